Context: an optimization exercise on an open-source flow, tuned for a short achievable clock period and few clock cycles. The choices shown serve that exercise and are no tape-out recipe. Where RTL was checked, it was by simulation tests only, not by an equivalence proof against the original. Order is by start time. A run may have started before the one above it ended, and the first run may already hold edits. The series may have gaps, and a smaller design here may also do less where the tests do not look. The RTL of run 2 was laid out without a check of its function.

`run.sh`:
```
#!/bin/bash
# synth_recipe.tcl (not shown) runs the flow's synth.tcl, then flattens the netlist and writes it again
# the make line also repeats each setting of config.mk as NAME=value (left out here)
make -C /OpenROAD-flow-scripts/flow DESIGN_CONFIG=/design/flow/config.mk WORK_HOME=/design/flow/orfs CLKGATE_MAP_FILE= SYNTH_SCRIPT=/design/flow/synth_recipe.tcl finish
```
`config.mk`:
```
export PLATFORM = sky130hd
export DESIGN_NAME = vig_permcore
export DESIGN_NICKNAME = vig_permcore
export VERILOG_FILES = /design/flow/design.v
export SDC_FILE = /design/flow/constraint.sdc
export NUM_CORES = 8
export LEC_CHECK = 0
export CAP_MARGIN = 20
export CORE_MARGIN = 2
export CORE_UTILIZATION = 25
export PLACE_DENSITY = 0.45
export SLEW_MARGIN = 20
```
`constraint.sdc`:
```
create_clock -name core_clock -period 55.0 [get_ports {clk}]
set_input_delay 11.0000 -clock core_clock [delete_from_list [all_inputs] [get_ports {clk}]]
set_output_delay 11.0000 -clock core_clock [all_outputs]
set_load 0.01 [all_outputs]
```
`design.v`:
```
module vig_permcore (
    input  wire       clk,
    input  wire       rst,         
    input  wire       in_valid,
    input  wire [1:0] in_op,       
    input  wire [7:0] in_data,
    input  wire [7:0] in_key,
    output wire       in_ready,
    output reg        out_valid,
    output reg  [7:0] out_data,
    input  wire       out_ready,
    output reg        pvalid
);
    localparam OP_SEED      = 2'd0;
    localparam OP_SEED_LAST = 2'd1;
    localparam OP_ENC       = 2'd2;
    localparam OP_DEC       = 2'd3;
    localparam S_IDLE  = 3'd0;
    localparam S_INIT  = 3'd1;
    localparam S_DRAW1 = 3'd2;
    localparam S_DRAW2 = 3'd3;
    localparam S_INV   = 3'd4;
    reg  [2:0]    state;
    reg  [15:0]   h;           
    reg  [16:0]   s;           
    reg  [7:0]    b1;          
    reg  [7:0]    i;           
    reg  [7:0]    k;           
    reg  [2047:0] perm;        
    reg  [2047:0] iperm;       
    assign in_ready = (state == S_IDLE) && (!out_valid || out_ready);
    wire in_fire  = in_valid && in_ready && !rst;
    wire out_fire = out_valid && out_ready;
    wire [15:0] h_next = h * 16'd33 + {8'd0, in_data};
    wire [23:0] s_mul  = s * 24'd75 + 24'd74;
    wire [16:0] s_next = s_mul % 24'd65537;
    wire [15:0] v     = {b1, s_next[7:0]};
    wire [8:0]  bound = {1'b0, i} + 9'd1;
    wire [15:0] j16   = v % bound;
    wire [7:0]  j     = j16[7:0];
    wire [7:0] perm_i = perm[8*i +: 8];
    wire [7:0] perm_j = perm[8*j +: 8];
    wire [7:0] perm_k = perm[8*k +: 8];
    wire [7:0] enc_idx = in_data + in_key;
    wire [7:0] enc_val = perm[8*enc_idx +: 8];
    wire [7:0] dec_val = iperm[8*in_data +: 8] - in_key;
    integer e;
    always @(posedge clk) begin
        if (rst) begin
            state  <= S_IDLE;
            h      <= 16'd5381;
            s      <= 17'd0;
            b1     <= 8'd0;
            i      <= 8'd0;
            k      <= 8'd0;
            pvalid <= 1'b0;
        end else begin
            case (state)
                S_IDLE: begin
                    if (in_fire && in_op == OP_SEED) begin
                        h <= h_next;
                    end else if (in_fire && in_op == OP_SEED_LAST) begin
                        s     <= {1'b0, h_next};
                        h     <= 16'd5381;
                        state <= S_INIT;
                    end
                end
                S_INIT: begin
                    i     <= 8'd255;
                    state <= S_DRAW1;
                end
                S_DRAW1: begin
                    s     <= s_next;
                    b1    <= s_next[7:0];
                    state <= S_DRAW2;
                end
                S_DRAW2: begin
                    s <= s_next;
                    if (i == 8'd1) begin
                        k     <= 8'd0;
                        state <= S_INV;
                    end else begin
                        i     <= i - 8'd1;
                        state <= S_DRAW1;
                    end
                end
                S_INV: begin
                    k <= k + 8'd1;
                    if (k == 8'd255) begin
                        pvalid <= 1'b1;
                        state  <= S_IDLE;
                    end
                end
                default: state <= S_IDLE;
            endcase
        end
    end
    always @(posedge clk) begin
        if (!rst) begin
            if (state == S_INIT) begin
                for (e = 0; e < 256; e = e + 1)
                    perm[8*e +: 8] <= e[7:0];
            end else if (state == S_DRAW2) begin
                for (e = 0; e < 256; e = e + 1) begin
                    if (e[7:0] == i)
                        perm[8*e +: 8] <= perm_j;
                    else if (e[7:0] == j)
                        perm[8*e +: 8] <= perm_i;
                end
            end
        end
    end
    always @(posedge clk) begin
        if (!rst && state == S_INV) begin
            for (e = 0; e < 256; e = e + 1)
                if (e[7:0] == perm_k)
                    iperm[8*e +: 8] <= k;
        end
    end
    always @(posedge clk) begin
        if (rst) begin
            out_valid <= 1'b0;
            out_data  <= 8'd0;
        end else begin
            if (in_fire && in_op == OP_ENC) begin
                out_valid <= 1'b1;
                out_data  <= enc_val;
            end else if (in_fire && in_op == OP_DEC) begin
                out_valid <= 1'b1;
                out_data  <= dec_val;
            end else if (out_fire) begin
                out_valid <= 1'b0;
            end
        end
    end
endmodule
```
==> summary.txt, run 1 <==
Run status:
- The flow ran to the end and the layout has no timing, DRC or antenna violations.

Clock network:
- TritonCTS built the clock tree.
- The number of hold-repair buffers added at the cts stage is 0.
- The number of clock buffers added by TritonCTS is ~470.
- After clock tree synthesis, the repair step resized 0 gates.
- Clock latency on the worst-skew pair, taken at its later pin, is roughly 1.2 ns.
- In this run the post-CTS setup repair buffer count came out at 0.
- The longest clock path from root to sink contains 4 buffers.
- The H-tree was split into 5 levels.
- The total clock sinks is 4166.
- CTS placed an instance of sky130_fd_sc_hd__clkbuf_16 at the clock tree root.
- After clock tree synthesis, the clock-pin slew on the worst setup and hold paths is 0.07 ns.

Die:
- The top-level I/O count is 33.
- Measured along the x axis, the die boundary spans slightly above 1000 um.
- The starting density of the core is between 20% and 30%.
- The initialized floorplan defines 373 standard-cell rows.
- After floorplanning, the core was sized to cover 1030000 um2.
- The die outline area is 1040000 um2.
- The die is 1020 um tall.

Finish:
- In the layout the commonest cells are 4096 x sky130_fd_sc_hd__edfxtp_1, 2749 x sky130_fd_sc_hd__mux4_2, 1564 x sky130_fd_sc_hd__nand2_1, 1335 x sky130_fd_sc_hd__a21oi_1, 1077 x sky130_fd_sc_hd__o21ai_0.
- The share of post-route cells with drive strength above 1 is about a quarter.
- The count of filler cells inserted in the layout is 104000.
- The final design instance area without fill is 290000 um2.
- The leading cell type in the layout, fill and taps excluded is sky130_fd_sc_hd__edfxtp_1.
- In the final design database the tool counted 18900 nets.
- From synthesis to final layout, the design area changed by 12.4%.

Global route:
- The initial antenna violation count was 236.
- Entering global routing, the biggest net connects 187 pins.
- Global routing consumed, over all layers together, between 20% and 30% of the routing resources.
- After global routing the overflow that remains totals 0.
- The number of global-route vias before repair was 192000.
- The first global-routing pass estimated 1780000 um of wire.

Worst setup path:
- Together, buffers and inverters on the worst path number 13.
- The biggest cell delay along the critical path is 0.91 ns.
- Among all stages on the critical path, the largest delay is contributed by sky130_fd_sc_hd__nor3_1.
- Setup slack on the worst reg-to-reg path comes out at approximately 5.7 ns.
- In this run the worst path has a maximum fanout of 74.
- The critical path data required time is 55.79 ns.
- The cell that appears most often on the critical path is sky130_fd_sc_hd__o21a_1.
- The type of the setup path with the least slack is reg -> reg.
- STA classifies the critical path startpoint as a register.
- The category of cells accounting for the largest share of critical-path delay is compound AO/OA/AOI/OAI gates.
- Data on the critical path arrives at its endpoint at 50.12 ns.
- The worst setup path is captured at a register.

Logic synthesis:
- Synthesis produced 19500 cells.
- The sequential share of the synthesized area is 48.2%.
- The async set-reset flop share out of synthesis is 0%.
- The number of flip-flops and latches in the synthesized netlist is 4166.
- The average size of a mapped cell is 13.3 um2.
- In this run, distinct cell masters in the synthesized netlist total 128.
- The most common flop cell mapped by yosys is sky130_fd_sc_hd__edfxtp_1.
- The cell area that synthesis handed to floorplanning was 258000 um2.
- The count of warnings emitted by yosys is 1.
- The number of flops mapped to enable cells by yosys is 4096.

Routing:
- The detail-routed via count per cell is 6.40.
- In this run the remaining antenna-violating nets after routing total 0.
- In the routed design, unresolved DRC markers number 0.
- The routed layout has 211000 vias.
- Wires add up to around 1300000 um.
- The count of TritonRoute iterations in the first routing pass is 13.
- The detailed router finished its first iteration with 37000 violations.
- The detailed-routed wire length on met3 is 196000 um.
- The detailed router put a total of approximately 480000 um of wire on met1.
- The detailed-route wire length per cell is just over 40 um.
- The routed design uses 558000 um of met2 wire.
- The highest routing layer actually used is met5.

STA:
- The highest clock rate is 20.3 MHz.
- The final critical-path required period is 49.32 ns.
- The final total negative setup slack is 0 ns.
- The headroom to the max-slew limit is 4.07%.
- The worst setup skew after layout is 0.224 ns.
- The final-report setup violation count is 0.
- The actual transition at the worst max-transition pin is 1.44 ns.
- Setup repair after global routing left no endpoint under its margin.
- The number of endpoints with negative hold slack in the final report is 0.
- In the finished design, the share of the clock period the worst path needs comes to 89.7%.
- The number of max-slew violations in the final report is 0.

Worst hold path:
- The type of the worst min-delay path is reg -> reg.

Placement:
- In this run the cell area measured after placement is approximately 270000 um2.
- Input and output buffers added on the ports amount to 32.
- Once detailed placement completed, the half-perimeter wirelength came to 900000 um.
- At the end of routability-driven placement, the weighted congestion stood at 1.06.

Job:
- Across the run, the number of max-cap violations was 0.
==> cells by family after synthesis <==
group,Yosys count,synth area share (%)
compound gates,5267,13.2
simple gates,4363,7.85
flops,4166,48.2
mux,2963,24.9
buf+inv,2272,3.87
fa+ha+maj,288,1.50
xor+xnor,135,0.467
==> path summary, 6_finish.rpt <==
check | start | endpoint | depth (start not counted)
worst min register to register | h[15] | h[15] | 2
worst min-delay path | h[15] | h[15] | 2
worst max-delay path | s[0] | perm[801] | 167
worst max register to register | s[0] | perm[801] | 167
==> worst register-to-register path: cells and delay by family (launching register included) <==
family	cells	cell delay, ns
buf+inv	13	4.77
fa+ha+maj	13	5.13
mux	5	1.84
xor+xnor	4	1.32
flops	1	0.64
simple gates	48	16.91
compound gates	84	18.48
==> Yosys cell counts, types with 70 or more instances <==
cell type | instances | area [um2]
sky130_fd_sc_hd__o41ai_1 | 130 | 1140
sky130_fd_sc_hd__inv_1 | 134 | 503
sky130_fd_sc_hd__a21oi_1 | 1356 | 6790
sky130_fd_sc_hd__o21ai_0 | 1079 | 5400
sky130_fd_sc_hd__o31ai_1 | 264 | 1980
sky130_fd_sc_hd__o211ai_1 | 89 | 668
sky130_fd_sc_hd__nand4_1 | 247 | 1550
sky130_fd_sc_hd__clkbuf_1 | 1308 | 4910
sky130_fd_sc_hd__nand3_1 | 400 | 2000
sky130_fd_sc_hd__dfxtp_1 | 70 | 1400
sky130_fd_sc_hd__buf_1 | 317 | 1190
sky130_fd_sc_hd__a22oi_1 | 747 | 5610
sky130_fd_sc_hd__a311oi_1 | 222 | 1940
sky130_fd_sc_hd__a211oi_1 | 354 | 2660
sky130_fd_sc_hd__and3_1 | 318 | 1990
sky130_fd_sc_hd__ha_1 | 254 | 3180
sky130_fd_sc_hd__mux4_2 | 2749 | 61900
sky130_fd_sc_hd__nand2_1 | 1596 | 5990
sky130_fd_sc_hd__nor2_1 | 1023 | 3840
sky130_fd_sc_hd__edfxtp_1 | 4096 | 123000
sky130_fd_sc_hd__a31oi_1 | 127 | 795
sky130_fd_sc_hd__mux2i_1 | 163 | 1630
sky130_fd_sc_hd__buf_2 | 294 | 1470
sky130_fd_sc_hd__o21a_1 | 205 | 1540
sky130_fd_sc_hd__xnor2_1 | 83 | 727
sky130_fd_sc_hd__nor3_1 | 352 | 1760
sky130_fd_sc_hd__buf_4 | 147 | 1100
sky130_fd_sc_hd__o21ai_1 | 208 | 1040
==> routing by layer <==
metal | global-route usage, % | up-vias
met5 | 2.05 | -
met4 | 15.9 | 110
met3 | 11.6 | 4294
met2 | 35.0 | 18400
met1 | 29.9 | 109000
li1 | - | 78700
==> area by class of cell <==
class / instances / area [um2] / share of cell area, %
flip-flops and latches: 4166 / 124000 / 43.0
clock inverters: 306 / 3100 / 1.07
repair buffers: 767 / 6550 / 2.26
well taps: 13700 / 17100 / 5.91
clock buffers: 570 / 12200 / 4.22
diodes: 281 / 703 / 0.243
multi-input cells: 13000 / 125000 / 43.2
inverters: 137 / 524 / 0.181
==> per-stage QoR <==
stage | hold slack, ns | std cells | util, % | setup WS, ns
3_5_place_dp | 0.464 | 31800 | 26.5 | 6.97
6_report | 0.474 | 32900 | 28.1 | 5.68
4_1_cts | 0.471 | 32600 | 28.0 | 6.84
2_1_floorplan | 0.444 | 19500 | - | 16.17
5_1_grt | 0.482 | 32800 | 28.1 | 3.24
3_3_place_gp | 0.456 | 31800 | 26.5 | 7.06
==> registers in the layout, indices dropped and copies added, names as in the netlist <==
| name | flops |
|---|---|
| k | 8 |
| iperm | 2048 |
| perm | 2048 |
| pvalid | 1 |
| h | 16 |
| out_valid | 1 |
| i | 8 |
| state | 3 |
| s | 17 |
| out_data | 8 |
| b1 | 8 |
Testbench counts, summed over its fixed seeds: cycles 52,277.
Power of run 1 is not shown: default switching activity piles up to over one toggle a cycle in this logic, so the estimate is an artifact.
==> inputs of run 2 (changes only) <==
==> design.v (replaced) <==
module vig_permcore (
    input  wire       clk,
    input  wire       rst,         
    input  wire       in_valid,
    input  wire [1:0] in_op,       
    input  wire [7:0] in_data,
    input  wire [7:0] in_key,
    output wire       in_ready,
    output reg        out_valid,
    output reg  [7:0] out_data,
    input  wire       out_ready,
    output reg        pvalid
);
    localparam OP_SEED      = 2'd0;
    localparam OP_SEED_LAST = 2'd1;
    localparam K   = 8;            
    localparam LK  = 3;            
    localparam NC  = 256 / K;      
    localparam LC  = 8 - LK;       
    function automatic [16:0] wconst(input integer q, input integer k, input integer dg);
        integer n;
        reg [40:0] acc;
        begin
            acc = dg;
            for (n = 0; n < 3 * k; n = n + 1)
                acc = (acc * 2) % 65537;
            for (n = 0; n < q; n = n + 1)
                acc = (acc * 75) % 65537;
            wconst = acc[16:0];
        end
    endfunction
    function automatic [7:0] mod4step(input [7:0] r, input [1:0] bb,
                                      input [8:0] d1, input [9:0] d2, input [10:0] d3);
        reg [9:0]  r4;
        reg [10:0] x1, x2, x3;
        begin
            r4 = {r, bb};
            x1 = {1'b0, r4} - {2'b00, d1};
            x2 = {1'b0, r4} - {1'b0, d2};
            x3 = {1'b0, r4} - d3;
            if (!x3[10])
                mod4step = x3[7:0];
            else if (!x2[10])
                mod4step = x2[7:0];
            else if (!x1[10])
                mod4step = x1[7:0];
            else
                mod4step = r4[7:0];
        end
    endfunction
    reg        in_ready_r;
    reg        a_fire;
    reg  [1:0] a_op;
    reg  [7:0] a_data;
    reg  [7:0] a_key;
    assign in_ready = in_ready_r;
    wire in_fire  = in_valid && in_ready_r && !rst;
    wire out_fire = out_valid && out_ready;
    always @(posedge clk) begin
        a_op   <= in_op;
        a_data <= in_data;
        a_key  <= in_key;
        a_fire <= in_fire;
    end
    wire a_seed = a_fire && (a_op == OP_SEED);
    wire a_last = a_fire && (a_op == OP_SEED_LAST);
    wire a_xfrm = a_fire && a_op[1];
    reg  [15:0] h;
    wire [15:0] h_next = {h[10:0], 5'd0} + h + {8'd0, a_data};
    always @(posedge clk) begin
        if (rst)
            h <= 16'd5381;
        else if (a_seed)
            h <= h_next;
        else if (a_last)
            h <= 16'd5381;
    end
    reg           gen_run;
    reg  [LC-1:0] gen_c;
    reg  [16:0]   t_reg;       
    wire [17*2*K-1:0] u;       
    wire [16*K-1:0]   gb;      
    genvar gq, gk;
    generate
        for (gq = 1; gq <= 2 * K; gq = gq + 1) begin : g_mul
            wire [17*6-1:0] term;
            for (gk = 0; gk < 6; gk = gk + 1) begin : g_dig
                localparam [16:0] W1 = wconst(gq, gk, 1);
                localparam [16:0] W2 = wconst(gq, gk, 2);
                localparam [16:0] W3 = wconst(gq, gk, 3);
                localparam [16:0] W4 = wconst(gq, gk, 4);
                localparam [16:0] W5 = wconst(gq, gk, 5);
                localparam [16:0] W6 = wconst(gq, gk, 6);
                localparam [16:0] W7 = wconst(gq, gk, 7);
                wire [2:0] dg = (gk == 5) ? {1'b0, t_reg[16:15]} : t_reg[3 * gk +: 3];
                assign term[17 * gk +: 17] =
                    (dg == 3'd1) ? W1 : (dg == 3'd2) ? W2 : (dg == 3'd3) ? W3 :
                    (dg == 3'd4) ? W4 : (dg == 3'd5) ? W5 : (dg == 3'd6) ? W6 :
                    (dg == 3'd7) ? W7 : 17'd0;
            end
            wire [19:0] sum = term[0 +: 17] + term[17 +: 17] + term[34 +: 17] + term[51 +: 17] + term[68 +: 17] + term[85 +: 17];
            wire [16:0] lo  = {1'b0, sum[15:0]};
            wire [3:0]  hi  = sum[19:16];
            wire        neg = (lo < {13'd0, hi});
            wire [16:0] dif = lo - {13'd0, hi};
            assign u[17 * (gq - 1) +: 17] = neg ? dif + 17'd65537 : dif;
            assign gb[8 * (gq - 1) +: 8] = dif[7:0] - {7'd0, !neg};
        end
    endgenerate
    reg           g_v;
    reg  [LC-1:0] g_c;
    reg  [16*K-1:0] g_b;           
    reg  [9*K-1:0]  g_d1;          
    reg  [10*K-1:0] g_d2;          
    reg  [11*K-1:0] g_d3;          
    integer m, b;
    reg [8:0] dv;
    always @(posedge clk) begin
        if (rst) begin
            gen_run <= 1'b0;
            g_v     <= 1'b0;
        end else begin
            g_v <= gen_run;
            if (a_last)
                gen_run <= 1'b1;
            else if (gen_c == NC - 1)
                gen_run <= 1'b0;
        end
        if (a_last) begin
            t_reg <= {1'b0, h_next} + 17'd1;
            gen_c <= {LC{1'b0}};
        end else begin
            t_reg <= u[17 * (2 * K - 1) +: 17];
            gen_c <= gen_c + 1'b1;
        end
        g_c <= gen_c;
        g_b <= gb;
        for (m = 0; m < K; m = m + 1) begin
            dv = 9'd256 - {1'b0, gen_c, {LK{1'b0}}} - m;
            g_d1[9 * m +: 9]   <= dv;
            g_d2[10 * m +: 10] <= {dv, 1'b0};
            g_d3[11 * m +: 11] <= {dv, 1'b0} + dv;
        end
    end
    reg            d1_v;
    reg  [LC-1:0]  d1_c;
    reg  [8*K-1:0] d1_r;
    reg  [8*K-1:0] d1_b2;
    reg  [9*K-1:0]  d1_d1;
    reg  [10*K-1:0] d1_d2;
    reg  [11*K-1:0] d1_d3;
    reg            j_v;
    reg  [LC-1:0]  j_c;
    reg  [8*K-1:0] jr;
    reg [7:0] rr;
    always @(posedge clk) begin
        if (rst)
            d1_v <= 1'b0;
        else
            d1_v <= g_v;
        d1_c  <= g_c;
        d1_d1 <= g_d1;
        d1_d2 <= g_d2;
        d1_d3 <= g_d3;
        for (m = 0; m < K; m = m + 1) begin
            rr = 8'd0;
            for (b = 3; b >= 0; b = b - 1)
                rr = mod4step(rr, g_b[16 * m + 2 * b +: 2],
                              g_d1[9 * m +: 9], g_d2[10 * m +: 10], g_d3[11 * m +: 11]);
            d1_r[8 * m +: 8]  <= rr;
            d1_b2[8 * m +: 8] <= g_b[16 * m + 8 +: 8];
        end
    end
    always @(posedge clk) begin
        if (rst)
            j_v <= 1'b0;
        else
            j_v <= d1_v;
        j_c <= d1_c;
        for (m = 0; m < K; m = m + 1) begin
            rr = d1_r[8 * m +: 8];
            for (b = 3; b >= 0; b = b - 1)
                rr = mod4step(rr, d1_b2[8 * m + 2 * b +: 2],
                              d1_d1[9 * m +: 9], d1_d2[10 * m +: 10], d1_d3[11 * m +: 11]);
            jr[8 * m +: 8] <= rr;
        end
    end
    reg  [2047:0] perm;        
    wire [LC-1:0] blk = (NC - 1) - j_c;           
    wire          last_cyc = (j_c == NC - 1);
    reg  [K-1:0]   sv;                           
    reg  [8*K-1:0] pos_i;                        
    reg  [8*K-1:0] ival;                         
    reg  [8*K-1:0] jval;                         
    reg  [K-1:0]   eff;                          
    integer m2;
    always @(*) begin
        for (m = 0; m < K; m = m + 1) begin
            sv[m] = !(last_cyc && (m == K - 1));
            pos_i[8 * m +: 8] = {blk, {LK{1'b0}}} + (K - 1 - m);
        end
        for (m = 0; m < K; m = m + 1) begin
            ival[8 * m +: 8] = perm[8 * pos_i[8 * m +: 8] +: 8];
            jval[8 * m +: 8] = perm[8 * jr[8 * m +: 8] +: 8];
            for (m2 = 0; m2 < m; m2 = m2 + 1) begin
                if (jr[8 * m2 +: 8] == pos_i[8 * m +: 8])
                    ival[8 * m +: 8] = ival[8 * m2 +: 8];
                if (jr[8 * m2 +: 8] == jr[8 * m +: 8])
                    jval[8 * m +: 8] = ival[8 * m2 +: 8];
            end
        end
        for (m = 0; m < K; m = m + 1) begin
            eff[m] = sv[m];
            for (m2 = m + 1; m2 < K; m2 = m2 + 1)
                if (sv[m2] && jr[8 * m2 +: 8] == jr[8 * m +: 8])
                    eff[m] = 1'b0;
        end
    end
    wire [2047:0] perm_nx;
    genvar ge, gm;
    generate
        for (ge = 0; ge < 256; ge = ge + 1) begin : g_pos
            localparam [LK-1:0] SLOT = (K - 1) - (ge % K);
            wire [K-1:0] hit;
            wire [7:0]   jw_terms [0:K];
            assign jw_terms[0] = 8'd0;
            for (gm = 0; gm < K; gm = gm + 1) begin : g_hit
                assign hit[gm] = eff[gm] && (jr[8 * gm +: 8] == ge);
                assign jw_terms[gm + 1] = jw_terms[gm] | (hit[gm] ? ival[8 * gm +: 8] : 8'd0);
            end
            wire iw = (blk == (ge >> LK)) && sv[SLOT];
            assign perm_nx[8 * ge +: 8] =
                a_last           ? ge :
                (j_v && iw)      ? jval[8 * SLOT +: 8] :
                (j_v && |hit)    ? jw_terms[K] :
                                   perm[8 * ge +: 8];
        end
    endgenerate
    always @(posedge clk)
        perm <= perm_nx;
    reg        busy;
    reg  [1:0] cnt;            
    wire build_done = d1_v && (d1_c == NC - 1);    
    wire busy_nx    = (in_fire && in_op == OP_SEED_LAST) || (busy && !build_done);
    wire acc        = in_fire && in_op[1];
    wire [1:0] cnt_nx = cnt + acc - out_fire;
    always @(posedge clk) begin
        if (rst) begin
            busy       <= 1'b0;
            cnt        <= 2'd0;
            pvalid     <= 1'b0;
            in_ready_r <= 1'b1;
        end else begin
            busy       <= busy_nx;
            cnt        <= cnt_nx;
            in_ready_r <= !busy_nx && (cnt_nx != 2'd3);
            if (build_done)
                pvalid <= 1'b1;
        end
    end
    wire [7:0] enc_idx = a_data + a_key;
    wire [7:0] enc_val = perm[8 * enc_idx +: 8];
    reg  [7:0] inv_val;
    integer e;
    always @(*) begin
        inv_val = 8'd0;
        for (e = 0; e < 256; e = e + 1)
            if (perm[8 * e +: 8] == a_data)
                inv_val = inv_val | e[7:0];
    end
    wire [7:0] res = a_op[0] ? (inv_val - a_key) : enc_val;
    reg       q1v, q2v;
    reg [7:0] q1d, q2d;
    always @(posedge clk) begin
        if (rst) begin
            out_valid <= 1'b0;
            q1v       <= 1'b0;
            q2v       <= 1'b0;
        end else begin
            if (!out_valid || out_fire) begin
                if (q1v) begin
                    out_valid <= 1'b1;
                    out_data  <= q1d;
                    if (q2v) begin
                        q1d <= q2d;
                        q2v <= a_xfrm;
                        q2d <= res;
                    end else begin
                        q1v <= a_xfrm;
                        q1d <= res;
                    end
                end else begin
                    out_valid <= a_xfrm;
                    out_data  <= res;
                end
            end else if (a_xfrm) begin
                if (!q1v) begin
                    q1v <= 1'b1;
                    q1d <= res;
                end else begin
                    q2v <= 1'b1;
                    q2d <= res;
                end
            end
        end
    end
endmodule
--- a/config.mk
+++ b/config.mk
@@ -7,6 +7,7 @@
 export LEC_CHECK = 0
+export ABC_CLOCK_PERIOD_IN_PS = 8000
 export CAP_MARGIN = 20
 export CORE_MARGIN = 2
-export CORE_UTILIZATION = 25
-export PLACE_DENSITY = 0.45
+export CORE_UTILIZATION = 30
+export PLACE_DENSITY = 0.5
 export SLEW_MARGIN = 20
==> run 2 against run 1 <==
Effect of this change: the run now fails in global routing; synthesized cell count increased to 2.8 times the previous value; synthesized area up 90%.
==> summary.txt, run 2 <==
Clock network:
- The number of buffers created by CTS is 413 (-13%).
- The total setup buffers inserted after CTS is 0 (unchanged).
- The buffer cell driving the clock tree root is sky130_fd_sc_hd__clkbuf_16.
- The buffer levels on the longest clock path was 5 (+1).
- The number of gates resized after CTS came to 0 (unchanged).
- The CTS H-tree depth is 5 (unchanged).
- The number of hold-repair buffers added at the cts stage is 0 (unchanged).
- The total clock sinks was 2562 (-39%).

Logic synthesis:
- The count of warnings emitted by yosys was 1 (unchanged).
- The largest area contributor in the synthesized netlist is sky130_fd_sc_hd__mux4_2.
- The gate count after technology mapping is 54500 (+180%).
- The sequential share of the synthesized area is 10.5% (-38 points).
- The portion of synthesized cell area occupied by the leading cell type came to 30.3% (-17 points).
- The post-synthesis instance area is 490000 um2 (+90%).
- In the post-synthesis netlist, the biggest area contributors are sky130_fd_sc_hd__mux4_2 30%, sky130_fd_sc_hd__dfxtp_1 10%, sky130_fd_sc_hd__o221ai_1 5.9%.
- The number of flip-flops and latches in the synthesized netlist was 2562 (-39%).
- The most frequent cell after synthesis is sky130_fd_sc_hd__mux4_2.
- The most common flop cell mapped by yosys is sky130_fd_sc_hd__dfxtp_1.
- The async set-reset flop share out of synthesis was 0% (unchanged).
- The average size of a mapped cell is 8.99 um2 (-32%).
- The number of flops mapped to enable cells by yosys was 24 (-99%).
- After synthesis, the most frequently instantiated cells are 6584 x sky130_fd_sc_hd__mux4_2, 6423 x sky130_fd_sc_hd__clkbuf_1, 4245 x sky130_fd_sc_hd__nor2_1.
- The count of unique library cells instantiated by Yosys is 107 (-16%).

Die:
- The count of standard-cell rows is 469 (+26%).
- The top-level I/O count came to 33 (unchanged).
- The height of the die is 1280 um (+26%).
- The starting density of the core came to 30.1% (+5.0 points).
- The width of the die is 1280 um (+26%).

Placement:
- The half-perimeter wire length after detailed placement is 5250000 um (+480%).
- The global placement routability congestion is 1.32 (+25%).
- The number of buffers inserted by port buffering is 32 (unchanged).

Global route:
- Entering global routing, the biggest net connects 123 pins.
- The number of global-route vias before repair is 767000.
- The global-route wire length before repair is 9970000 um.
- After global routing the overflow that remains totals ~10000.
- The global-route total usage across every layer is 90.0%.

Run status:
- The tool reported: "[ERROR GRT-0116] Global routing finished with congestion. Check the congestion regions in the DRC Viewer".
- The failing step is global routing.
- The flow did not finish.
-- run 2: worst max-delay path by stage --
stage	start	to	slack, ns	depth (start not counted)
after floorplan	out_ready	q2d[0]	42.43	4
after CTS	j_c[1]	perm[1667]	41.08	28
after global placement	out_ready	q2d[3]	40.75	5
after detailed placement	out_ready	q2d[3]	40.74	5
-- run 2: per-layer routing --
layer / GRT overflow / GRT usage (%)
met5: 180 / 75.8
met4: 2672 / 86.0
met3: 1678 / 84.7
met2: 4066 / 96.2
met1: 1472 / 91.0
-- run 2: through the flow --
| step | instance area (um2) | setup WS, ns | hold WS [ns] | cells |
|---|---|---|---|---|
| after CTS | 559000 | 41.08 | 0.322 | 75400 |
| after detailed placement | 545000 | 40.74 | 0.312 | 74700 |
| after global placement | 544000 | 40.75 | 0.310 | 74600 |
| after floorplan | 490000 | 42.43 | 0.310 | 54500 |
-- run 2: logic make-up after synthesis --
group                    Yosys count  synth area share [%]
multiplexers                    7372                  31.9
XOR/XNOR                        3393                  6.07
buffers and inverters           9391                  7.27
AO/OA/AOI/OAI                  17000                  24.9
adder cells (fa/ha/maj)         2641                  8.17
flip-flops                      2562                  10.5
AND/OR/NAND/NOR                12100                  11.1
==> inputs of run 3 (changes only) <==
==> design.v (replaced) <==
module vig_permcore (
    input  wire       clk,
    input  wire       rst,         
    input  wire       in_valid,
    input  wire [1:0] in_op,       
    input  wire [7:0] in_data,
    input  wire [7:0] in_key,
    output wire       in_ready,
    output reg        out_valid,
    output reg  [7:0] out_data,
    input  wire       out_ready,
    output reg        pvalid
);
    localparam OP_SEED      = 2'd0;
    localparam OP_SEED_LAST = 2'd1;
    localparam OP_ENC       = 2'd2;
    localparam OP_DEC       = 2'd3;
    localparam NS = 32;            
    localparam QN = 40;            
    function automatic [47:0] onehot(input [16:0] t);
        integer k;
        reg [2:0] dg;
        begin
            onehot = 48'd0;
            for (k = 0; k < 6; k = k + 1) begin
                dg = (k == 5) ? {1'b0, t[16:15]} : t[3 * k +: 3];
                onehot[8 * k + dg] = 1'b1;
            end
        end
    endfunction
    reg        in_ready_r;
    reg        a_fire;
    reg  [1:0] a_op;
    reg  [7:0] a_data;
    reg  [7:0] a_key;
    assign in_ready = in_ready_r;
    wire in_fire  = in_valid && in_ready_r && !rst;
    wire out_fire = out_valid && out_ready;
    always @(posedge clk) begin
        a_op   <= in_op;
        a_data <= in_data;
        a_key  <= in_key;
        a_fire <= in_fire;
    end
    wire a_seed = a_fire && (a_op == OP_SEED);
    wire a_last = a_fire && (a_op == OP_SEED_LAST);
    wire a_enc  = a_fire && (a_op == OP_ENC);
    wire a_dec  = a_fire && (a_op == OP_DEC);
    reg  [15:0] h;
    wire [15:0] h_next = {h[10:0], 5'd0} + h + {8'd0, a_data};
    always @(posedge clk) begin
        if (rst)
            h <= 16'd5381;
        else if (a_seed)
            h <= h_next;
        else if (a_last)
            h <= 16'd5381;
    end
    reg         pend;
    reg  [47:0] pend_t;
    wire        gen_free;
    wire        gen_start = gen_free && (a_last || pend);
    wire [47:0] gen_t     = pend ? pend_t : onehot({1'b0, h_next} + 17'd1);
    always @(posedge clk) begin
        if (rst) begin
            pend <= 1'b0;
        end else if (a_last && !gen_free) begin
            pend   <= 1'b1;
            pend_t <= onehot({1'b0, h_next} + 17'd1);
        end else if (gen_start) begin
            pend <= 1'b0;
        end
    end
    wire          asc_v, dsc_v, asc_d1, dsc_d1;
    wire [4:0]    asc_c, dsc_c, asc_c1, dsc_c1;
    wire [63:0]   asc_j, dsc_j;
    wire          asc_free, dsc_free;
    vig_stream #(.ASC(1)) u_asc (
        .clk(clk), .rst(rst), .start(gen_start), .t0_oh(gen_t), .free(asc_free),
        .d1_v(asc_d1), .d1_c(asc_c1), .j_v(asc_v), .j_c(asc_c), .j(asc_j));
    vig_stream #(.ASC(0)) u_dsc (
        .clk(clk), .rst(rst), .start(gen_start), .t0_oh(gen_t), .free(dsc_free),
        .d1_v(dsc_d1), .d1_c(dsc_c1), .j_v(dsc_v), .j_c(dsc_c), .j(dsc_j));
    assign gen_free = asc_free;
    function automatic integer bits(input integer x);
        integer n;
        begin
            bits = 0;
            for (n = x; n > 0; n = n / 2)
                bits = bits + 1;
        end
    endfunction
    wire [2047:0] je;          
    wire [2047:0] jd;          
    assign je[7:0] = 8'd0;
    assign jd[7:0] = 8'd0;
    genvar gi;
    generate
        for (gi = 1; gi < 256; gi = gi + 1) begin : g_j
            localparam integer W  = bits(gi);
            localparam integer CE = gi / 8;             
            localparam integer RE = gi % 8;             
            localparam integer CD = (255 - gi) / 8;     
            localparam integer RD = (255 - gi) % 8;     
            reg [W-1:0] e_r, d_r;
            always @(posedge clk) begin
                if (asc_v && asc_c == CE)
                    e_r <= asc_j[8 * RE +: W];
                if (dsc_v && dsc_c == CD)
                    d_r <= dsc_j[8 * RD +: W];
            end
            assign je[8 * gi +: 8] = e_r;
            assign jd[8 * gi +: 8] = d_r;
        end
    endgenerate
    reg  [NS-1:0]   e_v, d_v;
    reg  [8*NS-1:0] e_y, d_y;
    reg  [8*NS-1:0] d_k;       
    wire [8*NS-1:0] e_nx, d_nx;
    genvar gs, gu;
    generate
        for (gs = 0; gs < NS; gs = gs + 1) begin : g_stage
            wire [7:0] ey [0:8];
            wire [7:0] dy [0:8];
            if (gs == 0) begin : g_in
                assign ey[0] = a_data + a_key;
                assign dy[0] = a_data;
            end else begin : g_mid
                assign ey[0] = e_y[8 * (gs - 1) +: 8];
                assign dy[0] = d_y[8 * (gs - 1) +: 8];
            end
            for (gu = 0; gu < 8; gu = gu + 1) begin : g_unit
                localparam [7:0] IE = 8 * gs + gu;
                localparam [7:0] ID = 255 - 8 * gs - gu;
                wire [7:0] je_i = je[8 * IE +: 8];
                wire [7:0] jd_i = jd[8 * ID +: 8];
                if (IE == 0) begin : g_e0
                    assign ey[gu + 1] = ey[gu];
                end else begin : g_e
                    assign ey[gu + 1] = (ey[gu] == IE)   ? je_i :
                                        (ey[gu] == je_i) ? IE : ey[gu];
                end
                if (ID == 0) begin : g_d0
                    assign dy[gu + 1] = dy[gu];
                end else begin : g_d
                    assign dy[gu + 1] = (dy[gu] == ID)   ? jd_i :
                                        (dy[gu] == jd_i) ? ID : dy[gu];
                end
            end
            assign e_nx[8 * gs +: 8] = ey[8];
            assign d_nx[8 * gs +: 8] = dy[8];
        end
    endgenerate
    always @(posedge clk) begin
        if (rst) begin
            e_v <= {NS{1'b0}};
            d_v <= {NS{1'b0}};
        end else begin
            e_v <= {e_v[NS-2:0], a_enc};
            d_v <= {d_v[NS-2:0], a_dec};
        end
        e_y <= e_nx;
        d_y <= d_nx;
        d_k <= {d_k[8*(NS-1)-1:0], a_key};
    end
    wire       p_v = e_v[NS-1] || d_v[NS-1];
    wire [7:0] p_d = e_v[NS-1] ? e_y[8 * (NS - 1) +: 8]
                               : (d_y[8 * (NS - 1) +: 8] - d_k[8 * (NS - 1) +: 8]);
    reg        busy;
    reg  [5:0] cnt;            
    wire build_done = asc_d1 && (asc_c1 == 5'd0);   
    wire busy_nx    = (in_fire && in_op == OP_SEED_LAST) || (busy && !build_done);
    wire acc        = in_fire && in_op[1];
    wire [5:0] cnt_p1 = cnt + 6'd1;
    wire [5:0] cnt_m1 = cnt - 6'd1;
    wire [5:0] cnt_nx = (acc && !out_fire) ? cnt_p1 : (out_fire && !acc) ? cnt_m1 : cnt;
    always @(posedge clk) begin
        if (rst) begin
            busy       <= 1'b0;
            cnt        <= 6'd0;
            pvalid     <= 1'b0;
            in_ready_r <= 1'b1;
        end else begin
            busy       <= busy_nx;
            cnt        <= cnt_nx;
            in_ready_r <= !busy_nx && (cnt_nx < QN);
            if (build_done)
                pvalid <= 1'b1;
        end
    end
    reg  [8*QN-1:0] qd;
    reg  [5:0]      qw, qr;    
    reg  [5:0]      qc;        
    wire            head_free = !out_valid || out_fire;
    wire            q_pop     = head_free && (qc != 6'd0 || p_v);
    always @(posedge clk) begin
        if (rst) begin
            out_valid <= 1'b0;
            qw        <= 6'd0;
            qr        <= 6'd0;
            qc        <= 6'd0;
        end else begin
            if (head_free) begin
                out_valid <= (qc != 6'd0) || p_v;
                out_data  <= (qc != 6'd0) ? qd[8 * qr +: 8] : p_d;
            end
            if (p_v) begin
                qd[8 * qw +: 8] <= p_d;
                qw <= (qw == QN - 1) ? 6'd0 : qw + 6'd1;
            end
            if (q_pop)
                qr <= (qr == QN - 1) ? 6'd0 : qr + 6'd1;
            qc <= (p_v && !q_pop) ? qc + 6'd1 : (q_pop && !p_v) ? qc - 6'd1 : qc;
        end
    end
endmodule
module vig_stream #(parameter ASC = 0) (
    input  wire        clk,
    input  wire        rst,
    input  wire        start,
    input  wire [47:0] t0_oh,
    output wire        free,      
    output reg         d1_v,      
    output reg  [4:0]  d1_c,
    output wire        j_v,       
    output wire [4:0]  j_c,
    output reg  [63:0] j          
);
    function automatic [47:0] onehot(input [16:0] t);
        integer k;
        reg [2:0] dg;
        begin
            onehot = 48'd0;
            for (k = 0; k < 6; k = k + 1) begin
                dg = (k == 5) ? {1'b0, t[16:15]} : t[3 * k +: 3];
                onehot[8 * k + dg] = 1'b1;
            end
        end
    endfunction
    function automatic [7:0] mod4step(input [7:0] r, input [1:0] bb,
                                      input [8:0] d1, input [9:0] d2, input [10:0] d3);
        reg [9:0]  r4;
        reg [10:0] x1, x2, x3;
        begin
            r4 = {r, bb};
            x1 = {1'b0, r4} - {2'b00, d1};
            x2 = {1'b0, r4} - {1'b0, d2};
            x3 = {1'b0, r4} - d3;
            if (!x3[10])
                mod4step = x3[7:0];
            else if (!x2[10])
                mod4step = x2[7:0];
            else if (!x1[10])
                mod4step = x1[7:0];
            else
                mod4step = r4[7:0];
        end
    endfunction
    function automatic integer pexp(input integer k);
        begin
            if (ASC)
                pexp = (k % 2 == 0) ? 511 - k : 513 - k;
            else
                pexp = k + 1;
        end
    endfunction
    localparam integer STEP = ASC ? 65536 - 16 : 16;    
    reg        run;
    reg  [4:0] c;
    reg  [47:0] t_oh;
    assign free = !run || (c == 5'd31);
    wire [16:0] t_step;
    vig_mulmod75 #(.Q(STEP)) u_step (.t_oh(t_oh), .u(t_step), .sb());
    always @(posedge clk) begin
        if (rst) begin
            run <= 1'b0;
        end else begin
            if (start)
                run <= 1'b1;
            else if (c == 5'd31)
                run <= 1'b0;
        end
        if (start) begin
            t_oh <= t0_oh;
            c    <= 5'd0;
        end else begin
            t_oh <= onehot(t_step);
            c    <= c + 5'd1;
        end
    end
    wire [127:0] gb;           
    genvar gk;
    generate
        for (gk = 0; gk < 16; gk = gk + 1) begin : g_prod
            vig_mulmod75 #(.Q(pexp(gk))) u_prod (.t_oh(t_oh), .u(), .sb(gb[8 * gk +: 8]));
        end
    endgenerate
    reg          g_v;
    reg  [4:0]   g_c;
    reg  [127:0] g_b;
    reg  [71:0]  g_d1;         
    reg  [87:0]  g_d3;         
    integer m, b;
    reg [8:0] dv;
    always @(posedge clk) begin
        if (rst)
            g_v <= 1'b0;
        else
            g_v <= run;
        g_c <= c;
        g_b <= gb;
        for (m = 0; m < 8; m = m + 1) begin
            if (ASC)
                dv = 8 * c + m + 1;
            else
                dv = 9'd256 - 8 * c - m;
            g_d1[9 * m +: 9]   <= dv;
            g_d3[11 * m +: 11] <= {dv, 1'b0} + dv;
        end
    end
    reg          d2_v;
    reg  [4:0]   d2_c;
    reg  [63:0]  d1_r, d2_r;
    reg  [79:0]  d1_b;         
    reg  [31:0]  d2_b;         
    reg  [71:0]  d1_d1, d2_d1;
    reg  [87:0]  d1_d3, d2_d3;
    reg [7:0]  rr;
    reg [15:0] vv;
    always @(posedge clk) begin
        if (rst) begin
            d1_v <= 1'b0;
            d2_v <= 1'b0;
        end else begin
            d1_v <= g_v;
            d2_v <= d1_v;
        end
        d1_c  <= g_c;
        d2_c  <= d1_c;
        d1_d1 <= g_d1;
        d1_d3 <= g_d3;
        d2_d1 <= d1_d1;
        d2_d3 <= d1_d3;
        for (m = 0; m < 8; m = m + 1) begin
            vv = {g_b[16 * m +: 8], g_b[16 * m + 8 +: 8]};
            rr = 8'd0;
            for (b = 7; b >= 5; b = b - 1)
                rr = mod4step(rr, vv[2 * b +: 2],
                              g_d1[9 * m +: 9], {g_d1[9 * m +: 9], 1'b0}, g_d3[11 * m +: 11]);
            d1_r[8 * m +: 8]   <= rr;
            d1_b[10 * m +: 10] <= vv[9:0];
            rr = d1_r[8 * m +: 8];
            for (b = 4; b >= 2; b = b - 1)
                rr = mod4step(rr, d1_b[10 * m + 2 * b +: 2],
                              d1_d1[9 * m +: 9], {d1_d1[9 * m +: 9], 1'b0}, d1_d3[11 * m +: 11]);
            d2_r[8 * m +: 8] <= rr;
            d2_b[4 * m +: 4] <= d1_b[10 * m +: 4];
        end
    end
    assign j_v = d2_v;
    assign j_c = d2_c;
    integer m3, b3;
    reg [7:0] rr3;
    always @(*) begin
        for (m3 = 0; m3 < 8; m3 = m3 + 1) begin
            rr3 = d2_r[8 * m3 +: 8];
            for (b3 = 1; b3 >= 0; b3 = b3 - 1)
                rr3 = mod4step(rr3, d2_b[4 * m3 + 2 * b3 +: 2],
                               d2_d1[9 * m3 +: 9], {d2_d1[9 * m3 +: 9], 1'b0},
                               d2_d3[11 * m3 +: 11]);
            j[8 * m3 +: 8] = rr3;
        end
    end
endmodule
module vig_mulmod75 #(parameter Q = 1) (
    input  wire [47:0] t_oh,
    output wire [16:0] u,
    output wire [7:0]  sb
);
    function automatic [16:0] wconst(input integer q, input integer k, input integer dg);
        integer n, e;
        reg [40:0] acc, base;
        begin
            acc  = dg;
            for (n = 0; n < 3 * k; n = n + 1)
                acc = (acc * 2) % 65537;
            base = 75;
            e    = q;
            while (e > 0) begin
                if (e % 2 == 1)
                    acc = (acc * base) % 65537;
                base = (base * base) % 65537;
                e    = e / 2;
            end
            wconst = acc[16:0];
        end
    endfunction
    function automatic [19:0] ks20(input [19:0] a, input [19:0] b);
        reg [19:0] g, p, g2, p2;
        integer i, d;
        begin
            g = a & b;
            p = a ^ b;
            ks20 = p;
            for (d = 1; d < 20; d = d * 2) begin
                g2 = g;
                p2 = p;
                for (i = d; i < 20; i = i + 1) begin
                    g2[i] = g[i] | (p[i] & g[i - d]);
                    p2[i] = p[i] & p[i - d];
                end
                g = g2;
                p = p2;
            end
            ks20 = ks20 ^ {g[18:0], 1'b0};
        end
    endfunction
    wire [17*6-1:0] term;
    genvar gk;
    generate
        for (gk = 0; gk < 6; gk = gk + 1) begin : g_dig
            localparam [16:0] W1 = wconst(Q, gk, 1);
            localparam [16:0] W2 = wconst(Q, gk, 2);
            localparam [16:0] W3 = wconst(Q, gk, 3);
            localparam [16:0] W4 = wconst(Q, gk, 4);
            localparam [16:0] W5 = wconst(Q, gk, 5);
            localparam [16:0] W6 = wconst(Q, gk, 6);
            localparam [16:0] W7 = wconst(Q, gk, 7);
            wire [7:0] oh = t_oh[8 * gk +: 8];
            assign term[17 * gk +: 17] =
                ({17{oh[1]}} & W1) | ({17{oh[2]}} & W2) | ({17{oh[3]}} & W3) |
                ({17{oh[4]}} & W4) | ({17{oh[5]}} & W5) | ({17{oh[6]}} & W6) |
                ({17{oh[7]}} & W7);
        end
    endgenerate
    wire [19:0] x0 = term[0 +: 17],  x1 = term[17 +: 17], x2 = term[34 +: 17],
                x3 = term[51 +: 17], x4 = term[68 +: 17], x5 = term[85 +: 17];
    wire [19:0] s1a = x0 ^ x1 ^ x2;
    wire [19:0] c1a = ((x0 & x1) | (x0 & x2) | (x1 & x2)) << 1;
    wire [19:0] s1b = x3 ^ x4 ^ x5;
    wire [19:0] c1b = ((x3 & x4) | (x3 & x5) | (x4 & x5)) << 1;
    wire [19:0] s2  = s1a ^ c1a ^ s1b;
    wire [19:0] c2  = ((s1a & c1a) | (s1a & s1b) | (c1a & s1b)) << 1;
    wire [19:0] s3  = s2 ^ c2 ^ c1b;
    wire [19:0] c3  = ((s2 & c2) | (s2 & c1b) | (c2 & c1b)) << 1;
    wire [19:0] sum = ks20(s3, c3);
    wire [16:0] lo  = {1'b0, sum[15:0]};
    wire [2:0]  hi  = sum[18:16];                   
    wire        neg = (sum[15:3] == 13'd0) && (sum[2:0] < hi);
    wire [16:0] dif = lo - {14'd0, hi};
    assign u  = neg ? dif + 17'd65537 : dif;
    assign sb = neg ? (sum[7:0] - {5'd0, hi}) : (sum[7:0] - {5'd0, hi} - 8'd1);
endmodule
==> flow/run.sh (new file) <==
#!/bin/bash
# Layout flow: the standard layout (standard.sh: ORFS from the standard synthesis to
# finish, unchanged), with two settings ORFS reads from the environment:
#  - the input and output ports are buffered by sky130_fd_sc_hd__buf_4 instead of the
#    cell buffer_ports picks by default;
#  - antenna repair after detailed routing may run up to 10 rounds instead of 5.
# The full output of the run goes to flow_standard.log here; ORFS's per-step logs stay
# under orfs/logs/.
set -euo pipefail
export BUFFER_PORTS_ARGS="-buffer_cell sky130_fd_sc_hd__buf_4"
export MAX_REPAIR_ANTENNAS_ITER_DRT=10
bash standard.sh > flow_standard.log 2>&1
==> standard.sh (new file) <==
#!/bin/bash
# synth_recipe.tcl (not shown) runs the flow's synth.tcl, then flattens the netlist and writes it again
# the make line also repeats each setting of config.mk as NAME=value (left out here)
make -C /OpenROAD-flow-scripts/flow DESIGN_CONFIG=/design/flow/config.mk WORK_HOME=/design/flow/orfs CLKGATE_MAP_FILE= SYNTH_SCRIPT=/design/flow/synth_recipe.tcl "${@:-finish}"
--- a/config.mk
+++ b/config.mk
@@ -8,3 +8,3 @@
 export ABC_CLOCK_PERIOD_IN_PS = 8000
-export CAP_MARGIN = 20
+export CAP_MARGIN = 50
 export CORE_MARGIN = 2
@@ -12,2 +12,2 @@
 export PLACE_DENSITY = 0.5
-export SLEW_MARGIN = 20
+export SLEW_MARGIN = 70
removed: run.sh
==> run 3 against run 2 <==
Effect of this change: the run now finishes clean; synthesized area grew 4.1%; synthesized cell count grew 4.2%.
==> summary.txt, run 3 <==
Run status:
- The flow ran to the end and the layout has no timing, DRC or antenna violations.

Clock network:
- The total setup buffers inserted after CTS is 0 (unchanged).
- The number of hold-repair buffers added at the cts stage is 0 (unchanged).
- The buffer cell driving the clock tree root is sky130_fd_sc_hd__clkbuf_16.
- The insertion delay to the later sink of the worst-skew pair is approximately 1.3 ns.
- The number of buffers created by CTS is 731 (+77%).
- Clock-pin slew was measured on the worst setup and hold paths at 0.06 ns.
- The buffer levels on the longest clock path is 5 (unchanged).
- The number of gates resized after CTS is 0 (unchanged).
- The CTS H-tree depth is 6 (+1).
- The total clock sinks is 5954 (+130%).
- TritonCTS built the clock tree.

Routing:
- The total wire length is between 2000000 and 2500000 um.
- In this run the remaining antenna-violating nets after routing total 0.
- Across all layers, the routed design uses 467000 vias.
- Wire segments on met3 add up to ~170000 um in the final route.
- The detail-routed via count per cell is 5.71.
- The highest metal layer carrying signal wires in the routed design is met5.
- After detailed routing, the number of remaining DRC violations is 0.
- After detailed routing, the wire length on met1 is 917000 um.
- The count of TritonRoute iterations in the first routing pass is 12.
- The met2 layer wire length in the routed design is 923000 um.
- After detailed routing, the average wire length per cell comes to 26.1 um.
- For this block, the initial DRC count from the detailed router was 54100.

Worst hold path:
- For hold timing, the worst endpoint is u_dsc.d2_b[8].
- The type of the worst min-delay path is reg -> reg.
- The launch point of the worst hold path is u_dsc.d1_b[20].
- The instance count along the most critical hold path is 0.

STA:
- Of the available clock period, the critical path in the final layout requires a little under a quarter.
- Summed over all failing endpoints, the final setup total negative slack is 0 ns.
- The actual transition at the worst max-transition pin is 0.537 ns.
- The number of max-slew violations in the final report is 0.
- The clock arrives with 0.146 ns of skew.
- Measured against its own limit, the worst slew margin works out to 64.2%.
- The number of endpoints with negative hold slack in the final report is 0.
- The final critical-path required period is 12.96 ns.
- Setup repair after global routing left no endpoint under its margin.
- The final-report setup violation count is 0.
- The highest clock rate is 77.2 MHz.

Logic synthesis:
- The number of flip-flops and latches in the synthesized netlist was 5954 (+130%).
- The gate count after technology mapping is 56800 (+4.2%).
- The parity-gate share of the synthesized area counting xor and xnor cells was 5.73% (-0.34 points).
- Among all cell types in the netlist, the one instantiated most often is sky130_fd_sc_hd__inv_1.
- The portion of synthesized cell area occupied by the leading cell type was 23.3% (-7.0 points).
- The post-synthesis adder-cell area fraction is 15.8% (+7.6 points).
- The mux share of post-synthesis cell area is 1.73% (-30 points).
- The async set-reset flop share out of synthesis is 0% (unchanged).
- After synthesis, the largest family of logic cells by area is compound AO/OA/AOI/OAI gates.
- The number of flops mapped to enable cells by yosys is 3956 (+16000%).
- The average size of a mapped cell is 8.99 um2 (about the same).
- The sequential share of the synthesized area was 31.1% (+21 points).
- Yosys attributes the largest share of cell area to sky130_fd_sc_hd__edfxtp_1 23%, sky130_fd_sc_hd__ha_1 8.0%, sky130_fd_sc_hd__dfxtp_1 7.8%.
- By count the netlist is led by 6892 x sky130_fd_sc_hd__inv_1, 3956 x sky130_fd_sc_hd__edfxtp_1, 3608 x sky130_fd_sc_hd__a21oi_1.
- The count of unique library cells instantiated by Yosys is 114 (+6.5%).
- The post-synthesis instance area is 510000 um2 (+4.1%).
- The synthesized-area fraction occupied by ao, oa, aoi and oai cells is 24.5% (-0.45 points).
- The synthesized design spends more area on one cell type than any other, namely sky130_fd_sc_hd__edfxtp_1.
- The fraction of the mapped netlist area in simple logic gates is 14.9% (+3.8 points).
- In the synthesized netlist the dominant register cell turns out to be sky130_fd_sc_hd__edfxtp_1.
- The count of warnings emitted by yosys was 36 (+35).

Die:
- The height of the die is 1310 um (+2.0%).
- The total core area is 1700000 um2.
- The die outline area is 1710000 um2.
- The starting density of the core is 30.0% (about the same).
- The top-level I/O count is 33 (unchanged).
- The count of standard-cell rows is 479 (+2.1%).
- The width of the die is 1310 um (+2.0%).

Global route:
- The first global-routing pass estimated 3070000 um of wire.
- Entering global routing, the biggest net connects 57 pins.
- The number of global-route vias before repair is 439000.
- The global-route total usage across every layer is 23.8%.
- The initial antenna violation count is 344.
- The total grt overflow is 0.

Job:
- The tool flagged a number of max-cap violations equal to 0.

Worst setup path:
- The critical path data required time is 44.00 ns.
- The setup slack of the most critical reg-to-reg path is 43.79 ns.
- STA classifies the critical path endpoint as an output port.
- Measured in cells, the most critical reg-to-reg path has a length of 48.
- For this design, the slowest cell found on the critical path is sky130_fd_sc_hd__dfxtp_4.
- The launching element type of the critical path is a register.
- The data arrival time of the critical path is 1.96 ns.
- The critical path in this run is classified as reg -> out.
- The buffer and inverter count on the worst path is 1.
- The critical path goes through buf_4.
- The largest fanout on the critical path is 2.
- The biggest cell delay along the critical path is 0.53 ns.
- The startpoint identified for the worst register-to-register timing path is u_dsc.t_oh[9].
- The reg-to-reg critical path endpoint is u_dsc.t_oh[6].
- The cell family contributing the most delay on the critical path is flip-flops.

Finish:
- Cells fill a little over a third of the core in the end.
- The area added between synthesis and finish is 17.8%.
- The largest registers in the layout are g_j.d_r x1793, g_j.e_r x1793, qd x320.
- The finished cells cover 601000 um2.
- The share of post-route cells with drive strength above 1 is 12.6%.
- The net count of the finished layout is 63400.
- Leaving out fill and tap cells, the most frequent cell in the layout is sky130_fd_sc_hd__inv_1.
- The library cells used most frequently in the layout, excluding fill and tap cells, are 6691 x sky130_fd_sc_hd__inv_1, 3956 x sky130_fd_sc_hd__edfxtp_1, 3501 x sky130_fd_sc_hd__nand2_1, 3332 x sky130_fd_sc_hd__a21oi_1, 3249 x sky130_fd_sc_hd__ha_1.

Placement:
- The global placement routability congestion is 1.04 (-21%).
- The post-detailed-placement cell area is 568000 um2 (+4.2%).
- The half-perimeter wire length after detailed placement was 1640000 um (-69%).
- The number of buffers inserted by port buffering is 32 (unchanged).
## run 3: cell types whose count changed after synthesis, sizes merged, moves of 646 or more
cell	delta
nor2	-853
buf	-1006
fa	+1065
edfxtp	+3932
o221ai	-2870
xor2	-700
inv	+5072
o22ai	+1292
ha	+1542
clkbuf	-5064
xnor2	+646
o211ai	-725
mux4	-6488
a221oi	-1585
## run 3: how the worst max path moves through the flow
stage | slack [ns] | end | depth (start not counted) | start
floorplan | 29.31 | qd[0] | 3 | rst
global placement | 41.36 | in_ready_r | 12 | rst
detailed placement | 41.53 | in_ready_r | 12 | rst
CTS | 41.89 | pvalid | 1 | pvalid
global route | 41.99 | pvalid | 1 | pvalid
finish | 42.04 | pvalid | 1 | pvalid
## run 3: per-stage QoR
stage,worst slack (ns),hold slack (ns),instances
after detailed placement,41.53,0.312,79800
after global routing,41.99,0.258,81500
after global placement,41.36,0.310,78900
final,42.04,0.260,81700
after CTS,41.89,0.251,81200
after floorplan,29.31,0.310,56800
## run 3: layout make-up
type,instances,area (um2)
clock buffer,939,20300
timing repair buffer,2080,20700
antenna,361,903
clock inverter,427,5170
inverter,6897,26000
sequential,5954,159000
tap,22600,28300
fill,173000,1100000
multi-input combinational,42400,340000
## run 3: logic make-up (layout without fill, tap and decap cells)
family	after synthesis	count (layout)
DFF	5954	5954
xor gates and xnor gates	3339	3339
AOI/OAI and AO/OA	18200	18200
adders and majority gates	5249	5249
muxes	739	739
buffers and inverters	8391	10300
and+or+nand+nor	14900	14900
other	1	389
## run 3: routing by layer
layer | vias up | global-route usage [%]
met1 | 227000 | 32.2
li1 | 214000 | -
met3 | 4248 | 4.02
met2 | 21000 | 36.4
met5 | - | 0
met4 | 46 | 12.2
Testbench counts for the RTL of run 3, summed over its fixed seeds: cycles 15,917.
Power of run 3 is left out for the same reason.
==> inputs of run 4 (changes only) <==
--- a/design.v
+++ b/design.v
@@ -271,8 +271,14 @@
     assign free = !run || (c == 5'd31);
-    wire [16:0] t_step;
+    wire [16:0] t_step, t_anc;
     vig_mulmod75 #(.Q(STEP)) u_step (.t_oh(t_oh), .u(t_step), .sb());
+    vig_mulmod75 #(.Q(8))    u_anc  (.t_oh(t_oh), .u(t_anc),  .sb());
+    reg         g1_v;
+    reg  [4:0]  g1_c;
+    reg  [95:0] anc_oh;        
     always @(posedge clk) begin
         if (rst) begin
-            run <= 1'b0;
+            run  <= 1'b0;
+            g1_v <= 1'b0;
         end else begin
+            g1_v <= run;
             if (start)
@@ -289,2 +295,5 @@
         end
+        g1_c          <= c;
+        anc_oh[47:0]  <= t_oh;
+        anc_oh[95:48] <= onehot(t_anc);
     end
@@ -294,3 +303,5 @@
         for (gk = 0; gk < 16; gk = gk + 1) begin : g_prod
-            vig_mulmod75 #(.Q(pexp(gk))) u_prod (.t_oh(t_oh), .u(), .sb(gb[8 * gk +: 8]));
+            localparam integer A = (gk >= 8) ? 1 : 0;
+            vig_mulmod75 #(.Q(pexp(gk) - 8 * A)) u_prod (
+                .t_oh(anc_oh[48 * A +: 48]), .u(), .sb(gb[8 * gk +: 8]));
         end
@@ -308,4 +319,4 @@
         else
-            g_v <= run;
-        g_c <= c;
+            g_v <= g1_v;
+        g_c <= g1_c;
         g_b <= gb;
@@ -313,5 +324,5 @@
             if (ASC)
-                dv = 8 * c + m + 1;
+                dv = 8 * g1_c + m + 1;
             else
-                dv = 9'd256 - 8 * c - m;
+                dv = 9'd256 - 8 * g1_c - m;
             g_d1[9 * m +: 9]   <= dv;
==> run.sh (new file) <==
#!/bin/bash
# synth_recipe.tcl (not shown) runs the flow's synth.tcl, then flattens the netlist and writes it again
# the make line also repeats each setting of config.mk as NAME=value (left out here)
make -C /OpenROAD-flow-scripts/flow DESIGN_CONFIG=/design/flow/config.mk WORK_HOME=/design/flow/orfs CLKGATE_MAP_FILE= SYNTH_SCRIPT=/design/flow/synth_recipe.tcl finish
removed: flow/run.sh
removed: standard.sh
==> run 4 against run 3 <==
Effect of this change: the layout now fails its checks (antenna rules); maximum frequency shrank 1.1%; via count rose by 3.7%; routed wire length shrank 1.7%; hold slack gained 0.039 ns; design area increased by 4.1%; critical path depth unchanged; critical endpoint is now out_valid; largest cell class unchanged.
==> summary.txt, run 4 <==
Logic synthesis:
- The largest area contributor in the synthesized netlist is sky130_fd_sc_hd__edfxtp_1.
- The number of flip-flops and latches in the synthesized netlist is 6134 (+3.0%).
- The count of warnings emitted by yosys is 29 (-19%).
- The number of flops mapped to enable cells by yosys was 3956 (unchanged).
- The average size of a mapped cell is 9.00 um2 (+0.11%).
- The async set-reset flop share out of synthesis came to 0% (unchanged).
- The fraction of the mapped netlist area in simple logic gates is 15.3% (+0.43 points).
- The sequential share of the synthesized area is 30.5% (-0.60 points).
- After synthesis, the largest family of logic cells by area is compound AO/OA/AOI/OAI gates.
- The mux share of post-synthesis cell area is 1.88% (+0.16 points).
- By count the netlist is led by 7265 x sky130_fd_sc_hd__inv_1, 3956 x sky130_fd_sc_hd__edfxtp_1, 3787 x sky130_fd_sc_hd__a21oi_1.
- Ranked by total cell area, the synthesized netlist is headed by sky130_fd_sc_hd__edfxtp_1 22%, sky130_fd_sc_hd__dfxtp_1 8.2%, sky130_fd_sc_hd__fa_1 8.2%.
- The gate count after technology mapping was 59100 (+4.2%).
- The count of unique library cells instantiated by Yosys was 140 (+23%).
- The parity-gate share of the synthesized area counting xor and xnor cells was 5.45% (-0.29 points).
- The post-synthesis adder-cell area fraction came to 16.0% (+0.22 points).
- The synthesized-area fraction occupied by ao, oa, aoi and oai cells is 24.5% (about the same).
- The portion of synthesized cell area occupied by the leading cell type came to 22.3% (-0.95 points).
- In the synthesized netlist the dominant register cell turns out to be sky130_fd_sc_hd__edfxtp_1.
- The most frequent cell after synthesis is sky130_fd_sc_hd__inv_1.
- The post-synthesis instance area came to 532000 um2 (+4.3%).

Die:
- The total core area was 1770000 um2 (+4.2%).
- The height of the die was 1340 um (+2.1%).
- The top-level I/O count is 33 (unchanged).
- The starting density of the core is 30.0% (about the same).
- The die outline area is 1780000 um2 (+4.3%).
- The count of standard-cell rows was 489 (+2.1%).
- The width of the die was 1340 um (+2.1%).

Global route:
- The number of global-route vias before repair was 457000 (+4.0%).
- The global-route total usage across every layer is 22.4% (-1.4 points).
- The global-route wire length before repair was 3060000 um (-0.26%).
- The largest net degree at the start of global routing was 57 (unchanged).
- The total grt overflow was 0 (unchanged).
- The initial antenna violation count is 345 (+0.29%).

Clock network:
- The clock-pin slew on the worst setup and hold paths was 0.06 ns (about the same).
- The number of buffers created by CTS is 743 (+1.6%).
- The number of gates resized after CTS was 0 (unchanged).
- The clock tree from TritonCTS is done.
- The total setup buffers inserted after CTS is 0 (unchanged).
- The buffer levels on the longest clock path was 5 (unchanged).
- The number of hold-repair buffers added at the cts stage is 0 (unchanged).
- The CTS H-tree depth was 6 (unchanged).
- The total clock sinks is 6134 (+3.0%).
- The buffer cell driving the clock tree root is sky130_fd_sc_hd__clkbuf_16.
- The insertion delay to the later sink of the worst-skew pair is 1.28 ns (about the same).

STA:
- The portion of the clock cycle consumed by the worst path in the final layout came to 23.8% (+0.25 points).
- Setup repair after global routing left no endpoint under its margin.
- The final critical-path required period is 13.10 ns (+0.139 ns).
- The number of endpoints with negative hold slack in the final report is 0 (unchanged).
- The actual transition at the worst max-transition pin is 0.551 ns (+0.0141 ns).
- The number of max-slew violations in the final report is 0 (unchanged).
- The headroom to the max-slew limit is 62.9% (-1.3 points).
- The final-report setup violation count was 0 (unchanged).
- The worst setup skew after layout was 0.162 ns (+0.0156 ns).
- The highest clock rate came to 76.3 MHz (-1.1%).
- The final total negative setup slack is 0 ns (unchanged).

Worst setup path:
- The depth of the worst register-to-register path is 45 (-6.3%).
- The critical path data required time was 44.00 ns (about the same).
- The biggest cell delay along the critical path was 0.55 ns (+0.02 ns).
- The kind of end point of the critical path is an output port.
- The library cell contributing the largest single delay on the critical path is sky130_fd_sc_hd__clkdlybuf4s50_1.
- The worst setup path is of the reg -> out kind.
- Walking the worst path, the cells encountered are clkdlybuf4s50_1.
- The data arrival time of the critical path is 2.10 ns (+0.14 ns).
- The setup slack of the most critical reg-to-reg path is 44.25 ns (+0.46 ns).
- The buffer and inverter count on the worst path came to 1 (unchanged).
- The path length in cells of the critical path is 1 (unchanged).
- The category of cells accounting for the largest share of critical-path delay is buffers and inverters.
- The launching element type of the critical path is a register.
- The largest fanout on the critical path is 3 (+1).

Routing:
- The routed via count came to 484000 (+3.7%).
- The detail-routed via count per cell is 5.69 (-0.30%).
- The total wire length was 2100000 um (-1.7%).
- The number of DRC markers after the initial detailed-route iteration is 54300 (+0.33%).
- The residual DRC count was 0 (unchanged).
- The number of nets with antenna violations after detailed routing is 1 (+1).
- The detailed-route wire length per cell is 24.7 um (-5.5%).
- The count of TritonRoute iterations in the first routing pass is 10 (-2).

Finish:
- The leading cell type in the layout, fill and taps excluded is sky130_fd_sc_hd__inv_1.
- The share of post-route cells with drive strength above 1 was 12.5% (-0.10 points).
- In the layout the commonest cells are 7132 x sky130_fd_sc_hd__inv_1, 3956 x sky130_fd_sc_hd__edfxtp_1, 3547 x sky130_fd_sc_hd__a21oi_1, 3388 x sky130_fd_sc_hd__nor2_1, 3366 x sky130_fd_sc_hd__nand2_1.
- The layout net count was 66000 (+4.1%).
- The area added between synthesis and finish is 17.6%.
- In the final layout, the registers with the most flip-flops are g_j.d_r x1793, g_j.e_r x1793, qd x320.

Placement:
- The number of buffers inserted by port buffering was 32 (unchanged).
- The global placement routability congestion is 0.994 (-4.5%).
- The half-perimeter wire length after detailed placement is 1620000 um (-1.2%).

Job:
- The number of max-capacitance violations reported is 0 (unchanged).

Worst hold path:
- The worst hold path belongs to the class reg -> reg.
- The instance count along the most critical hold path came to 0 (unchanged).

Run status:
- The run finished, with violations left.
- In this run the layout check failures are antenna rules.
[run 4: changes by cell type after synthesis, sizes merged, moves of 108 or more]
cell | previous run | this run
nand2 | 3598 | 3440
inv | 6892 | 7267
or4 | 256 | 364
fa | 1992 | 2166
a21oi | 3608 | 3791
dfxtp | 1998 | 2178
nor2 | 3393 | 3623
or3 | 606 | 815
o21ai | 3234 | 3092
[run 4: stage by stage]
stage	hold slack (ns)	setup slack, ns	util (%)	instance area (um2)	cells
global route	0.315	41.82	35.3	625000	84700
global placement	0.310	40.08	31.9	564000	82000
detailed placement	0.312	40.87	33.4	592000	83100
floorplan	0.310	29.14	-	532000	59200
CTS	0.307	41.80	34.9	617000	84500
finish	0.299	41.90	35.3	625000	84900
[run 4: kinds of logic (layout without fill, tap and decap cells)]
logic type,after synthesis,in the layout
buf+inv,8821,10800
other cells,1,304
simple gates,15700,15700
mux,852,852
fa+ha+maj,5514,5514
flops,6134,6134
compound gates,18800,18800
xor+xnor,3307,3307
[run 4: metal layers]
| layer | track usage (%) | routed length, um | up-vias | part of all wire [%] |
|---|---|---|---|---|
| met5 | 0 | 318 | - | 0.015 |
| met1 | 30.4 | 902000 | 235000 | 43 |
| li1 | - | - | 223000 | - |
| met3 | 3.79 | 171000 | 4171 | 8.2 |
| met2 | 34.9 | 920000 | 21500 | 44 |
| met4 | 9.72 | 104000 | 44 | 4.9 |
[run 4: final timing paths]
kind,from,endpoint
setup / recovery,out_valid,out_valid
hold / removal,u_asc.g_b[31],u_asc.d1_b[17]
setup reg to reg,u_asc.t_oh[14],u_asc.t_oh[28]
hold reg to reg,u_asc.g_b[31],u_asc.d1_b[17]
[run 4: final cells by class]
type                    instances  area, um2
clock buffers                 972      20800
flip-flops and latches       6134     163000
multi-input cells           44200     358000
inverters                    7273      27300
well taps                   23600      29500
repair buffers               2109      21600
fillers                    180000    1140000
clock inverters               417       4840
diodes                        268        671
Testbench counts for the RTL of run 4, summed over its fixed seeds: cycles 15,965.
Power of run 4 is left out for the same reason.
==> inputs of run 5 (changes only) <==
--- a/design.v
+++ b/design.v
@@ -92,2 +92,25 @@
     endfunction
+    reg  [3:0]   aq_v, dq_v;
+    reg  [31:0]  aq_c, dq_c;   
+    reg  [255:0] aq_j, dq_j;   
+    integer q;
+    always @(posedge clk) begin
+        for (q = 0; q < 4; q = q + 1) begin
+            if (rst) begin
+                aq_v[q] <= 1'b0;
+                dq_v[q] <= 1'b0;
+            end else begin
+                aq_v[q] <= asc_v && asc_c[4:3] == q;
+                dq_v[q] <= dsc_v && dsc_c[4:3] == q;
+            end
+            if (asc_v && asc_c[4:3] == q) begin
+                aq_c[8 * q +: 8] <= {3'd0, asc_c};
+                aq_j[64 * q +: 64] <= asc_j;
+            end
+            if (dsc_v && dsc_c[4:3] == q) begin
+                dq_c[8 * q +: 8] <= {3'd0, dsc_c};
+                dq_j[64 * q +: 64] <= dsc_j;
+            end
+        end
+    end
     wire [2047:0] je;          
@@ -106,6 +129,6 @@
             always @(posedge clk) begin
-                if (asc_v && asc_c == CE)
-                    e_r <= asc_j[8 * RE +: W];
-                if (dsc_v && dsc_c == CD)
-                    d_r <= dsc_j[8 * RD +: W];
+                if (aq_v[CE / 8] && aq_c[8 * (CE / 8) +: 5] == CE)
+                    e_r <= aq_j[64 * (CE / 8) + 8 * RE +: W];
+                if (dq_v[CD / 8] && dq_c[8 * (CD / 8) +: 5] == CD)
+                    d_r <= dq_j[64 * (CD / 8) + 8 * RD +: W];
             end
@@ -170,3 +193,3 @@
     reg  [5:0] cnt;            
-    wire build_done = asc_d1 && (asc_c1 == 5'd0);   
+    wire build_done = asc_v && (asc_c == 5'd0);     
     wire busy_nx    = (in_fire && in_op == OP_SEED_LAST) || (busy && !build_done);
@@ -195,2 +218,5 @@
     wire            q_pop     = head_free && (qc != 6'd0 || p_v);
+    always @(posedge clk)
+        if (p_v)
+            qd[8 * qw +: 8] <= p_d;
     always @(posedge clk) begin
@@ -206,6 +232,4 @@
             end
-            if (p_v) begin
-                qd[8 * qw +: 8] <= p_d;
+            if (p_v)
                 qw <= (qw == QN - 1) ? 6'd0 : qw + 6'd1;
-            end
             if (q_pop)
@@ -271,14 +295,8 @@
     assign free = !run || (c == 5'd31);
-    wire [16:0] t_step, t_anc;
+    wire [16:0] t_step;
     vig_mulmod75 #(.Q(STEP)) u_step (.t_oh(t_oh), .u(t_step), .sb());
-    vig_mulmod75 #(.Q(8))    u_anc  (.t_oh(t_oh), .u(t_anc),  .sb());
-    reg         g1_v;
-    reg  [4:0]  g1_c;
-    reg  [95:0] anc_oh;        
     always @(posedge clk) begin
         if (rst) begin
-            run  <= 1'b0;
-            g1_v <= 1'b0;
+            run <= 1'b0;
         end else begin
-            g1_v <= run;
             if (start)
@@ -295,5 +313,2 @@
         end
-        g1_c          <= c;
-        anc_oh[47:0]  <= t_oh;
-        anc_oh[95:48] <= onehot(t_anc);
     end
@@ -303,5 +318,3 @@
         for (gk = 0; gk < 16; gk = gk + 1) begin : g_prod
-            localparam integer A = (gk >= 8) ? 1 : 0;
-            vig_mulmod75 #(.Q(pexp(gk) - 8 * A)) u_prod (
-                .t_oh(anc_oh[48 * A +: 48]), .u(), .sb(gb[8 * gk +: 8]));
+            vig_mulmod75 #(.Q(pexp(gk))) u_prod (.t_oh(t_oh), .u(), .sb(gb[8 * gk +: 8]));
         end
@@ -319,4 +332,4 @@
         else
-            g_v <= g1_v;
-        g_c <= g1_c;
+            g_v <= run;
+        g_c <= c;
         g_b <= gb;
@@ -324,5 +337,5 @@
             if (ASC)
-                dv = 8 * g1_c + m + 1;
+                dv = 8 * c + m + 1;
             else
-                dv = 9'd256 - 8 * g1_c - m;
+                dv = 9'd256 - 8 * c - m;
             g_d1[9 * m +: 9]   <= dv;
==> flow/run.sh (new file) <==
#!/bin/bash
# Layout flow: the standard layout (standard.sh: ORFS from the standard synthesis to
# finish, unchanged), with two settings ORFS reads from the environment:
#  - the input and output ports are buffered by sky130_fd_sc_hd__buf_4 instead of the
#    cell buffer_ports picks by default;
#  - antenna repair after detailed routing may run up to 10 rounds instead of 5.
# The full output of the run goes to flow_standard.log here; ORFS's per-step logs stay
# under orfs/logs/.
set -euo pipefail
export BUFFER_PORTS_ARGS="-buffer_cell sky130_fd_sc_hd__buf_4"
export MAX_REPAIR_ANTENNAS_ITER_DRT=10
bash standard.sh > flow_standard.log 2>&1
==> standard.sh (new file) <==
#!/bin/bash
# synth_recipe.tcl (not shown) runs the flow's synth.tcl, then flattens the netlist and writes it again
# the make line also repeats each setting of config.mk as NAME=value (left out here)
make -C /OpenROAD-flow-scripts/flow DESIGN_CONFIG=/design/flow/config.mk WORK_HOME=/design/flow/orfs CLKGATE_MAP_FILE= SYNTH_SCRIPT=/design/flow/synth_recipe.tcl "${@:-finish}"
removed: run.sh
==> run 5 against run 4 <==
Effect of this change: now clean on timing, DRC and antenna; global-route usage grew 1.5 points; non-clock buffer count rose by 576; synthesized area fell by 1.6%; critical path depth unchanged; clock skew up 0.0099 ns; routed wire length grew 4.5%.
==> summary.txt, run 5 <==
Worst setup path:
- The endpoint identified for the worst register-to-register timing path is u_asc.t_oh[28].
- The path length in cells of the critical path is 1 (unchanged).
- The depth of the worst register-to-register path is 45 (unchanged).
- Among all stages on the critical path, the largest delay is contributed by sky130_fd_sc_hd__dfxtp_1.
- The largest fanout on the critical path is 3 (unchanged).
- The critical path is of the reg -> out type.
- The critical path data required time is 44.00 ns (about the same).
- The setup slack of the most critical reg-to-reg path came to 43.90 ns (-0.35 ns).
- The category of cells accounting for the largest share of critical-path delay is flip-flops.
- The critical path goes through buf_4.
- The buffer and inverter count on the worst path came to 1 (unchanged).
- The biggest cell delay along the critical path is 0.49 ns (-0.06 ns).
- The data arrival time of the critical path is 1.96 ns (-0.14 ns).
- STA classifies the critical path endpoint as an output port.
- The worst setup path is launched from a register.
- The beginning of the worst register-to-register path is u_asc.t_oh[13].

Logic synthesis:
- Yosys attributes the largest share of cell area to sky130_fd_sc_hd__edfxtp_1 26%, sky130_fd_sc_hd__ha_1 7.8%, sky130_fd_sc_hd__dfxtp_1 7.7%.
- The average size of a mapped cell is 9.25 um2 (+2.8%).
- The number of flops mapped to enable cells by yosys was 4460 (+13%).
- The async set-reset flop share out of synthesis is 0% (unchanged).
- The portion of synthesized cell area occupied by the leading cell type is 25.6% (+3.3 points).
- The sequential share of the synthesized area came to 33.3% (+2.7 points).
- In the synthesized netlist, the cells that appear most often are 6899 x sky130_fd_sc_hd__inv_1, 4460 x sky130_fd_sc_hd__edfxtp_1, 3668 x sky130_fd_sc_hd__a21oi_1.
- The post-synthesis instance area came to 523000 um2 (-1.6%).
- The largest area contributor in the synthesized netlist is sky130_fd_sc_hd__edfxtp_1.
- The number of flip-flops and latches in the synthesized netlist was 6466 (+5.4%).
- The count of warnings emitted by yosys is 36 (+24%).
- The gate count after technology mapping is 56600 (-4.3%).
- The count of unique library cells instantiated by Yosys was 131 (-6.4%).
- The most frequent cell after synthesis is sky130_fd_sc_hd__inv_1.
- For this run, the leading register cell type out of synthesis is sky130_fd_sc_hd__edfxtp_1.

Routing:
- The number of DRC markers after the initial detailed-route iteration is 53500 (-1.4%).
- The total wire length came to 2190000 um (+4.5%).
- The detailed-route wire length per cell came to 26.5 um (+7.2%).
- The number of nets with antenna violations after detailed routing was 0 (-1).
- The residual DRC count is 0 (unchanged).
- The detail-routed via count per cell was 5.68 (-0.31%).
- The count of TritonRoute iterations in the first routing pass is 13 (+3).
- The routed via count is 470000 (-2.8%).

Placement:
- The global placement routability congestion was 1.04 (+4.2%).
- The number of buffers inserted by port buffering is 32 (unchanged).
- The number of instances in the placed design is 80900 (-2.7%).
- The half-perimeter wire length after detailed placement was 1710000 um (+5.4%).
- The post-detailed-placement cell area came to 581000 um2 (-1.7%).

STA:
- The number of endpoints with negative hold slack in the final report was 0 (unchanged).
- The portion of the clock cycle consumed by the worst path in the final layout is 23.6% (-0.25 points).
- The headroom to the max-slew limit was 65.5% (+2.7 points).
- The final-report setup violation count was 0 (unchanged).
- The number of max-slew violations in the final report is 0 (unchanged).
- The final total negative setup slack is 0 ns (unchanged).
- The highest clock rate is 77.2 MHz (+1.1%).
- The final critical-path required period is 12.96 ns (-0.139 ns).
- The final worst hold slack came to 0.233 ns (-0.0656 ns).
- Setup repair after global routing left no endpoint under its margin.
- The actual transition at the worst max-transition pin came to 0.513 ns (-0.0379 ns).
- The worst setup skew after layout was 0.172 ns (+0.00988 ns).

Global route:
- The total grt overflow came to 0 (unchanged).
- The global-route wire length before repair is 3120000 um (+2.1%).
- The global-route total usage across every layer is 23.8% (+1.5 points).
- The largest net degree at the start of global routing is 57 (unchanged).
- The initial antenna violation count was 383 (+11%).
- The number of global-route vias before repair came to 438000 (-4.0%).

Run status:
- The flow ran to the end and the layout has no timing, DRC or antenna violations.

Worst hold path:
- The type of the worst min-delay path is reg -> reg.
- For hold timing, the worst endpoint is u_dsc.d2_b[28].
- In this run the most critical hold path is launched from u_dsc.d1_b[70].
- The instance count along the most critical hold path came to 0 (unchanged).

Clock network:
- The number of gates resized after CTS came to 0 (unchanged).
- The buffer levels on the longest clock path came to 5 (unchanged).
- The number of hold-repair buffers added at the cts stage is 0 (unchanged).
- CTS placed an instance of sky130_fd_sc_hd__clkbuf_16 at the clock tree root.
- The CTS H-tree depth was 6 (unchanged).
- The total clock sinks was 6466 (+5.4%).
- The number of buffers created by CTS was 767 (+3.2%).
- The insertion delay to the later sink of the worst-skew pair was 1.30 ns (+0.02 ns).
- The total setup buffers inserted after CTS is 0 (unchanged).
- The clock-pin slew on the worst setup and hold paths came to 0.06 ns (about the same).
- TritonCTS built the clock tree.

Die:
- The count of standard-cell rows came to 485 (-0.82%).
- The die outline area is 1750000 um2 (-1.6%).
- The total core area came to 1740000 um2 (-1.6%).
- The top-level I/O count is 33 (unchanged).
- The height of the die came to 1320 um (-0.82%).
- The starting density of the core came to 30.0% (about the same).
- The width of the die was 1320 um (-0.82%).

Job:
- The number of max-capacitance violations reported is 0 (unchanged).

Finish:
- The final design instance area without fill came to 615000 um2 (-1.6%).
- The final standard cell count with taps included and fillers excluded is 82800 (-2.5%).
- The largest registers in the layout are g_j.d_r x1793, g_j.e_r x1793, qd x320.
- The top cell types in the final layout, fill and taps aside, are 6702 x sky130_fd_sc_hd__inv_1, 4460 x sky130_fd_sc_hd__edfxtp_1, 3436 x sky130_fd_sc_hd__a21oi_1, 3247 x sky130_fd_sc_hd__ha_1, 3211 x sky130_fd_sc_hd__nor2_1.
- The share of post-route cells with drive strength above 1 is 13.4% (+0.94 points).
- The layout net count is 64000 (-3.1%).
- The leading cell type in the layout, fill and taps excluded is sky130_fd_sc_hd__inv_1.
- The area added between synthesis and finish was 17.6% (about the same).
run 5: how the worst max path moves through the flow:
stage / startpoint / to / slack (ns)
floorplan: out_ready / qc[5] / 41.73
global placement: rst / in_ready_r / 40.51
detailed placement: out_ready / qc[5] / 41.18
CTS: out_valid / out_valid / 41.93
global route: out_valid / out_valid / 41.99
finish: out_valid / out_valid / 42.04
run 5: metrics by stage:
stage          worst slack (ns)  utilization, %
2_1_floorplan             41.73               -
5_1_grt                   41.99            35.3
4_1_cts                   41.93            34.9
3_5_place_dp              41.18            33.4
3_3_place_gp              40.51            31.9
6_report                  42.04            35.3
run 5: layer usage:
layer / vias to the layer above / track usage, % / share of wire [%]
met1: 229000 / 32.9 / 44
met3: 4055 / 4.61 / 8.4
met2: 21300 / 35.3 / 42
met5: - / 0 / 0.020
met4: 66 / 12.5 / 5.7
li1: 215000 / - / -
run 5: logic make-up after synthesis:
logic type,synth area share (%)
AOI/OAI and AO/OA,23.6
xor gates and xnor gates,5.59
adders and majority gates,15.4
buffers and inverters,5.99
DFF,33.3
muxes,1.80
other,0.000717
and+or+nand+nor,14.3
run 5: cell type report:
| cell class | instances | area [um2] |
|---|---|---|
| Antenna cell | 328 | 821 |
| Clock buffer | 966 | 21000 |
| Clock inverter | 466 | 5350 |
| Fill cell | 177000 | 1130000 |
| Inverter | 6914 | 26100 |
| Multi-Input combinational cell | 41800 | 338000 |
| Sequential cell | 6466 | 174000 |
| Tap cell | 23100 | 28900 |
| Timing Repair Buffer | 2685 | 20900 |
Testbench counts for the RTL of run 5, summed over its fixed seeds: cycles 15,965.
Power of run 5 is left out for the same reason.
==> inputs of run 6 (changes only) <==
--- a/design.v
+++ b/design.v
@@ -77,8 +77,9 @@
     wire          asc_free, dsc_free;
+    wire          asc_g0, dsc_g0;
     vig_stream #(.ASC(1)) u_asc (
         .clk(clk), .rst(rst), .start(gen_start), .t0_oh(gen_t), .free(asc_free),
-        .d1_v(asc_d1), .d1_c(asc_c1), .j_v(asc_v), .j_c(asc_c), .j(asc_j));
+        .g0(asc_g0), .d1_v(asc_d1), .d1_c(asc_c1), .j_v(asc_v), .j_c(asc_c), .j(asc_j));
     vig_stream #(.ASC(0)) u_dsc (
         .clk(clk), .rst(rst), .start(gen_start), .t0_oh(gen_t), .free(dsc_free),
-        .d1_v(dsc_d1), .d1_c(dsc_c1), .j_v(dsc_v), .j_c(dsc_c), .j(dsc_j));
+        .g0(dsc_g0), .d1_v(dsc_d1), .d1_c(dsc_c1), .j_v(dsc_v), .j_c(dsc_c), .j(dsc_j));
     assign gen_free = asc_free;
@@ -92,25 +93,2 @@
     endfunction
-    reg  [3:0]   aq_v, dq_v;
-    reg  [31:0]  aq_c, dq_c;   
-    reg  [255:0] aq_j, dq_j;   
-    integer q;
-    always @(posedge clk) begin
-        for (q = 0; q < 4; q = q + 1) begin
-            if (rst) begin
-                aq_v[q] <= 1'b0;
-                dq_v[q] <= 1'b0;
-            end else begin
-                aq_v[q] <= asc_v && asc_c[4:3] == q;
-                dq_v[q] <= dsc_v && dsc_c[4:3] == q;
-            end
-            if (asc_v && asc_c[4:3] == q) begin
-                aq_c[8 * q +: 8] <= {3'd0, asc_c};
-                aq_j[64 * q +: 64] <= asc_j;
-            end
-            if (dsc_v && dsc_c[4:3] == q) begin
-                dq_c[8 * q +: 8] <= {3'd0, dsc_c};
-                dq_j[64 * q +: 64] <= dsc_j;
-            end
-        end
-    end
     wire [2047:0] je;          
@@ -129,6 +107,6 @@
             always @(posedge clk) begin
-                if (aq_v[CE / 8] && aq_c[8 * (CE / 8) +: 5] == CE)
-                    e_r <= aq_j[64 * (CE / 8) + 8 * RE +: W];
-                if (dq_v[CD / 8] && dq_c[8 * (CD / 8) +: 5] == CD)
-                    d_r <= dq_j[64 * (CD / 8) + 8 * RD +: W];
+                if (asc_v && asc_c == CE)
+                    e_r <= asc_j[8 * RE +: W];
+                if (dsc_v && dsc_c == CD)
+                    d_r <= dsc_j[8 * RD +: W];
             end
@@ -192,4 +170,5 @@
     reg        busy;
+    reg        pv_int;         
     reg  [5:0] cnt;            
-    wire build_done = asc_v && (asc_c == 5'd0);     
+    wire build_done = asc_d1 && (asc_c1 == 5'd0);   
     wire busy_nx    = (in_fire && in_op == OP_SEED_LAST) || (busy && !build_done);
@@ -204,2 +183,3 @@
             pvalid     <= 1'b0;
+            pv_int     <= 1'b0;
             in_ready_r <= 1'b1;
@@ -209,4 +189,5 @@
             in_ready_r <= !busy_nx && (cnt_nx < QN);
-            if (build_done)
-                pvalid <= 1'b1;
+            if (asc_g0)
+                pv_int <= 1'b1;
+            pvalid <= pv_int;
         end
@@ -246,2 +227,3 @@
     output wire        free,      
+    output wire        g0,        
     output reg         d1_v,      
@@ -323,2 +305,3 @@
     reg  [4:0]   g_c;
+    assign g0 = g_v && (g_c == 5'd0);
     reg  [127:0] g_b;
==> run 6 against run 5 <==
Effect of this change: synthesized area decreased by 2.8%; global-route usage decreased by 0.74 points; critical path depth increased by 1; critical endpoint is now pvalid; flip-flop and latch count decreased by 511; largest cell class unchanged; routed wire length decreased by 5.4%; final cell count decreased by 2.0%; setup slack got worse by 0.066 ns; core utilization about the same.
==> summary.txt, run 6 <==
Worst hold path:
- The launch point of the worst hold path is u_asc.d1_b[50].
- The path class of the tightest hold or removal check is reg -> reg.
- The instance count along the most critical hold path is 0 (unchanged).

STA:
- The number of endpoints with negative hold slack in the final report is 0 (unchanged).
- The final worst hold slack is 0.267 ns (+0.0337 ns).
- The actual transition at the worst max-transition pin is 0.517 ns (+0.00390 ns).
- The portion of the clock cycle consumed by the worst path in the final layout is 23.7% (+0.12 points).
- The final-report setup violation count is 0 (unchanged).
- Setup repair after global routing left no endpoint under its margin.
- The highest clock rate was 76.8 MHz (-0.50%).
- The headroom to the max-slew limit is 65.5% (about the same).
- The final total negative setup slack came to 0 ns (unchanged).
- The number of max-slew violations in the final report came to 0 (unchanged).
- The worst setup skew after layout is 0.124 ns (-0.0475 ns).
- The final critical-path required period was 13.03 ns (+0.0655 ns).

Routing:
- The count of TritonRoute iterations in the first routing pass is 9 (-4).
- The routed via count is 460000 (-2.0%).
- The detailed-route wire length per cell was 25.5 um (-3.5%).
- The residual DRC count was 0 (unchanged).
- The number of DRC markers after the initial detailed-route iteration is 52800 (-1.3%).
- The total wire length came to 2070000 um (-5.4%).
- The detail-routed via count per cell was 5.67 (about the same).
- The number of nets with antenna violations after detailed routing is 0 (unchanged).

Worst setup path:
- The data arrival time of the critical path is 2.03 ns (+0.07 ns).
- The critical path is of the reg -> out type.
- The critical path data required time is 44.00 ns (about the same).
- The reg-to-reg critical path endpoint is u_asc.t_oh[5].
- Following the worst setup path forward leads to its endpoint at pvalid.
- The beginning of the worst register-to-register path is u_asc.t_oh[13].
- The worst setup path is launched from a register.
- The start point of the critical path is pvalid.
- The worst setup path is captured at an output port.
- The largest fanout on the critical path is 1 (-2).
- The setup slack of the most critical reg-to-reg path was 44.08 ns (+0.18 ns).
- The depth of the worst register-to-register path is 43 (-4.4%).

Logic synthesis:
- The count of warnings emitted by yosys is 36 (unchanged).
- By area the synthesized netlist is led by sky130_fd_sc_hd__edfxtp_1 23%, sky130_fd_sc_hd__ha_1 8.0%, sky130_fd_sc_hd__dfxtp_1 7.9%.
- The portion of synthesized cell area occupied by the leading cell type came to 23.4% (-2.2 points).
- The async set-reset flop share out of synthesis came to 0% (unchanged).
- The post-synthesis instance area is 508000 um2 (-2.8%).
- The most frequent cell after synthesis is sky130_fd_sc_hd__inv_1.
- The gate count after technology mapping is 56300 (-0.55%).
- In the synthesized netlist the dominant register cell turns out to be sky130_fd_sc_hd__edfxtp_1.
- The largest area contributor in the synthesized netlist is sky130_fd_sc_hd__edfxtp_1.
- The average size of a mapped cell came to 9.04 um2 (-2.3%).
- The number of flops mapped to enable cells by yosys is 3956 (-11%).
- The sequential share of the synthesized area is 31.2% (-2.0 points).
- The number of flip-flops and latches in the synthesized netlist came to 5955 (-7.9%).
- The count of unique library cells instantiated by Yosys was 136 (+3.8%).
- Counting instances in the post-synthesis netlist gives the leading cell types as 6922 x sky130_fd_sc_hd__inv_1, 3956 x sky130_fd_sc_hd__edfxtp_1, 3585 x sky130_fd_sc_hd__a21oi_1.

Clock network:
- The number of hold-repair buffers added at the cts stage is 0 (unchanged).
- The clock-pin slew on the worst setup and hold paths is 0.06 ns (about the same).
- The total clock sinks is 5955 (-7.9%).
- The number of gates resized after CTS is 0 (unchanged).
- The total setup buffers inserted after CTS came to 0 (unchanged).
- The buffer levels on the longest clock path was 5 (unchanged).
- The CTS H-tree depth is 6 (unchanged).
- TritonCTS built the clock tree.
- The insertion delay to the later sink of the worst-skew pair is 1.25 ns (-0.05 ns).
- The buffer cell driving the clock tree root is sky130_fd_sc_hd__clkbuf_16.
- The number of buffers created by CTS is 731 (-4.7%).

Finish:
- In the final layout, the registers with the most flip-flops are g_j.d_r x1793, g_j.e_r x1793, qd x320.
- The sequential cell area in the final layout is 159000 um2 (-8.7%).
- The area added between synthesis and finish is 17.5% (about the same).
- In the layout the commonest cells are 6732 x sky130_fd_sc_hd__inv_1, 3956 x sky130_fd_sc_hd__edfxtp_1, 3338 x sky130_fd_sc_hd__a21oi_1, 3334 x sky130_fd_sc_hd__nand2_1, 3246 x sky130_fd_sc_hd__ha_1.
- The share of post-route cells with drive strength above 1 is 12.5% (-0.92 points).
- The area of the multi-input gates is 338000 um2 (about the same).
- Leaving out fill and tap cells, the most frequent cell in the layout is sky130_fd_sc_hd__inv_1.
- The count of filler cells inserted in the layout is 172000 (-2.7%).
- The layout net count is 62900 (-1.6%).
- The final standard cell count with taps included and fillers excluded is 81100 (-2.0%).

Global route:
- The total grt overflow is 0 (unchanged).
- The initial antenna violation count is 371 (-3.1%).
- The global-route total usage across every layer is 23.1% (-0.74 points).
- The largest net degree at the start of global routing is 57 (unchanged).
- The global-route wire length before repair came to 2990000 um (-4.2%).
- The number of global-route vias before repair is 434000 (-1.1%).

Die:
- The total core area is 1690000 um2 (-2.9%).
- The die outline area is 1710000 um2 (-2.8%).
- The height of the die is 1310 um (-1.4%).
- The count of standard-cell rows was 478 (-1.4%).
- The starting density of the core is 30.1% (about the same).
- The top-level I/O count was 33 (unchanged).
- The width of the die is 1310 um (-1.4%).

Job:
- The number of max-capacitance violations reported came to 0 (unchanged).

Run status:
- The run finished with no timing, DRC or antenna violations.

Placement:
- The global placement routability congestion is 1.03 (-0.62%).
- The number of instances in the placed design is 79300 (-1.9%).
- The number of buffers inserted by port buffering is 32 (unchanged).
- The half-perimeter wire length after detailed placement is 1590000 um (-6.7%).
## run 6: changes by cell type after synthesis, moves of 50 or more
cell                       change
sky130_fd_sc_hd__edfxtp_1    -504
sky130_fd_sc_hd__nor2_1       -77
sky130_fd_sc_hd__a21o_1       -53
sky130_fd_sc_hd__nand2_1     +199
sky130_fd_sc_hd__a21oi_1      -83
sky130_fd_sc_hd__clkbuf_1     +50
sky130_fd_sc_hd__o21ai_0     +165
## run 6: cells by family (layout without fill, tap and decap cells)
group	Yosys count	count (layout)	share of synthesized area (%)
xor+xnor	3337	3337	5.75
buf+inv	8360	10300	6.22
mux	792	792	1.84
fa+ha+maj	5251	5251	15.9
compound gates	18000	18000	24.4
simple gates	14600	14600	14.7
flops	5955	5955	31.2
other cells	1	338	0.000738
## run 6: worst max-delay path, stage by stage (launching register included)
cell	delay (ns)
sky130_fd_sc_hd__dfxtp_1	0.31
sky130_fd_sc_hd__buf_4	0.26
sky130_fd_sc_hd__buf_4	0.18
## run 6: through the flow
| stage | util, % | setup slack, ns | area [um2] |
|---|---|---|---|
| 5_1_grt | 35.3 | 41.86 | 597000 |
| 3_3_place_gp | 31.9 | 40.86 | 540000 |
| 4_1_cts | 34.9 | 41.77 | 590000 |
| 2_1_floorplan | - | 42.01 | 509000 |
| 6_report | 35.3 | 41.97 | 598000 |
| 3_5_place_dp | 33.4 | 41.13 | 565000 |
## run 6: cell type report
cell class	instances	share of cell area, %
multi-input combinational	42000	56.5
sequential	5955	26.6
tap	22600	4.72
antenna	310	0.130
clock inverter	452	0.907
timing repair buffer	2049	3.38
inverter	6933	4.37
clock buffer	911	3.37
## run 6: per-layer routing
layer | vias up | share of wire (%) | routed length [um] | global-route usage (%)
met2 | 20600 | 43 | 889000 | 35.0
met1 | 224000 | 44 | 907000 | 32.1
li1 | 212000 | - | - | -
met4 | 32 | 4.9 | 102000 | 10.1
met5 | - | 0.012 | 241 | 0
met3 | 4043 | 8.4 | 174000 | 4.14
## run 6: how the worst min path moves through the flow
stage                     slack, ns              to
after floorplan                0.31        d_k[100]
after global placement         0.31  u_asc.d2_b[30]
after detailed placement       0.31  u_asc.d2_b[28]
after CTS                      0.28  u_dsc.d2_b[27]
after global routing           0.29  u_dsc.d2_b[16]
final                          0.27  u_asc.d2_b[20]
Testbench counts for the RTL of run 6, summed over its fixed seeds: cycles 15,917.
Power of run 6 is left out for the same reason.
==> inputs of run 7 (changes only) <==
--- a/design.v
+++ b/design.v
@@ -31,2 +31,4 @@
     reg        in_ready_r;
+    reg        in_busy_r;      
+    reg        out_idle_r;     
     reg        a_fire;
@@ -36,4 +38,4 @@
     assign in_ready = in_ready_r;
-    wire in_fire  = in_valid && in_ready_r && !rst;
-    wire out_fire = out_valid && out_ready;
+    wire in_fire  = in_valid && !in_busy_r && !rst;
+    wire out_fire = !out_idle_r && out_ready;
     always @(posedge clk) begin
@@ -185,2 +187,3 @@
             in_ready_r <= 1'b1;
+            in_busy_r  <= 1'b0;
         end else begin
@@ -189,2 +192,3 @@
             in_ready_r <= !busy_nx && (cnt_nx < QN);
+            in_busy_r  <= busy_nx || !(cnt_nx < QN);
             if (asc_g0)
@@ -197,3 +201,3 @@
     reg  [5:0]      qc;        
-    wire            head_free = !out_valid || out_fire;
+    wire            head_free = out_idle_r || out_fire;
     wire            q_pop     = head_free && (qc != 6'd0 || p_v);
@@ -205,2 +209,3 @@
             out_valid <= 1'b0;
+            out_idle_r <= 1'b1;
             qw        <= 6'd0;
@@ -210,3 +215,4 @@
             if (head_free) begin
-                out_valid <= (qc != 6'd0) || p_v;
+                out_valid  <= (qc != 6'd0) || p_v;
+                out_idle_r <= !((qc != 6'd0) || p_v);
                 out_data  <= (qc != 6'd0) ? qd[8 * qr +: 8] : p_d;
==> run 7 against run 6 <==
Effect of this change: design area increased by 0.66%; clock skew decreased by 0.0071 ns; register-to-register slack got worse by 0.14 ns; sequential share of layout area decreased by 0.18 points; non-clock buffer count increased by 51; core utilization increased by 0.084 points; via count increased by 0.48%; flip-flop and latch count increased by 2; maximum frequency increased by 2.1%; die area increased by 0.43%; hold slack got worse by 0.0043 ns; critical endpoint is now in_ready; largest cell class unchanged.
==> summary.txt, run 7 <==
STA:
- The actual transition at the worst max-transition pin is 0.468 ns (-0.0498 ns).
- The portion of the clock cycle consumed by the worst path in the final layout is 23.2% (-0.48 points).
- Setup repair after global routing left no endpoint under its margin.
- The number of endpoints with negative hold slack in the final report is 0 (unchanged).
- The worst setup skew after layout came to 0.117 ns (-0.00713 ns).
- The number of max-slew violations in the final report is 0 (unchanged).
- The headroom to the max-slew limit is 68.0% (+2.5 points).
- The final-report setup violation count was 0 (unchanged).
- The final total negative setup slack was 0 ns (unchanged).
- The final critical-path required period is 12.76 ns (-0.263 ns).
- The highest clock rate came to 78.4 MHz (+2.1%).

Logic synthesis:
- For this run, the leading register cell type out of synthesis is sky130_fd_sc_hd__edfxtp_1.
- The count of unique library cells instantiated by Yosys is 133 (-2.2%).
- The number of flops mapped to enable cells by yosys is 3956 (unchanged).
- The mux share of post-synthesis cell area is 1.76% (-0.089 points).
- The synthesized-area fraction occupied by ao, oa, aoi and oai cells is 24.5% (+0.13 points).
- sky130_fd_sc_hd__edfxtp_1 takes more of the synthesized area than any other cell.
- The async set-reset flop share out of synthesis came to 0% (unchanged).
- The parity-gate share of the synthesized area counting xor and xnor cells is 5.68% (-0.066 points).
- The number of flip-flops and latches in the synthesized netlist is 5957 (+0.034%).
- The fraction of the mapped netlist area in simple logic gates is 15.0% (+0.25 points).
- Among all cell types in the netlist, the one instantiated most often is sky130_fd_sc_hd__inv_1.
- The post-synthesis adder-cell area fraction is 15.8% (-0.075 points).
- The average size of a mapped cell is 9.03 um2 (about the same).
- The count of warnings emitted by yosys was 36 (unchanged).
- After synthesis, the largest family of logic cells by area is compound AO/OA/AOI/OAI gates.
- The sequential share of the synthesized area came to 31.1% (-0.13 points).
- The gate count after technology mapping is 56500 (+0.50%).
- The post-synthesis instance area is 511000 um2 (+0.43%).
- After synthesis, the cell types taking the most area are sky130_fd_sc_hd__edfxtp_1 23%, sky130_fd_sc_hd__ha_1 8.0%, sky130_fd_sc_hd__dfxtp_1 7.8%.
- The portion of synthesized cell area occupied by the leading cell type is 23.3% (-0.10 points).
- By count the netlist is led by 6952 x sky130_fd_sc_hd__inv_1, 3956 x sky130_fd_sc_hd__edfxtp_1, 3695 x sky130_fd_sc_hd__a21oi_1.

Clock network:
- TritonCTS built the clock tree.
- The CTS H-tree depth is 6 (unchanged).
- The number of buffers created by CTS is 738 (+0.96%).
- The buffer levels on the longest clock path is 5 (unchanged).
- The cell sitting at the root of the clock tree is a sky130_fd_sc_hd__clkbuf_16.
- The total setup buffers inserted after CTS is 0 (unchanged).
- The number of hold-repair buffers added at the cts stage came to 0 (unchanged).
- The clock-pin slew on the worst setup and hold paths is 0.06 ns (about the same).
- The total clock sinks is 5957 (+0.034%).
- The number of gates resized after CTS was 0 (unchanged).
- The insertion delay to the later sink of the worst-skew pair is 1.27 ns (+0.02 ns).

Routing:
- The number of DRC markers after the initial detailed-route iteration is 51500 (-2.5%).
- The total wire length is 2120000 um (+2.2%).
- The number of nets with antenna violations after detailed routing is 0 (unchanged).
- The residual DRC count is 0 (unchanged).
- The count of TritonRoute iterations in the first routing pass is 11 (+2).
- The routed via count was 463000 (+0.48%).
- The detail-routed via count per cell is 5.67 (about the same).
- The detailed-route wire length per cell is 26.0 um (+1.7%).

Die:
- The starting density of the core is 30.1% (about the same).
- The total core area is 1700000 um2 (+0.42%).
- The die outline area is 1710000 um2 (+0.43%).
- The top-level I/O count is 33 (unchanged).
- The width of the die was 1310 um (+0.22%).
- The count of standard-cell rows is 479 (+0.21%).
- The height of the die is 1310 um (+0.22%).

Global route:
- The number of global-route vias before repair was 438000 (+1.1%).
- The largest net degree at the start of global routing is 57 (unchanged).
- The global-route wire length before repair is 3050000 um (+1.9%).
- The global-route total usage across every layer came to 23.6% (+0.49 points).
- The initial antenna violation count is 364 (-1.9%).
- The total grt overflow is 0 (unchanged).

Placement:
- The number of buffers inserted by port buffering was 32 (unchanged).
- The global placement routability congestion is 1.03 (-0.15%).
- The half-perimeter wire length after detailed placement is 1630000 um (+2.4%).

Worst setup path:
- The buffer and inverter count on the worst path is 1 (-1).
- The kind of end point of the critical path is an output port.
- The launching element type of the critical path is a register.
- The critical path data required time is 44.00 ns (about the same).
- The biggest cell delay along the critical path was 0.39 ns (+0.08 ns).
- The library cell contributing the largest single delay on the critical path is sky130_fd_sc_hd__dfxtp_1.
- By startpoint and endpoint, the worst setup path is classified as reg -> out.
- The critical path goes through buf_4.
- The largest fanout on the critical path came to 1 (unchanged).
- Among cell families on the critical path, the largest total delay comes from flip-flops.
- The data arrival time of the critical path came to 1.76 ns (-0.27 ns).

Finish:
- The area added between synthesis and finish is 17.8%.
- The largest registers in the layout are g_j.d_r x1793, g_j.e_r x1793, qd x320.
- The layout net count is 63300 (+0.58%).
- The core utilization of the finished layout came to 35.4% (+0.084 points).
- The top cell types in the final layout, fill and taps aside, are 6751 x sky130_fd_sc_hd__inv_1, 3956 x sky130_fd_sc_hd__edfxtp_1, 3463 x sky130_fd_sc_hd__a21oi_1, 3363 x sky130_fd_sc_hd__nand2_1, 3249 x sky130_fd_sc_hd__ha_1.
- Leaving out fill and tap cells, the most frequent cell in the layout is sky130_fd_sc_hd__inv_1.
- The share of post-route cells with drive strength above 1 was 12.8% (+0.29 points).

Job:
- The number of max-capacitance violations reported came to 0 (unchanged).

Run status:
- The flow ran to the end and the layout has no timing, DRC or antenna violations.

Worst hold path:
- The type of the worst min-delay path is reg -> reg.
[run 7: final cells by class]
| cell class | count | area (um2) |
|---|---|---|
| multi-input combinational | 42200 | 340000 |
| timing repair buffer | 2100 | 20800 |
| clock inverter | 423 | 5360 |
| tap | 22600 | 28300 |
| antenna | 303 | 758 |
| clock buffer | 959 | 20600 |
| sequential | 5957 | 159000 |
| fill | 173000 | 1100000 |
| inverter | 6966 | 26300 |
[run 7: per-layer routing]
metal  global-route usage [%]  vias to the layer above  wire length [um]
met2                     36.3                    19500            918000
met4                     10.9                       44            112000
met1                     32.3                   226000            921000
met5                        0                        -               295
li1                         -                   214000                 -
met3                     3.97                     3924            165000
[run 7: cells by family after synthesis]
family,Yosys count
AOI/OAI and AO/OA,18200
xor gates and xnor gates,3314
adders and majority gates,5249
buffers and inverters,8363
DFF,5957
muxes,754
other,1
and+or+nand+nor,14700
[run 7: through the flow]
stage                     cell area (um2)  setup slack, ns  hold WS, ns  std cells
final                              602000            42.24        0.263      81600
after global routing               601000            42.12        0.266      81400
after CTS                          594000            42.08        0.237      81100
after detailed placement           568000            41.09        0.312      79700
after global placement             543000            40.53        0.310      78700
after floorplan                    511000            41.70        0.310      56600
[run 7: worst paths after layout]
| check | startpoint | endpoint | slack, ns | depth (start not counted) |
|---|---|---|---|---|
| max | in_ready_r | in_ready | 42.24 | 1 |
| min | d_k[68] | d_k[76] | 0.26 | 0 |
| max reg2reg | u_asc.t_oh[42] | u_asc.t_oh[4] | 43.94 | 46 |
| min reg2reg | d_k[68] | d_k[76] | 0.26 | 0 |
Testbench counts for the RTL of run 7, summed over its fixed seeds: cycles 15,917.
Power of run 7 is left out for the same reason.
==> inputs of run 8 (changes only) <==
--- a/design.v
+++ b/design.v
@@ -179,3 +179,6 @@
     wire [5:0] cnt_m1 = cnt - 6'd1;
-    wire [5:0] cnt_nx = (acc && !out_fire) ? cnt_p1 : (out_fire && !acc) ? cnt_m1 : cnt;
+    wire       cnt_up = acc && !out_fire;
+    wire       cnt_dn = out_fire && !acc;
+    wire [5:0] cnt_nx = cnt_up ? cnt_p1 : cnt_dn ? cnt_m1 : cnt;
+    wire       room_nx = !(((cnt == QN) && !cnt_dn) || ((cnt == QN - 1) && cnt_up));
     always @(posedge clk) begin
@@ -191,4 +194,4 @@
             cnt        <= cnt_nx;
-            in_ready_r <= !busy_nx && (cnt_nx < QN);
-            in_busy_r  <= busy_nx || !(cnt_nx < QN);
+            in_ready_r <= !busy_nx && room_nx;
+            in_busy_r  <= busy_nx || !room_nx;
             if (asc_g0)
==> run 8 against run 7 <==
Effect of this change: register-to-register slack got worse by 0.09 ns; non-clock buffer count decreased by 16; critical endpoint is now out_valid; hold slack got worse by 0.041 ns; sequential share of layout area increased by 0.11 points; design area decreased by 0.39%; via count about the same; final cell count decreased by 0.68%.
==> summary.txt, run 8 <==
Clock network:
- The insertion delay to the later sink of the worst-skew pair is 1.31 ns (+0.04 ns).
- The number of buffers created by CTS was 725 (-1.8%).
- The clock-pin slew on the worst setup and hold paths is 0.06 ns (about the same).
- The total clock sinks is 5957 (unchanged).
- The CTS H-tree depth is 6 (unchanged).
- The number of gates resized after CTS is 0 (unchanged).
- The total setup buffers inserted after CTS is 0 (unchanged).
- The cell sitting at the root of the clock tree is a sky130_fd_sc_hd__clkbuf_16.
- The buffer levels on the longest clock path is 5 (unchanged).
- The number of hold-repair buffers added at the cts stage is 0 (unchanged).
- The clock tree from TritonCTS is done.

Logic synthesis:
- The average size of a mapped cell is 9.05 um2 (+0.21%).
- The gate count after technology mapping was 56100 (-0.71%).
- The largest area contributor in the synthesized netlist is sky130_fd_sc_hd__edfxtp_1.
- The portion of synthesized cell area occupied by the leading cell type came to 23.4% (+0.12 points).
- Yosys attributes the largest share of cell area to sky130_fd_sc_hd__edfxtp_1 23%, sky130_fd_sc_hd__ha_1 8.0%, sky130_fd_sc_hd__dfxtp_1 7.9%.
- The number of flip-flops and latches in the synthesized netlist is 5957 (unchanged).
- The sequential share of the synthesized area is 31.3% (+0.16 points).
- The most used flip-flop cell after synthesis is sky130_fd_sc_hd__edfxtp_1.
- The most frequent cell after synthesis is sky130_fd_sc_hd__inv_1.
- Counting instances in the post-synthesis netlist gives the leading cell types as 6932 x sky130_fd_sc_hd__inv_1, 3956 x sky130_fd_sc_hd__edfxtp_1, 3687 x sky130_fd_sc_hd__a21oi_1.
- The count of warnings emitted by yosys is 36 (unchanged).
- The async set-reset flop share out of synthesis was 0% (unchanged).
- The number of flops mapped to enable cells by yosys is 3956 (unchanged).
- The post-synthesis instance area is 508000 um2 (-0.51%).
- The count of unique library cells instantiated by Yosys is 137 (+3.0%).

Routing:
- The routed via count came to 462000 (-0.066%).
- The number of DRC markers after the initial detailed-route iteration was 53700 (+4.2%).
- The detail-routed via count per cell was 5.71 (+0.62%).
- The detailed-route wire length per cell is 26.5 um (+2.1%).
- The count of TritonRoute iterations in the first routing pass is 10 (-1).
- The total wire length is 2150000 um (+1.4%).
- The number of nets with antenna violations after detailed routing is 0 (unchanged).
- The residual DRC count was 0 (unchanged).

STA:
- The post-layout worst setup margin is 42.13 ns (-0.110 ns).
- The final worst hold slack was 0.222 ns (-0.0410 ns).
- The actual transition at the worst max-transition pin came to 0.478 ns (+0.0103 ns).
- The final-report setup violation count is 0 (unchanged).
- The highest clock rate is 77.7 MHz (-0.85%).
- Setup repair after global routing left no endpoint under its margin.
- The number of endpoints with negative hold slack in the final report is 0 (unchanged).
- The number of max-slew violations in the final report is 0 (unchanged).
- The worst setup skew after layout is 0.195 ns (+0.0782 ns).
- The final total negative setup slack was 0 ns (unchanged).
- The final critical-path required period came to 12.87 ns (+0.110 ns).
- The headroom to the max-slew limit is 67.3% (-0.70 points).
- The portion of the clock cycle consumed by the worst path in the final layout was 23.4% (+0.20 points).

Finish:
- The share of post-route cells with drive strength above 1 is 12.8% (+0.025 points).
- In the final layout, the registers with the most flip-flops are g_j.d_r x1793, g_j.e_r x1793, qd x320.
- The area added between synthesis and finish is 17.9%.
- The library cells used most frequently in the layout, excluding fill and tap cells, are 6733 x sky130_fd_sc_hd__inv_1, 3956 x sky130_fd_sc_hd__edfxtp_1, 3437 x sky130_fd_sc_hd__a21oi_1, 3259 x sky130_fd_sc_hd__nor2_1, 3248 x sky130_fd_sc_hd__ha_1.
- The final standard cell count with taps included and fillers excluded was 81000 (-0.68%).
- The layout net count is 62800 (-0.71%).
- The count of filler cells inserted in the layout was 172000 (-0.46%).
- The leading cell type in the layout, fill and taps excluded is sky130_fd_sc_hd__inv_1.

Worst hold path:
- The instance count along the most critical hold path is 0 (unchanged).
- The type of the worst min-delay path is reg -> reg.
- The worst hold path begins at d_k[163].
- The end point of the most critical hold path is d_k[171].

Placement:
- The number of instances in the placed design came to 79200 (-0.61%).
- The worst slack at placement came to 41.11 ns (+0.0253 ns).
- The global placement routability congestion was 1.03 (+0.33%).
- The number of buffers inserted by port buffering was 32 (unchanged).
- The half-perimeter wire length after detailed placement is 1660000 um (+1.6%).

Worst setup path:
- The largest fanout on the critical path is 2 (+1).
- The data arrival time of the critical path is 1.87 ns (+0.11 ns).
- The depth of the worst register-to-register path is 46 (unchanged).
- The biggest cell delay along the critical path is 0.43 ns (+0.04 ns).
- Traced cell by cell, the critical path runs through buf_4.
- In this run the critical register-to-register path is captured at u_asc.t_oh[28].
- The setup slack of the most critical reg-to-reg path is 43.85 ns (-0.09 ns).
- The critical path data required time is 44.00 ns (about the same).
- The kind of end point of the critical path is an output port.
- The worst setup path is of the reg -> out kind.
- The beginning of the worst register-to-register path is u_asc.t_oh[42].
- The buffer and inverter count on the worst path was 1 (unchanged).
- The category of cells accounting for the largest share of critical-path delay is flip-flops.
- The launching element type of the critical path is a register.
- The library cell contributing the largest single delay on the critical path is sky130_fd_sc_hd__dfxtp_1.

Run status:
- The run finished with no timing, DRC or antenna violations.

Job:
- The number of max-capacitance violations reported was 0 (unchanged).

Die:
- The die outline area was 1700000 um2 (-0.51%).
- The height of the die was 1310 um (-0.25%).
- The count of standard-cell rows came to 478 (-0.21%).
- The starting density of the core is 30.0% (about the same).
- The total core area came to 1690000 um2 (-0.46%).
- The top-level I/O count was 33 (unchanged).
- The width of the die is 1310 um (-0.25%).

Global route:
- The number of global-route vias before repair came to 434000 (-0.95%).
- The global-route total usage across every layer was 24.0% (+0.36 points).
- The largest net degree at the start of global routing is 58 (+1.8%).
- The initial antenna violation count is 364 (unchanged).
- The total grt overflow came to 0 (unchanged).
- The global-route wire length before repair is 3070000 um (+0.56%).
==> run 8: cell count changes in the layout (fill, tap and decap cells not counted), sizes merged, moves of 45 or more <==
| cell | delta |
|---|---|
| inv | -48 |
| nand2 | -219 |
| nor2 | +118 |
| nor4 | -71 |
| o21a | -45 |
| o21ai | -86 |
| o22a | +53 |
| xor2 | +52 |
==> run 8: layer usage <==
layer	track usage (%)	routed length, um	share of wire (%)	vias to the layer above
li1	-	-	-	212000
met1	32.7	926000	43	226000
met2	36.9	936000	44	20800
met3	3.94	169000	7.9	3984
met4	11.3	114000	5.3	46
met5	0	337	0.016	-
==> run 8: logic make-up after synthesis <==
kind of cell | share of synthesized area (%)
buf+inv | 6.22
xor+xnor | 5.77
simple gates | 14.5
flops | 31.3
fa+ha+maj | 15.9
mux | 1.82
other cells | 0.000738
compound gates | 24.5
==> run 8: how the worst max path moves through the flow <==
stage | start | end | slack (ns) | depth (start not counted)
CTS | pvalid | pvalid | 42.00 | 1
floorplan | out_ready | qc[5] | 41.75 | 11
finish | out_valid | out_valid | 42.13 | 1
detailed placement | out_ready | cnt[5] | 41.11 | 14
global route | out_valid | out_valid | 42.03 | 1
global placement | out_ready | cnt[5] | 40.80 | 14
==> run 8: per-stage QoR <==
| stage | area, um2 | utilization (%) |
|---|---|---|
| after floorplan | 508000 | - |
| after global placement | 540000 | 31.9 |
| after detailed placement | 566000 | 33.5 |
| after CTS | 592000 | 35.0 |
| after global routing | 599000 | 35.4 |
| final | 599000 | 35.4 |
==> run 8: layout make-up <==
type	count	area (um2)	share of cell area, %
antenna	259	648	0.108
timing repair buffer	2084	21300	3.55
tap	22600	28200	4.71
multi-input combinational	41900	338000	56.5
inverter	6943	26200	4.36
sequential	5957	159000	26.6
clock inverter	376	4760	0.794
clock buffer	978	20600	3.43
Testbench counts for the RTL of run 8, summed over its fixed seeds: cycles 15,917.
Power of run 8 is left out for the same reason.

[re-timing with driven ports]
In the flow no input, the clock included, has a driving cell. The finished layouts below were timed again as built, in two steps.
Step 1 sets driving cells, clkbuf_16 on the clock port and buf_2 on the other inputs (assumed; they add their load-dependent delay and slew).
Step 2 moves the port delays by t, midway between the first and last clock arrival at a register: inputs arrive t later, outputs are due t later. That takes back most of the time a late clock gives input paths.
Three values: ideal, step 1, step 2; two values: the first two.
run	t, ns	setup slack, ns	worst setup path at the end	cell pins on the clock port's net
run 1	1.205	5.676 / 5.676 / 5.676	register to register	1
run 3	1.402	42.040 / 41.845 / 41.481	input to register	1
run 4	1.395	41.901 / 41.706 / 40.692	input to register	1
run 5	1.434	42.040 / 41.834 / 41.248	input to register	1
run 6	1.355	41.974 / 41.803 / 41.278	input to register	1
run 7	1.411	42.238 / 42.029 / 41.078	input to register	1
run 8	1.412	42.128 / 41.921 / 41.121	input to register	1
For run 4, which loses most, drivers alone change the setup slack by -0.195 ns; drivers and shift together by -1.209 ns.
